What follows belongs to an exercise in optimizing a design on an open flow for a short achievable clock period and few clock cycles; a production flow would make more cautious choices. In this exercise RTL edits were held to simulation tests only and were not proved equivalent to the original. Order is by start time. A run may have started before the one above it ended, and the first run may already hold edits. Not every run is shown, and edits may drop behaviour that the tests do not exercise.

**flow/config.mk**
```make
export PLATFORM = sky130hd
export DESIGN_NAME = arm_core
export DESIGN_NICKNAME = arm_core
export VERILOG_FILES = /design/flow/design.v
export SDC_FILE = /design/flow/constraint.sdc
export NUM_CORES = 4
export LEC_CHECK = 0
export CAP_MARGIN = 20
export CORE_MARGIN = 2
export CORE_UTILIZATION = 40
export PLACE_DENSITY = 0.6
export SLEW_MARGIN = 20
```
**flow/run.sh**
```bash
#!/bin/bash
# synth_recipe.tcl (not shown) runs the flow's synth.tcl, then flattens the netlist and writes it again
# the make line also repeats each setting of config.mk as NAME=value (left out here)
make -C /OpenROAD-flow-scripts/flow DESIGN_CONFIG=/design/flow/config.mk WORK_HOME=/design/flow/orfs CLKGATE_MAP_FILE= SYNTH_SCRIPT=/design/flow/synth_recipe.tcl finish
```
**flow/design.v**
```verilog
module arm_core (
    input  wire        clk,
    input  wire        rst,           
    input  wire [31:0] image_end,     
    output reg         mem_req,
    output reg         mem_we,
    output reg  [11:0] mem_addr,
    output reg  [31:0] mem_wdata,
    output reg  [3:0]  mem_wstrb,
    input  wire        mem_gnt,
    input  wire [31:0] mem_rdata,
    output wire        done,
    output reg  [1:0]  fault_code,    
    output reg  [31:0] fault_addr,
    output reg  [31:0] fault_word,
    output wire [31:0] pc_out,
    output wire [3:0]  flags,         
    input  wire [3:0]  dbg_sel,
    output wire [31:0] dbg_data
);
    localparam [31:0] MEM_SIZE = 32'h0000_4000;
    localparam [2:0] S_FETCH = 3'd0,
                     S_FWAIT = 3'd1,
                     S_EXEC  = 3'd2,
                     S_MEM   = 3'd3,
                     S_LWAIT = 3'd4,
                     S_DONE  = 3'd5;
    reg [2:0]  state;
    reg [31:0] pc;
    reg [31:0] ir;
    reg [31:0] regs [0:14];
    reg        fN, fZ, fC, fV;
    reg [31:0] ls_addr;
    reg [31:0] ls_wbval;
    reg        ls_wb;
    reg        ls_load;
    reg        ls_byte;
    reg [3:0]  ls_rd;
    reg [3:0]  ls_rn;
    assign done     = (state == S_DONE);
    assign pc_out   = pc;
    assign flags    = {fN, fZ, fC, fV};
    assign dbg_data = (dbg_sel == 4'd15) ? pc : regs[dbg_sel];
    wire [31:0] pc_plus4 = pc + 32'd4;
    wire [31:0] pc_plus8 = pc + 32'd8;
    wire [3:0] cond   = ir[31:28];
    wire [2:0] cls    = ir[27:25];
    wire [3:0] opcode = ir[24:21];
    wire       sbit   = ir[20];
    wire [3:0] f_rn   = ir[19:16];
    wire [3:0] f_rd   = ir[15:12];
    wire [3:0] f_rs   = ir[11:8];
    wire [3:0] f_rm   = ir[3:0];
    wire [4:0] shamt  = ir[11:7];
    wire [1:0] stype  = ir[6:5];
    wire [31:0] rn_val  = (f_rn == 4'd15) ? pc_plus8 : regs[f_rn];
    wire [31:0] rm_val  = (f_rm == 4'd15) ? pc_plus8 : regs[f_rm];
    wire [31:0] rs_val  = (f_rs == 4'd15) ? pc_plus8 : regs[f_rs];
    wire [31:0] rd_val  = (f_rd == 4'd15) ? pc_plus8 : regs[f_rd];
    wire [3:0]  m_rd    = ir[19:16];
    wire [3:0]  m_rn    = ir[15:12];
    wire [31:0] m_rnval = regs[m_rn];
    reg is_dp, is_mul, is_sdt, is_br, illegal;
    always @* begin
        is_dp   = 1'b0;
        is_mul  = 1'b0;
        is_sdt  = 1'b0;
        is_br   = 1'b0;
        illegal = 1'b0;
        if (cond == 4'b1111) begin
            illegal = 1'b1;
        end else begin
            case (cls)
                3'b000, 3'b001: begin
                    if (!ir[25] && ir[7] && ir[4]) begin
                        if (ir[24:22] == 3'b000 && ir[6:5] == 2'b00) begin
                            if (!ir[21] && m_rn != 4'd0)
                                illegal = 1'b1;
                            else if (m_rd == 4'd15 || f_rs == 4'd15 || f_rm == 4'd15)
                                illegal = 1'b1;
                            else if (ir[21] && m_rn == 4'd15)
                                illegal = 1'b1;
                            else
                                is_mul = 1'b1;
                        end else begin
                            illegal = 1'b1;
                        end
                    end else begin
                        is_dp = 1'b1;
                        if (opcode[3:2] == 2'b10) begin
                            if (!sbit || f_rd != 4'd0) illegal = 1'b1;
                        end
                        if ((opcode == 4'b1101 || opcode == 4'b1111) && f_rn != 4'd0)
                            illegal = 1'b1;
                        if (f_rd == 4'd15 && sbit)
                            illegal = 1'b1;
                        if (!ir[25] && ir[4]) begin
                            if (f_rd == 4'd15 || f_rn == 4'd15 || f_rs == 4'd15 || f_rm == 4'd15)
                                illegal = 1'b1;
                        end
                        if (illegal) is_dp = 1'b0;
                    end
                end
                3'b010, 3'b011: begin
                    is_sdt = 1'b1;
                    if (ir[25] && ir[4])
                        illegal = 1'b1;
                    if (!ir[24] && ir[21])
                        illegal = 1'b1;
                    if (f_rd == 4'd15 && !(ir[20] && !ir[22]))
                        illegal = 1'b1;
                    if ((!ir[24] || ir[21]) && f_rn == 4'd15)
                        illegal = 1'b1;
                    if ((!ir[24] || ir[21]) && f_rn == f_rd)
                        illegal = 1'b1;
                    if (ir[25] && f_rm == 4'd15)
                        illegal = 1'b1;
                    if (illegal) is_sdt = 1'b0;
                end
                3'b101: is_br = 1'b1;
                default: illegal = 1'b1;
            endcase
        end
    end
    reg cond_pass;
    always @* begin
        case (cond)
            4'h0: cond_pass = fZ;
            4'h1: cond_pass = !fZ;
            4'h2: cond_pass = fC;
            4'h3: cond_pass = !fC;
            4'h4: cond_pass = fN;
            4'h5: cond_pass = !fN;
            4'h6: cond_pass = fV;
            4'h7: cond_pass = !fV;
            4'h8: cond_pass = fC && !fZ;
            4'h9: cond_pass = !fC || fZ;
            4'hA: cond_pass = (fN == fV);
            4'hB: cond_pass = (fN != fV);
            4'hC: cond_pass = !fZ && (fN == fV);
            4'hD: cond_pass = fZ || (fN != fV);
            default: cond_pass = 1'b1;
        endcase
    end
    wire        reg_shift = is_dp && !ir[25] && ir[4];
    reg  [7:0]  sh_n;
    reg         sh_rrx;
    reg  [31:0] sh_val;
    reg         sh_c;
    reg  [32:0] sh_t;
    reg  [31:0] sh_ror;
    always @* begin
        sh_rrx = 1'b0;
        if (reg_shift) begin
            sh_n = rs_val[7:0];
        end else begin
            case (stype)
                2'b00: sh_n = {3'b000, shamt};
                2'b01, 2'b10: sh_n = (shamt == 5'd0) ? 8'd32 : {3'b000, shamt};
                default: begin
                    sh_n   = {3'b000, shamt};
                    sh_rrx = (shamt == 5'd0);
                end
            endcase
        end
        sh_val = rm_val;
        sh_c   = fC;
        sh_t   = 33'd0;
        sh_ror = 32'd0;
        if (sh_rrx) begin
            sh_val = {fC, rm_val[31:1]};
            sh_c   = rm_val[0];
        end else if (sh_n != 8'd0) begin
            case (stype)
                2'b00: begin
                    if (sh_n <= 8'd32) begin
                        sh_t   = {1'b0, rm_val} << sh_n[5:0];
                        sh_val = sh_t[31:0];
                        sh_c   = sh_t[32];
                    end else begin
                        sh_val = 32'd0;
                        sh_c   = 1'b0;
                    end
                end
                2'b01: begin
                    if (sh_n <= 8'd32) begin
                        sh_t   = {rm_val, 1'b0} >> sh_n[5:0];
                        sh_val = sh_t[32:1];
                        sh_c   = sh_t[0];
                    end else begin
                        sh_val = 32'd0;
                        sh_c   = 1'b0;
                    end
                end
                2'b10: begin
                    if (sh_n < 8'd32) begin
                        sh_t   = $signed({rm_val, 1'b0}) >>> sh_n[4:0];
                        sh_val = sh_t[32:1];
                        sh_c   = sh_t[0];
                    end else begin
                        sh_val = {32{rm_val[31]}};
                        sh_c   = rm_val[31];
                    end
                end
                default: begin
                    sh_ror = (rm_val >> sh_n[4:0]) | (rm_val << (6'd32 - {1'b0, sh_n[4:0]}));
                    sh_val = sh_ror;
                    sh_c   = sh_ror[31];
                end
            endcase
        end
    end
    wire [4:0]  imm_rot = {ir[11:8], 1'b0};
    wire [31:0] imm8    = {24'd0, ir[7:0]};
    wire [31:0] imm_val = (imm8 >> imm_rot) | (imm8 << (6'd32 - {1'b0, imm_rot}));
    wire        imm_c   = (ir[11:8] == 4'd0) ? fC : imm_val[31];
    wire [31:0] op2   = ir[25] ? imm_val : sh_val;
    wire        op2_c = ir[25] ? imm_c   : sh_c;
    reg  [31:0] add_x, add_y;
    reg         add_cin;
    reg         arith;
    reg  [31:0] alu_r;
    wire [32:0] add_sum = {1'b0, add_x} + {1'b0, add_y} + {32'd0, add_cin};
    wire        add_v   = (add_x[31] == add_y[31]) && (add_sum[31] != add_x[31]);
    always @* begin
        add_x   = rn_val;
        add_y   = op2;
        add_cin = 1'b0;
        arith   = 1'b0;
        case (opcode)
            4'b0010, 4'b1010: begin add_y = ~op2; add_cin = 1'b1; arith = 1'b1; end  
            4'b0011: begin add_x = op2; add_y = ~rn_val; add_cin = 1'b1; arith = 1'b1; end  
            4'b0100, 4'b1011: begin arith = 1'b1; end                                   
            4'b0101: begin add_cin = fC; arith = 1'b1; end                               
            4'b0110: begin add_y = ~op2; add_cin = fC; arith = 1'b1; end                 
            4'b0111: begin add_x = op2; add_y = ~rn_val; add_cin = fC; arith = 1'b1; end  
            default: ;
        endcase
        case (opcode)
            4'b0000, 4'b1000: alu_r = rn_val & op2;
            4'b0001, 4'b1001: alu_r = rn_val ^ op2;
            4'b1100:          alu_r = rn_val | op2;
            4'b1101:          alu_r = op2;
            4'b1110:          alu_r = rn_val & ~op2;
            4'b1111:          alu_r = ~op2;
            default:          alu_r = add_sum[31:0];
        endcase
    end
    wire dp_writes = (opcode[3:2] != 2'b10);
    wire [31:0] mul_p = regs[f_rm] * regs[f_rs];
    wire [31:0] mul_r = ir[21] ? (mul_p + m_rnval) : mul_p;
    wire [31:0] sdt_off  = ir[25] ? sh_val : {20'd0, ir[11:0]};
    wire [31:0] sdt_oadr = ir[23] ? (rn_val + sdt_off) : (rn_val - sdt_off);
    wire [31:0] sdt_addr = ir[24] ? sdt_oadr : rn_val;
    wire        sdt_wb   = !ir[24] || ir[21];
    wire        sdt_mis  = !ir[22] && (sdt_addr[1:0] != 2'b00);
    wire        sdt_oob  = (sdt_addr >= MEM_SIZE);
    wire [31:0] br_target = pc_plus8 + {{6{ir[23]}}, ir[23:0], 2'b00};
    reg [31:0] ld_val;
    always @* begin
        if (ls_byte) begin
            case (ls_addr[1:0])
                2'd0: ld_val = {24'd0, mem_rdata[7:0]};
                2'd1: ld_val = {24'd0, mem_rdata[15:8]};
                2'd2: ld_val = {24'd0, mem_rdata[23:16]};
                default: ld_val = {24'd0, mem_rdata[31:24]};
            endcase
        end else begin
            ld_val = mem_rdata;
        end
    end
    integer i;
    always @(posedge clk) begin
        if (rst) begin
            state      <= S_FETCH;
            pc         <= 32'd0;
            ir         <= 32'd0;
            fN         <= 1'b0;
            fZ         <= 1'b0;
            fC         <= 1'b0;
            fV         <= 1'b0;
            fault_code <= 2'd0;
            fault_addr <= 32'd0;
            fault_word <= 32'd0;
            mem_req    <= 1'b0;
            mem_we     <= 1'b0;
            mem_addr   <= 12'd0;
            mem_wdata  <= 32'd0;
            mem_wstrb  <= 4'd0;
            ls_addr    <= 32'd0;
            ls_wbval   <= 32'd0;
            ls_wb      <= 1'b0;
            ls_load    <= 1'b0;
            ls_byte    <= 1'b0;
            ls_rd      <= 4'd0;
            ls_rn      <= 4'd0;
            for (i = 0; i < 15; i = i + 1)
                regs[i] <= 32'd0;
        end else begin
            case (state)
                S_FETCH: begin
                    if (!mem_req) begin
                        if (pc >= image_end) begin
                            fault_code <= 2'd0;
                            state      <= S_DONE;
                        end else if (pc[1:0] != 2'b00) begin
                            fault_code <= 2'd3;
                            fault_addr <= pc;
                            state      <= S_DONE;
                        end else if (pc >= MEM_SIZE) begin
                            fault_code <= 2'd2;
                            fault_addr <= pc;
                            state      <= S_DONE;
                        end else begin
                            mem_req  <= 1'b1;
                            mem_we   <= 1'b0;
                            mem_addr <= pc[13:2];
                        end
                    end else if (mem_gnt) begin
                        mem_req <= 1'b0;
                        state   <= S_FWAIT;
                    end
                end
                S_FWAIT: begin
                    ir    <= mem_rdata;
                    state <= S_EXEC;
                end
                S_EXEC: begin
                    state <= S_FETCH;
                    if (illegal) begin
                        fault_code <= 2'd1;
                        fault_addr <= pc;
                        fault_word <= ir;
                        state      <= S_DONE;
                    end else if (!cond_pass) begin
                        pc <= pc_plus4;
                    end else if (is_dp) begin
                        if (dp_writes && f_rd == 4'd15) begin
                            if (alu_r[1:0] != 2'b00) begin
                                fault_code <= 2'd3;
                                fault_addr <= alu_r;
                                state      <= S_DONE;
                            end else begin
                                pc <= alu_r;
                            end
                        end else begin
                            if (dp_writes)
                                regs[f_rd] <= alu_r;
                            if (sbit) begin
                                fN <= alu_r[31];
                                fZ <= (alu_r == 32'd0);
                                if (arith) begin
                                    fC <= add_sum[32];
                                    fV <= add_v;
                                end else begin
                                    fC <= op2_c;
                                end
                            end
                            pc <= pc_plus4;
                        end
                    end else if (is_mul) begin
                        regs[m_rd] <= mul_r;
                        if (sbit) begin
                            fN <= mul_r[31];
                            fZ <= (mul_r == 32'd0);
                        end
                        pc <= pc_plus4;
                    end else if (is_br) begin
                        if (ir[24])
                            regs[14] <= pc_plus4;
                        pc <= br_target;
                    end else begin
                        if (sdt_mis) begin
                            fault_code <= 2'd3;
                            fault_addr <= sdt_addr;
                            state      <= S_DONE;
                        end else if (sdt_oob) begin
                            fault_code <= 2'd2;
                            fault_addr <= sdt_addr;
                            state      <= S_DONE;
                        end else begin
                            ls_addr   <= sdt_addr;
                            ls_wbval  <= sdt_oadr;
                            ls_wb     <= sdt_wb;
                            ls_load   <= ir[20];
                            ls_byte   <= ir[22];
                            ls_rd     <= f_rd;
                            ls_rn     <= f_rn;
                            mem_req   <= 1'b1;
                            mem_we    <= !ir[20];
                            mem_addr  <= sdt_addr[13:2];
                            if (ir[22]) begin
                                mem_wdata <= {4{rd_val[7:0]}};
                                mem_wstrb <= 4'b0001 << sdt_addr[1:0];
                            end else begin
                                mem_wdata <= rd_val;
                                mem_wstrb <= 4'b1111;
                            end
                            state     <= S_MEM;
                        end
                    end
                end
                S_MEM: begin
                    if (mem_gnt) begin
                        mem_req <= 1'b0;
                        mem_we  <= 1'b0;
                        if (ls_load) begin
                            state <= S_LWAIT;
                        end else begin
                            if (ls_wb)
                                regs[ls_rn] <= ls_wbval;
                            pc    <= pc_plus4;
                            state <= S_FETCH;
                        end
                    end
                end
                S_LWAIT: begin
                    state <= S_FETCH;
                    if (ls_rd == 4'd15) begin
                        if (ld_val[1:0] != 2'b00) begin
                            fault_code <= 2'd3;
                            fault_addr <= ld_val;
                            state      <= S_DONE;
                        end else begin
                            pc <= ld_val;
                            if (ls_wb)
                                regs[ls_rn] <= ls_wbval;
                        end
                    end else begin
                        regs[ls_rd] <= ld_val;
                        if (ls_wb)
                            regs[ls_rn] <= ls_wbval;
                        pc <= pc_plus4;
                    end
                end
                default: ;  
            endcase
        end
    end
endmodule
```
**flow/constraint.sdc**
```tcl
create_clock -name core_clock -period 15.0 [get_ports {clk}]
set_input_delay 3.0000 -clock core_clock [delete_from_list [all_inputs] [get_ports {clk}]]
set_output_delay 3.0000 -clock core_clock [all_outputs]
set_load 0.01 [all_outputs]
```
==> flow_metrics.tcl, run 1 <==
set metrics [dict create \
    fin_nets 10600 \
    met2_usage_pct 64.4 \
    htree_levels 3 \
    syn_avg_cell_area_um2 9.39 \
    status "complete, no violations" \
    clk_pin_slew_ns 0.06 \
    overflow 0 \
    fmax_ghz 0.0735 \
    rows 176 \
    synth_enable_flop_cells 512 \
    grt_setup_unrepaired "no" \
    fp.dieW_um 484 \
    use_met3_pct 22.1 \
    netlist_instances 9830 \
    antenna_found_initial 51 \
    crit_buf_inv 7 \
    ys_seq_elements 760 \
    synthesis.nets 10600 \
    io_buffers 255 \
    crit_required_ns 15.44 \
    gp_congestion 1.14 \
    critPathKind "register to register" \
    max_stage_delay_ns 1.01 \
    drive_above_1_share_pct 17.9 \
    grt_usage_pct 46.9 \
    maxSlewViolCount 0 \
    seqCellArea_um2 20400 \
    coreArea_um2 230000 \
    die_area_um2 235000 \
    clock-root-buffer "clkbuf_16" \
    grt_pass1_wl_um 766000 \
    synth_area_um2 92300 \
    clock_latency_ns 0.79 \
    crit_family "adder cells" \
    vias 96700 \
    setup_viol 0 \
    cts_inserted_buffers 85 \
    final_antenna_net_count 0 \
    cp_max_fo 29 \
    cts.repair.resized 0 \
    drc 0 \
    hpwl_um 412000 \
    nFillCells 22100 \
    start_kind "register" \
    cts_tree "done" \
    busiest_layer "met2" \
    grt_max_degree 95 \
    cts_hold_buf 0 \
    cts_sinks 760 \
    period_share_pct 90.7 \
    final.setup_skew_ns 0.0458 \
    setup-tns-final_ns 0 \
    synth.distinct_cells 131 \
    ios 256 \
    tightest_slew_ns 1.36 \
    grt_pass1_vias 91200 \
    synth_seq_area_share_pct 22.0 \
    hold_viol 0 \
    multi_input_area_um2 66000 \
    cts_buffer_depth 3 \
    use_met1_pct 55.7 \
    synth_ff_type "edfxtp_1" \
    yosys_warnings 1 \
    area_delta_synth_final_pct 10.8 \
    drtIter0Drc 18200 \
    cts_setup_buffers 0 \
    hp-class "register to register" \
    routed_wl_um 567000 \
    start_util_pct 40.2 \
    async_reset_ff_share_pct 0 \
    layout_min_cycle_time_ns 13.60 \
    end_kind "register" \
    crit_slowest_cell "dfxtp_2" \
    drv_cap 0 \
    dr.pass1.iters 8 \
    die_y_um 484 \
    arrival_ns 14.04 \
    vias_per_cell 7.49 \
    wl_per_cell_um 43.9 \
    relSlewSlack_pct 9.18 \
]
==> registers in the layout (all words and copies together), names as in the netlist, 12 cells and up, named ones only <==
signal,count
pc,32
ls_wbval,32
fault_addr,32
regs,512
mem_addr,12
ir,32
fault_word,32
mem_wdata,32
==> layer usage <==
layer  vias up  part of all wire [%]
met5         -                  0.10
met4        54                    10
met3      2612                    16
met1     47800                    34
met2      9506                    40
li1      36700                     -
==> cells by family (layout without fill, tap and decap cells) <==
| family | count (synthesis) | in the layout | share of synthesized area [%] |
|---|---|---|---|
| flops | 760 | 760 | 22.0 |
| compound gates | 2630 | 2630 | 18.8 |
| mux | 1137 | 1137 | 22.6 |
| xor+xnor | 297 | 297 | 2.85 |
| buf+inv | 1643 | 1666 | 7.32 |
| other cells | 0 | 34 | 0 |
| fa+ha+maj | 735 | 735 | 13.3 |
| simple gates | 2628 | 2628 | 13.1 |
==> area by class of cell <==
class | count | share of cell area [%]
multi-input combinational | 7427 | 64.5
sequential | 760 | 19.9
timing repair buffer | 756 | 6.27
tap | 3026 | 3.70
inverter | 753 | 2.76
clock buffer | 110 | 2.27
clock inverter | 47 | 0.473
antenna | 34 | 0.0832
==> per-stage QoR <==
step	cell area [um2]	cells	worst slack [ns]	hold WS [ns]	utilization, %
2_1_floorplan	92300	9830	3.52	0.436	-
3_3_place_gp	99100	12700	1.66	0.446	43.2
3_5_place_dp	99300	12700	1.81	0.448	43.2
4_1_cts	102000	12900	1.72	0.456	44.4
5_1_grt	102000	12900	0.905	0.475	44.5
6_report	102000	12900	1.40	0.456	44.5
==> cells in the mapped netlist, types with 38 or more instances <==
cell type / number / area [um2]
o221ai_1: 70 / 613
ha_1: 321 / 4020
and3_1: 40 / 250
buf_2: 93 / 465
nor2_1: 634 / 2380
nand3b_1: 55 / 413
inv_1: 746 / 2800
edfxtp_1: 512 / 15400
a22oi_1: 64 / 480
o21ai_1: 60 / 300
a211oi_1: 64 / 480
nor3_1: 194 / 971
mux4_2: 743 / 16700
a221oi_1: 63 / 552
or3_1: 51 / 319
buf_1: 116 / 435
xnor2_1: 217 / 1900
mux2i_1: 288 / 2880
nand2b_1: 86 / 538
or2_2: 38 / 238
o31ai_1: 40 / 300
o211ai_1: 93 / 698
a21o_1: 78 / 586
nand3_1: 139 / 696
a21oi_1: 582 / 2910
and2_1: 92 / 576
o22a_1: 48 / 420
nand2_1: 1060 / 3980
nand4_1: 42 / 263
nor2b_1: 82 / 513
xor2_1: 78 / 683
a31oi_1: 90 / 563
clkbuf_1: 611 / 2290
o22ai_1: 529 / 3310
dfxtp_1: 248 / 4960
mux2_2: 103 / 1160
o21a_1: 76 / 571
fa_1: 413 / 8270
o21ai_0: 389 / 1950
==> path summary, 6_finish.rpt <==
check / to / cells after the start / slack [ns] / startpoint
worst max register to register: regs[14][28] / 39 / 1.40 / register
worst min register to register: fault_word[1] / 2 / 0.46 / fault_word[1]
worst min-delay path: fault_word[1] / 2 / 0.46 / fault_word[1]
worst max-delay path: regs[14][28] / 39 / 1.40 / register
==> worst reg2reg max path: cells and delay by family, from the launching register on <==
| family | cells | cell delay [ns] |
|---|---|---|
| flip-flops | 1 | 1.01 |
| adder cells (fa/ha/maj) | 10 | 4.18 |
| AND/OR/NAND/NOR | 7 | 2.50 |
| buffers and inverters | 7 | 1.48 |
| AO/OA/AOI/OAI | 13 | 3.63 |
| XOR/XNOR | 2 | 0.50 |
==> cell usage in the layout, fill, tap and decap left out, types with 227 or more instances in the layout <==
cell,count
mux4_2,743
buf_4,492
clkdlybuf4s50_1,250
o22ai_1,523
fa_1,413
a21oi_1,572
inv_1,746
nand2_1,1058
o21ai_0,379
edfxtp_1,512
dfxtp_1,227
nor2_1,626
ha_1,321
mux2i_1,277
Testbench counts, summed over its fixed seeds: cycles 185,315.
Power of run 1 is left out: the tool's default activity adds up to more than one toggle a clock period on the data nets, which glitch-free logic cannot reach.
==> run 2: changes to the inputs <==
==> flow/design.v (replaced) <==
module arm_core (
    input  wire        clk,
    input  wire        rst,           
    input  wire [31:0] image_end,     
    output wire        mem_req,
    output wire        mem_we,
    output wire [11:0] mem_addr,
    output reg  [31:0] mem_wdata,
    output reg  [3:0]  mem_wstrb,
    input  wire        mem_gnt,
    input  wire [31:0] mem_rdata,
    output wire        done,
    output reg  [1:0]  fault_code,    
    output reg  [31:0] fault_addr,
    output reg  [31:0] fault_word,
    output wire [31:0] pc_out,
    output wire [3:0]  flags,         
    input  wire [3:0]  dbg_sel,
    output wire [31:0] dbg_data
);
    function [32:0] add32;
        input [31:0] a;
        input [31:0] b;
        input        cin;
        reg   [31:0] g, p, gg, pp, gn, pn;
        integer i, d;
        begin
            g  = a & b;
            p  = a ^ b;
            gg = g;
            pp = p;
            gg[0] = g[0] | (p[0] & cin);
            for (d = 1; d < 32; d = d * 2) begin
                gn = gg;
                pn = pp;
                for (i = d; i < 32; i = i + 1) begin
                    gn[i] = gg[i] | (pp[i] & gg[i-d]);
                    pn[i] = pp[i] & pp[i-d];
                end
                gg = gn;
                pp = pn;
            end
            add32[0] = p[0] ^ cin;
            for (i = 1; i < 32; i = i + 1)
                add32[i] = p[i] ^ gg[i-1];
            add32[32] = gg[31];
        end
    endfunction
    function [63:0] csa;
        input [31:0] a;
        input [31:0] b;
        input [31:0] c;
        reg   [31:0] cy;
        begin
            cy  = (a & b) | (a & c) | (b & c);
            csa = {a ^ b ^ c, cy[30:0], 1'b0};
        end
    endfunction
    function [31:0] ror32;
        input [31:0] x;
        input [4:0]  n;
        reg   [31:0] t;
        begin
            t = x;
            if (n[0]) t = {t[0],    t[31:1]};
            if (n[1]) t = {t[1:0],  t[31:2]};
            if (n[2]) t = {t[3:0],  t[31:4]};
            if (n[3]) t = {t[7:0],  t[31:8]};
            if (n[4]) t = {t[15:0], t[31:16]};
            ror32 = t;
        end
    endfunction
    reg [31:0] regs [0:14];
    reg        fN, fZ, fC, fV;
    reg [31:0] pc_r;
    reg        done_r;
    reg        done_d;
    reg [31:0] dbg_r [0:14];    
    reg [31:0] dbg_pc;
    assign done     = done_d;
    assign pc_out   = pc_r;
    assign flags    = {fN, fZ, fC, fV};
    wire [15:0] dbg_oh = 16'd1 << dbg_sel;
    reg  [31:0] dbg_mux;
    integer di;
    always @* begin
        dbg_mux = {32{dbg_oh[15]}} & dbg_pc;
        for (di = 0; di < 15; di = di + 1)
            dbg_mux = dbg_mux | ({32{dbg_oh[di]}} & dbg_r[di]);
    end
    assign dbg_data = dbg_mux;
    reg        f_req;           
    reg        f_req2;          
    reg [31:0] fpc;             
    wire       ic_hit;          
    reg        m_data;          
    reg        d_flt;           
    reg        d_we;
    reg [11:0] d_addr;
    localparam PW = 8;
    reg  [31:0] pf_addr;
    wire        pf_hit;
    wire [13:0] pf_diff  = pf_addr[13:0] - fpc[13:0];
    wire        pf_inwin = (pf_diff < 4 * PW);
    wire        pf_far   = (pf_diff > 14'd256);
    wire        dm_req   = f_req & !ic_hit;
    wire        pf_req   = !dm_req & pf_inwin & !pf_hit;
    assign mem_req  = (((dm_req | pf_req) & !m_data) | (m_data & !d_flt)) & !done_r;
    assign mem_we   = m_data & d_we;
    assign mem_addr = m_data ? d_addr : (dm_req ? fpc[13:2] : pf_addr[13:2]);
    wire f_acc  = dm_req & !m_data & mem_gnt;
    wire pf_acc = pf_req & !m_data & mem_gnt;
    wire d_acc = m_data & !d_flt & mem_gnt;
    reg        fv;              
    reg        arr_v;           
    reg [31:0] fv_pc;           
    reg [31:0] fv_pc4;
    reg [31:0] fv_pc8;
    reg        ld_arr;          
    reg [3:0]  ld_rd;
    reg        ld_byte;
    reg [1:0]  ld_boff;
    reg        ld_pc;           
    reg        d_load;          
    reg [3:0]  d_rd;
    reg        d_byte;
    reg [1:0]  d_boff;
    reg        d_ldpc;          
    reg        d_wb;            
    reg [3:0]  d_rn;
    reg [31:0] d_wbval;
    reg [31:0] d_old;           
    reg [31:0] d_pc;            
    reg [1:0]  d_fcode;
    reg [31:0] d_faddr;
    reg        ld_wb;           
    reg [3:0]  ld_rn;
    reg [31:0] ld_wbval;
    reg [31:0] ld_ipc;
    reg        pcwait;          
    function [4:0] predecode;    
        input [31:0] w;
        reg il, dp, mu, sd, br;
        begin
            il = 1'b0; dp = 1'b0; mu = 1'b0; sd = 1'b0; br = 1'b0;
            if (w[31:28] == 4'b1111) begin
                il = 1'b1;
            end else begin
                case (w[27:25])
                    3'b000, 3'b001: begin
                        if (!w[25] && w[7] && w[4]) begin
                            if (w[24:22] == 3'b000 && w[6:5] == 2'b00) begin
                                if (!w[21] && w[15:12] != 4'd0)
                                    il = 1'b1;
                                else if (w[19:16] == 4'd15 || w[11:8] == 4'd15 || w[3:0] == 4'd15)
                                    il = 1'b1;
                                else if (w[21] && w[15:12] == 4'd15)
                                    il = 1'b1;
                                else
                                    mu = 1'b1;
                            end else begin
                                il = 1'b1;
                            end
                        end else begin
                            if (w[24:23] == 2'b10) begin
                                if (!w[20] || w[15:12] != 4'd0) il = 1'b1;
                            end
                            if ((w[24:21] == 4'b1101 || w[24:21] == 4'b1111) && w[19:16] != 4'd0)
                                il = 1'b1;
                            if (w[15:12] == 4'd15 && w[20])
                                il = 1'b1;
                            if (!w[25] && w[4]) begin
                                if (w[15:12] == 4'd15 || w[19:16] == 4'd15 || w[11:8] == 4'd15 || w[3:0] == 4'd15)
                                    il = 1'b1;
                            end
                            dp = !il;
                        end
                    end
                    3'b010, 3'b011: begin
                        if (w[25] && w[4])
                            il = 1'b1;
                        if (!w[24] && w[21])
                            il = 1'b1;
                        if (w[15:12] == 4'd15 && !(w[20] && !w[22]))
                            il = 1'b1;
                        if ((!w[24] || w[21]) && w[19:16] == 4'd15)
                            il = 1'b1;
                        if ((!w[24] || w[21]) && w[19:16] == w[15:12])
                            il = 1'b1;
                        if (w[25] && w[3:0] == 4'd15)
                            il = 1'b1;
                        sd = !il;
                    end
                    3'b101: br = 1'b1;
                    default: il = 1'b1;
                endcase
            end
            predecode = {il, dp, mu, sd, br};
        end
    endfunction
    wire [4:0]  n_dec   = predecode(mem_rdata);
    wire [32:0] n_tgt_s = add32(fv_pc8, {{6{mem_rdata[23]}}, mem_rdata[23:0], 2'b00}, 1'b0);
    wire [31:0] n_tgt   = n_tgt_s[31:0];
    wire        n_halt  = (fv_pc >= image_end);
    wire        n_memf  = (fv_pc[31:14] != 18'd0);
    wire        n_pred  = (mem_rdata[27:25] == 3'b101) && (mem_rdata[31:28] != 4'hF) &&
                          (mem_rdata[31:28] == 4'hE || mem_rdata[23]);
    localparam XW = 16 + 16 + 16 + 32 + 5;
    localparam QW = 32 + 32 + 32 + 32 + 32 + 5 + 3 + XW;
    function [XW-1:0] xdec;
        input [31:0] w;
        reg [31:0] imm;
        reg [4:0]  rot;
        begin
            if (w[27:26] == 2'b01)
                imm = {20'd0, w[11:0]};
            else
                imm = ror32({24'd0, w[7:0]}, {w[11:8], 1'b0});
            rot = (w[6:5] == 2'b00) ? (5'd0 - w[11:7]) : w[11:7];
            xdec = {16'd1 << w[19:16], 16'd1 << w[3:0], 16'd1 << w[11:8], imm, rot};
        end
    endfunction
    localparam QN = 4;
    reg [QW-1:0]   q [0:QN-1];
    reg [QN-1:0]   qv;
    wire [QW-1:0]  q0 = q[0];
    wire           v0 = qv[0];
    localparam IW = 32 + 5 + 1 + 32;
    reg [IW-1:0] ic_d   [0:31];
    reg [6:0]    ic_tag [0:31];
    reg [31:0]   ic_v;
    wire [4:0]    ic_ix  = fpc[6:2];
    wire [IW-1:0] ic_e   = ic_d[ic_ix];
    assign ic_hit = ic_v[ic_ix] && (ic_tag[ic_ix] == fpc[13:7]);
    assign pf_hit = ic_v[pf_addr[6:2]] && (ic_tag[pf_addr[6:2]] == pf_addr[13:7]);
    wire [31:0]  ic_word = ic_e[IW-1 -: 32];
    wire [4:0]   ic_dec  = ic_e[37:33];
    wire         ic_pred = ic_e[32];
    wire [31:0]  ic_tgt  = ic_e[31:0];
    wire [31:0]  fpc4    = fpc + 32'd4;
    wire [31:0]  fpc8    = fpc + 32'd8;
    wire         ic_halt = (fpc >= image_end);
    wire         ic_memf = (fpc[31:14] != 18'd0);
    wire [4:0]    ic2_ix   = fpc4[6:2];
    wire [IW-1:0] ic2_e    = ic_d[ic2_ix];
    wire          ic2_hit  = ic_v[ic2_ix] && (ic_tag[ic2_ix] == fpc4[13:7]);
    wire          ic2_pred = ic2_e[32];
    wire [31:0]   ic2_tgt  = ic2_e[31:0];
    wire [31:0]   fpc12    = fpc + 32'd12;
    wire [QW-1:0] n_ent = fv ? {mem_rdata, fv_pc, fv_pc4, fv_pc8, n_tgt, n_dec, n_pred, n_halt, n_memf, xdec(mem_rdata)}
                             : {ic_word, fpc, fpc4, fpc8, ic_tgt, ic_dec, ic_pred, ic_halt, ic_memf, xdec(ic_word)};
    wire [31:0]   rt      = e_pred ? e_pc4 : e_tgt;
    wire [4:0]    rt_ix   = rt[6:2];
    wire [IW-1:0] rt_e    = ic_d[rt_ix];
    wire          rt_hit  = ic_v[rt_ix] && (ic_tag[rt_ix] == rt[13:7]);
    wire [31:0]   rt4     = rt + 32'd4;
    wire [31:0]   rt8     = rt + 32'd8;
    wire          rt_pred = rt_e[32];
    wire [31:0]   rt_tgt  = rt_e[31:0];
    wire [QW-1:0] rt_ent  = {rt_e[IW-1 -: 32], rt, rt4, rt8, rt_tgt, rt_e[37:33], rt_pred,
                             (rt >= image_end), (rt[31:14] != 18'd0), xdec(rt_e[IW-1 -: 32])};
    function [QW-1:0] ent_slim;
        input [QW-1:0] e;
        begin
            ent_slim = e;
            ent_slim[QW-65 -: 64] = 64'd0;
            ent_slim[XW-1:0] = {XW{1'b0}};
        end
    endfunction
    function [QW-1:0] ent_full;
        input [QW-1:0] e;
        begin
            ent_full = e;
            ent_full[QW-65 -: 32] = e[QW-33 -: 32] + 32'd4;
            ent_full[QW-97 -: 32] = e[QW-33 -: 32] + 32'd8;
            ent_full[XW-1:0] = xdec(e[QW-1 -: 32]);
        end
    endfunction
    wire [31:0] ir      = q0[QW-1 -: 32];
    wire [31:0] e_pc    = q0[QW-33 -: 32];
    wire [31:0] e_pc4   = q0[QW-65 -: 32];
    wire [31:0] e_pc8   = q0[QW-97 -: 32];
    wire [31:0] e_tgt   = q0[QW-129 -: 32];
    wire        e_ill   = q0[XW+7];
    wire        e_isdp  = q0[XW+6];
    wire        e_ismul = q0[XW+5];
    wire        e_issdt = q0[XW+4];
    wire        e_isbr  = q0[XW+3];
    wire        e_pred  = q0[XW+2];
    wire        e_halt  = q0[XW+1];
    wire        e_memf  = q0[XW+0];
    wire [3:0] cond   = ir[31:28];
    wire [3:0] opcode = ir[24:21];
    wire       sbit   = ir[20];
    wire [3:0] f_rn   = ir[19:16];
    wire [3:0] f_rd   = ir[15:12];
    wire [3:0] f_rs   = ir[11:8];
    wire [3:0] f_rm   = ir[3:0];
    wire [4:0] shamt  = ir[11:7];
    wire [1:0] stype  = ir[6:5];
    wire [15:0] oh_rn  = q0[XW-1  -: 16];
    wire [15:0] oh_rm  = q0[XW-17 -: 16];
    wire [15:0] oh_rs  = q0[XW-33 -: 16];
    wire [31:0] e_imm  = q0[XW-49 -: 32];
    wire [4:0]  e_rot  = q0[4:0];
    reg  [31:0] rn_val, rm_val, rs_val;
    integer ri;
    always @* begin
        rn_val = {32{oh_rn[15]}} & e_pc8;
        rm_val = {32{oh_rm[15]}} & e_pc8;
        rs_val = {32{oh_rs[15]}} & e_pc8;
        for (ri = 0; ri < 15; ri = ri + 1) begin
            rn_val = rn_val | ({32{oh_rn[ri]}} & regs[ri]);
            rm_val = rm_val | ({32{oh_rm[ri]}} & regs[ri]);
            rs_val = rs_val | ({32{oh_rs[ri]}} & regs[ri]);
        end
    end
    wire [31:0] rd_val = (f_rd == 4'd15) ? e_pc8 : regs[f_rd];
    wire [3:0]  m_rd   = ir[19:16];
    wire [3:0]  m_rn   = ir[15:12];
    function cond_eval;
        input [3:0] c;
        input n, z, cf, v;
        begin
            case (c)
                4'h0: cond_eval = z;
                4'h1: cond_eval = !z;
                4'h2: cond_eval = cf;
                4'h3: cond_eval = !cf;
                4'h4: cond_eval = n;
                4'h5: cond_eval = !n;
                4'h6: cond_eval = v;
                4'h7: cond_eval = !v;
                4'h8: cond_eval = cf && !z;
                4'h9: cond_eval = !cf || z;
                4'hA: cond_eval = (n == v);
                4'hB: cond_eval = (n != v);
                4'hC: cond_eval = !z && (n == v);
                4'hD: cond_eval = z || (n != v);
                default: cond_eval = 1'b1;
            endcase
        end
    endfunction
    reg cond_pass;
    always @* begin
        case (cond)
            4'h0: cond_pass = fZ;
            4'h1: cond_pass = !fZ;
            4'h2: cond_pass = fC;
            4'h3: cond_pass = !fC;
            4'h4: cond_pass = fN;
            4'h5: cond_pass = !fN;
            4'h6: cond_pass = fV;
            4'h7: cond_pass = !fV;
            4'h8: cond_pass = fC && !fZ;
            4'h9: cond_pass = !fC || fZ;
            4'hA: cond_pass = (fN == fV);
            4'hB: cond_pass = (fN != fV);
            4'hC: cond_pass = !fZ && (fN == fV);
            4'hD: cond_pass = fZ || (fN != fV);
            default: cond_pass = 1'b1;
        endcase
    end
    reg        busy2;           
    reg [7:0]  rs_amt;          
    reg [4:0]  rs_rot;          
    reg [31:0] mul_s, mul_c;    
    reg        m2_v;            
    reg [3:0]  m2_rd;
    reg        m2_s;
    wire        reg_shift = e_isdp && !ir[25] && ir[4];
    reg  [4:0]  sh_n;           
    reg         sh_zero;        
    reg         sh_rrx;
    reg         sh_big;         
    reg         sh_rm32;        
    reg  [31:0] sh_val;
    reg         sh_c;
    always @* begin
        sh_zero = 1'b0;
        sh_rrx  = 1'b0;
        sh_big  = 1'b0;
        sh_rm32 = 1'b0;
        if (reg_shift) begin
            sh_n    = rs_amt[4:0];
            sh_zero = (rs_amt == 8'd0);
            if (stype == 2'b11)
                sh_rm32 = (rs_amt[4:0] == 5'd0) && !sh_zero;
            else
                sh_big  = (rs_amt[7:5] != 3'd0);
        end else begin
            sh_n = shamt;
            if (shamt == 5'd0) begin
                case (stype)
                    2'b00: sh_zero = 1'b1;
                    2'b11: sh_rrx  = 1'b1;
                    default: sh_big = 1'b1;    
                endcase
            end
        end
    end
    wire [4:0]  sh_rot  = reg_shift ? rs_rot : e_rot;
    wire [31:0] sh_r    = ror32(rm_val, sh_rot);
    wire [31:0] mask_r  = 32'hFFFF_FFFF >> sh_n;
    wire [31:0] mask_l  = 32'hFFFF_FFFF << sh_n;
    wire        sh_is32 = reg_shift ? (rs_amt == 8'd32) : 1'b1;
    always @* begin
        if (sh_zero) begin
            sh_val = rm_val;
            sh_c   = fC;
        end else if (sh_rrx) begin
            sh_val = {fC, rm_val[31:1]};
            sh_c   = rm_val[0];
        end else if (sh_rm32) begin
            sh_val = rm_val;
            sh_c   = rm_val[31];
        end else if (sh_big) begin
            case (stype)
                2'b00:   begin sh_val = 32'd0; sh_c = sh_is32 & rm_val[0]; end
                2'b01:   begin sh_val = 32'd0; sh_c = sh_is32 & rm_val[31]; end
                default: begin sh_val = {32{rm_val[31]}}; sh_c = rm_val[31]; end
            endcase
        end else begin
            case (stype)
                2'b00:   begin sh_val = sh_r & mask_l; sh_c = sh_r[0]; end
                2'b01:   begin sh_val = sh_r & mask_r; sh_c = sh_r[31]; end
                2'b10:   begin sh_val = (sh_r & mask_r) | ({32{rm_val[31]}} & ~mask_r); sh_c = sh_r[31]; end
                default: begin sh_val = sh_r; sh_c = sh_r[31]; end
            endcase
        end
    end
    function [33:0] shifter;
        input [31:0] x;         
        input [31:0] w;         
        input [7:0]  ra;        
        input        cin;       
        reg        rf, zero, rrx, big, rm32, is32, c;
        reg [1:0]  ty;
        reg [4:0]  n, rot;
        reg [31:0] r, mr, ml, v;
        begin
            rf   = (w[27:25] == 3'b000) && w[4];
            ty   = w[6:5];
            zero = 1'b0; rrx = 1'b0; big = 1'b0; rm32 = 1'b0; is32 = 1'b1;
            if (rf) begin
                n    = ra[4:0];
                zero = (ra == 8'd0);
                is32 = (ra == 8'd32);
                if (ty == 2'b11) rm32 = (ra[4:0] == 5'd0) && !zero;
                else             big  = (ra[7:5] != 3'd0);
            end else begin
                n = w[11:7];
                if (n == 5'd0) begin
                    case (ty)
                        2'b00:   zero = 1'b1;
                        2'b11:   rrx  = 1'b1;
                        default: big  = 1'b1;
                    endcase
                end
            end
            rot = (ty == 2'b00) ? (5'd0 - n) : n;
            r   = ror32(x, rot);
            mr  = 32'hFFFF_FFFF >> n;
            ml  = 32'hFFFF_FFFF << n;
            if (zero) begin
                v = x; c = 1'b0;
            end else if (rrx) begin
                v = {cin, x[31:1]}; c = x[0];
            end else if (rm32) begin
                v = x; c = x[31];
            end else if (big) begin
                case (ty)
                    2'b00:   begin v = 32'd0; c = is32 & x[0]; end
                    2'b01:   begin v = 32'd0; c = is32 & x[31]; end
                    default: begin v = {32{x[31]}}; c = x[31]; end
                endcase
            end else begin
                case (ty)
                    2'b00:   begin v = r & ml; c = r[0]; end
                    2'b01:   begin v = r & mr; c = r[31]; end
                    2'b10:   begin v = (r & mr) | ({32{x[31]}} & ~mr); c = r[31]; end
                    default: begin v = r; c = r[31]; end
                endcase
            end
            shifter = {zero, c, v};
        end
    endfunction
    function [33:0] shifter_imm;
        input [31:0] x;         
        input [31:0] w;         
        input [4:0]  rq;        
        input        cin;       
        reg        rf, zero, rrx, big, rm32, is32, c;
        reg [1:0]  ty;
        reg [4:0]  n, rot;
        reg [31:0] r, mr, ml, v;
        begin
            rf   = 1'b0;
            ty   = w[6:5];
            zero = 1'b0; rrx = 1'b0; big = 1'b0; rm32 = 1'b0; is32 = 1'b1;
            begin
                n = w[11:7];
                if (n == 5'd0) begin
                    case (ty)
                        2'b00:   zero = 1'b1;
                        2'b11:   rrx  = 1'b1;
                        default: big  = 1'b1;
                    endcase
                end
            end
            rot = rq;
            r   = ror32(x, rot);
            mr  = 32'hFFFF_FFFF >> n;
            ml  = 32'hFFFF_FFFF << n;
            if (zero) begin
                v = x; c = 1'b0;
            end else if (rrx) begin
                v = {cin, x[31:1]}; c = x[0];
            end else if (rm32) begin
                v = x; c = x[31];
            end else if (big) begin
                case (ty)
                    2'b00:   begin v = 32'd0; c = is32 & x[0]; end
                    2'b01:   begin v = 32'd0; c = is32 & x[31]; end
                    default: begin v = {32{x[31]}}; c = x[31]; end
                endcase
            end else begin
                case (ty)
                    2'b00:   begin v = r & ml; c = r[0]; end
                    2'b01:   begin v = r & mr; c = r[31]; end
                    2'b10:   begin v = (r & mr) | ({32{x[31]}} & ~mr); c = r[31]; end
                    default: begin v = r; c = r[31]; end
                endcase
            end
            shifter_imm = {zero, c, v};
        end
    endfunction
    wire [31:0] imm_val = e_imm;
    wire        imm_c   = (ir[11:8] == 4'd0) ? fC : imm_val[31];
    wire [31:0] op2   = ir[25] ? imm_val : sh_val;
    wire        op2_c = ir[25] ? imm_c   : sh_c;
    wire op_rev = (opcode == 4'b0011) || (opcode == 4'b0111);            
    wire op_sub = (opcode == 4'b0010) || (opcode == 4'b0110) || (opcode == 4'b1010);  
    wire op_cf  = (opcode == 4'b0101) || (opcode == 4'b0110) || (opcode == 4'b0111);  
    wire arith  = (opcode[3:2] == 2'b00 && opcode[1:0] != 2'b00 && opcode != 4'b0001) ||
                  (opcode[3:2] == 2'b01) || (opcode == 4'b1010) || (opcode == 4'b1011);
    wire [31:0] add_x   = op_rev ? op2 : rn_val;
    wire [31:0] add_y   = op_rev ? ~rn_val : (op_sub ? ~op2 : op2);
    wire        add_cin = op_cf ? fC : (op_rev | op_sub);
    wire [32:0] add_sum = add32(add_x, add_y, add_cin);
    wire        add_v   = (add_x[31] == add_y[31]) && (add_sum[31] != add_x[31]);
    reg  [31:0] alu_r;
    always @* begin
        case (opcode)
            4'b0000, 4'b1000: alu_r = rn_val & op2;
            4'b0001, 4'b1001: alu_r = rn_val ^ op2;
            4'b1100:          alu_r = rn_val | op2;
            4'b1101:          alu_r = op2;
            4'b1110:          alu_r = rn_val & ~op2;
            4'b1111:          alu_r = ~op2;
            default:          alu_r = add_sum[31:0];
        endcase
    end
    wire dp_writes = (opcode[3:2] != 2'b10);
    reg [31:0] mr0 [0:32];
    reg [31:0] mr1 [0:21];
    reg [31:0] mr2 [0:14];
    reg [31:0] mr3 [0:9];
    reg [31:0] mr4 [0:6];
    reg [31:0] mr5 [0:4];
    reg [31:0] mr6 [0:3];
    reg [31:0] mr7 [0:2];
    reg [31:0] mr8 [0:1];
    integer mi;
    always @* begin
        for (mi = 0; mi < 32; mi = mi + 1)
            mr0[mi] = rs_val[mi] ? (rm_val << mi) : 32'd0;
        mr0[32] = ir[21] ? regs[m_rn] : 32'd0;
        for (mi = 0; mi < 11; mi = mi + 1)
            {mr1[2*mi], mr1[2*mi+1]} = csa(mr0[3*mi], mr0[3*mi+1], mr0[3*mi+2]);
        for (mi = 0; mi < 7; mi = mi + 1)
            {mr2[2*mi], mr2[2*mi+1]} = csa(mr1[3*mi], mr1[3*mi+1], mr1[3*mi+2]);
        mr2[14] = mr1[21];
        for (mi = 0; mi < 5; mi = mi + 1)
            {mr3[2*mi], mr3[2*mi+1]} = csa(mr2[3*mi], mr2[3*mi+1], mr2[3*mi+2]);
        for (mi = 0; mi < 3; mi = mi + 1)
            {mr4[2*mi], mr4[2*mi+1]} = csa(mr3[3*mi], mr3[3*mi+1], mr3[3*mi+2]);
        mr4[6] = mr3[9];
        for (mi = 0; mi < 2; mi = mi + 1)
            {mr5[2*mi], mr5[2*mi+1]} = csa(mr4[3*mi], mr4[3*mi+1], mr4[3*mi+2]);
        mr5[4] = mr4[6];
        {mr6[0], mr6[1]} = csa(mr5[0], mr5[1], mr5[2]);
        mr6[2] = mr5[3];
        mr6[3] = mr5[4];
        {mr7[0], mr7[1]} = csa(mr6[0], mr6[1], mr6[2]);
        mr7[2] = mr6[3];
        {mr8[0], mr8[1]} = csa(mr7[0], mr7[1], mr7[2]);
    end
    wire [32:0] mul_sum = add32(mul_s, mul_c, 1'b0);
    wire [31:0] mul_r   = mul_sum[31:0];
    wire [31:0] sdt_off  = ir[25] ? sh_val : e_imm;
    wire [32:0] sdt_sum  = add32(rn_val, ir[23] ? sdt_off : ~sdt_off, !ir[23]);
    wire [31:0] sdt_oadr = sdt_sum[31:0];
    wire [31:0] sdt_addr = ir[24] ? sdt_oadr : rn_val;
    wire        sdt_wb   = !ir[24] || ir[21];
    wire        sdt_mis  = !ir[22] && (sdt_addr[1:0] != 2'b00);
    wire        sdt_oob  = (sdt_addr[31:14] != 18'd0);
    wire rd_rn = (e_isdp && opcode != 4'b1101 && opcode != 4'b1111) || e_issdt;
    wire rd_rm = (e_isdp && !ir[25]) || (e_issdt && ir[25]) || e_ismul;
    wire rd_rs = reg_shift || e_ismul;
    wire rd_rd = (e_issdt && !ir[20]) || (e_ismul && ir[21]);
    wire ld_hz = ld_arr && !ld_pc &&
                 ((rd_rn && f_rn == ld_rd) || (rd_rm && f_rm == ld_rd) ||
                  (rd_rs && f_rs == ld_rd) || (rd_rd && f_rd == ld_rd));
    wire smc;
    wire [3:0] wr_idx = e_ismul ? m_rd : (e_isbr ? 4'd14 : (e_issdt ? f_rn : f_rd));
    wire       wr_any = (e_isdp && dp_writes) || e_ismul || (e_isbr && ir[24]) ||
                        (e_issdt && sdt_wb);
    wire md_hz = (d_load && ((rd_rn && f_rn == d_rd) || (rd_rm && f_rm == d_rd) ||
                             (rd_rs && f_rs == d_rd) || (rd_rd && f_rd == d_rd) ||
                             (wr_any && wr_idx == d_rd)));
    wire md_ok = !d_flt && !smc && (!e_issdt || mem_gnt) && !e_halt && !e_memf && !e_ill &&
                 !(e_isdp && dp_writes && f_rd == 4'd15) && !md_hz;
    wire m2_hz = m2_v && (((rd_rn && f_rn == m2_rd) || (rd_rm && f_rm == m2_rd) ||
                           (rd_rs && f_rs == m2_rd) || (rd_rd && f_rd == m2_rd)) ||
                          (m2_s && cond != 4'hE));
    wire e_ok   = v0 && (!m_data || md_ok) && !pcwait && !ld_hz && !m2_hz && !done_r;
    wire e_run  = e_ok && !e_halt && !e_memf && !e_ill && cond_pass;
    wire e_two  = reg_shift;
    wire e_first = e_run && e_two && !busy2;
    wire e_go   = e_ok && !e_first;         
    wire e_ex   = e_go && !e_halt && !e_memf && !e_ill && cond_pass;
    wire e_br_t = e_ex && e_isbr;
    wire e_dppc = e_ex && e_isdp && dp_writes && (f_rd == 4'd15);
    wire e_dppc_mis = alu_r[1:0] != 2'b00;
    wire e_sdt  = e_ex && e_issdt;
    wire e_ldpc = e_sdt && ir[20] && (f_rd == 4'd15);
    wire e_mis  = e_go && !e_halt && !e_memf && !e_ill && (e_br_t != e_pred);
    reg q_hit;
    integer qi;
    always @* begin
        q_hit = 1'b0;
        for (qi = 0; qi < QN; qi = qi + 1)
            if (qv[qi] && q[qi][QW-33-18 -: 12] == d_addr) q_hit = 1'b1;
    end
    assign smc = m_data && d_we && !d_flt &&
               (q_hit || (fv && fv_pc[13:2] == d_addr));
    wire [31:0] ld_word = mem_rdata;
    reg  [31:0] ld_val;
    always @* begin
        if (ld_byte) begin
            case (ld_boff)
                2'd0: ld_val = {24'd0, ld_word[7:0]};
                2'd1: ld_val = {24'd0, ld_word[15:8]};
                2'd2: ld_val = {24'd0, ld_word[23:16]};
                default: ld_val = {24'd0, ld_word[31:24]};
            endcase
        end else begin
            ld_val = ld_word;
        end
    end
    wire ldpc_done = ld_arr && ld_pc;
    wire ldpc_mis  = ld_word[1:0] != 2'b00;
    wire end_halt = e_go && e_halt;
    wire end_memf = e_go && !e_halt && e_memf;
    wire end_ill  = e_go && !e_halt && !e_memf && e_ill;
    wire end_dpal = e_dppc && e_dppc_mis;
    wire end_sdt  = m_data && d_flt;
    wire end_ldpc = ldpc_done && ldpc_mis;
    wire done_n   = end_halt || end_memf || end_ill || end_dpal || end_sdt || end_ldpc;
    wire        redir = e_mis || e_dppc || e_ldpc || smc || ldpc_done;
    reg  [31:0] redir_pc;
    always @* begin
        if (ldpc_done)       redir_pc = ld_word;
        else if (smc)        redir_pc = pc_r;
        else if (e_dppc)     redir_pc = alu_r;
        else if (e_br_t)     redir_pc = e_tgt;
        else                 redir_pc = e_pc4;
    end
    wire dpred = fv && n_pred && !redir;
    wire e_issue = e_sdt;
    wire       consume = e_go;
    wire [31:0] q1_word = q[1][QW-1 -: 32];
    wire [31:0] q1_pc   = q[1][QW-33 -: 32];
    wire [31:0] q1_pc4  = q[1][QW-65 -: 32];
    wire [31:0] q1_pc8  = q[1][QW-97 -: 32];
    wire [15:0] q1_ohn  = q[1][XW-1  -: 16];
    wire [15:0] q1_ohm  = q[1][XW-17 -: 16];
    wire [31:0] q1_imm  = q[1][XW-49 -: 32];
    wire        q1_isdp = q[1][XW+6];
    wire        q1_odd  = q[1][XW+7] || q[1][XW+2] || q[1][XW+1] || q[1][XW+0];  
    wire [3:0]  b_op    = q1_word[24:21];
    wire        b_s     = q1_word[20];
    wire [3:0]  b_rnf   = q1_word[19:16];
    wire [3:0]  b_rdf   = q1_word[15:12];
    wire [3:0]  b_rmf   = q1_word[3:0];
    wire        b_i     = q1_word[25];
    reg  [31:0] b_rn, b_rm;
    always @* begin
        b_rn = {32{q1_ohn[15]}} & q1_pc8;
        b_rm = {32{q1_ohm[15]}} & q1_pc8;
        for (ri = 0; ri < 15; ri = ri + 1) begin
            b_rn = b_rn | ({32{q1_ohn[ri]}} & regs[ri]);
            b_rm = b_rm | ({32{q1_ohm[ri]}} & regs[ri]);
        end
    end
    wire [33:0] b_sh    = shifter_imm(b_rm, q1_word, q[1][4:0], fC);
    wire [31:0] b_op2   = b_i ? q1_imm : b_sh[31:0];
    wire        b_op2c  = b_i ? ((q1_word[11:8] == 4'd0) ? fC : q1_imm[31]) : (b_sh[33] ? fC : b_sh[32]);
    wire        b_rev   = (b_op == 4'b0011) || (b_op == 4'b0111);
    wire        b_sub   = (b_op == 4'b0010) || (b_op == 4'b0110) || (b_op == 4'b1010);
    wire        b_cf    = (b_op == 4'b0101) || (b_op == 4'b0110) || (b_op == 4'b0111);
    wire        b_arith = (b_op[3:2] == 2'b00 && b_op[1:0] != 2'b00 && b_op != 4'b0001) ||
                          (b_op[3:2] == 2'b01) || (b_op == 4'b1010) || (b_op == 4'b1011);
    wire [31:0] b_x     = b_rev ? b_op2 : b_rn;
    wire [31:0] b_y     = b_rev ? ~b_rn : (b_sub ? ~b_op2 : b_op2);
    wire [32:0] b_sum   = add32(b_x, b_y, b_cf ? fC : (b_rev | b_sub));
    wire        b_v     = (b_x[31] == b_y[31]) && (b_sum[31] != b_x[31]);
    reg  [31:0] b_res;
    always @* begin
        case (b_op)
            4'b0000, 4'b1000: b_res = b_rn & b_op2;
            4'b0001, 4'b1001: b_res = b_rn ^ b_op2;
            4'b1100:          b_res = b_rn | b_op2;
            4'b1101:          b_res = b_op2;
            4'b1110:          b_res = b_rn & ~b_op2;
            4'b1111:          b_res = ~b_op2;
            default:          b_res = b_sum[31:0];
        endcase
    end
    wire        b_writes = (b_op[3:2] != 2'b10);
    wire        b_keepc  = !b_arith && (b_i ? (q1_word[11:8] == 4'd0) : b_sh[33]);
    wire        b_rrx    = !b_i && (q1_word[6:5] == 2'b11) && (q1_word[11:7] == 5'd0);
    wire        b_flrd   = (q1_word[31:28] != 4'hE) || b_cf || b_rrx || (b_s && b_keepc);
    wire        b_rd_rn  = (b_op != 4'b1101) && (b_op != 4'b1111);
    wire        b_rd_rm  = !b_i;
    function b_reads;
        input [3:0] r;
        begin
            b_reads = (b_rd_rn && b_rnf == r) || (b_rd_rm && b_rmf == r);
        end
    endfunction
    wire        h_wfl    = sbit && (e_isdp || e_ismul);
    wire        b_hz     = (wr_any && b_reads(wr_idx)) ||
                           (e_issdt && ir[20] && (b_reads(f_rd) || (b_writes && b_rdf == f_rd))) ||
                           (e_ismul && b_writes && b_rdf == m_rd) ||
                           (ld_arr && !ld_pc && b_reads(ld_rd)) ||
                           (m2_v && b_reads(m2_rd)) ||
                           (m_data && d_load && (b_reads(d_rd) || (b_writes && b_rdf == d_rd)));
    wire        b_base   = consume && qv[1] && !redir && !done_n && !q1_odd &&
                           !(e_issdt && !ir[20]);
    wire        b_cond   = cond_eval(q1_word[31:28], fN, fZ, fC, fV);
    wire        pair     = b_base && q1_isdp && !e_issdt && !(b_writes && b_rdf == 4'd15) &&
                           !(!b_i && q1_word[4]) && !b_hz &&
                           !(wr_any && b_writes && b_rdf == wr_idx) &&
                           !((h_wfl || (m2_v && m2_s)) && b_flrd) && !(e_ismul && sbit && b_s) &&
                           b_cond;
    wire        fold     = b_base && !h_wfl && !(m2_v && m2_s) && !b_cond;
    wire        co2      = pair || fold;
    wire        b_we     = pair && b_writes;
    wire [QN-1:0] qv_sh = co2 ? {2'b00, qv[QN-1:2]} : (consume ? {1'b0, qv[QN-1:1]} : qv);
    wire       ic_enq  = f_req && !fv && ic_hit && !(m_data && d_we && fpc[13:2] == d_addr) && !redir;
    wire       enq     = (fv || ic_enq) && !redir;
    wire       ic_enq2 = ic_enq && f_req2 && !ic_pred && ic2_hit &&
                         !(m_data && d_we && fpc4[13:2] == d_addr);
    wire [QW-1:0] n_ent2 = {ic2_e[IW-1 -: 32], fpc4, fpc8, fpc12, ic2_tgt, ic2_e[37:33], ic2_pred,
                            (fpc4 >= image_end), (fpc4[31:14] != 18'd0), xdec(ic2_e[IW-1 -: 32])};
    wire       r_enq   = e_mis && !e_dppc && !smc && !ldpc_done && rt_hit &&
                         !(m_data && d_we && rt[13:2] == d_addr);
    wire [QN-1:0] enq_pos = {QN{enq}} & ~qv_sh & {qv_sh[QN-2:0], 1'b1};
    wire [QN-1:0] enq_pos2 = {QN{ic_enq2}} & {enq_pos[QN-2:0], 1'b0};
    wire [QN-1:0] qv_nx   = redir ? {{(QN-1){1'b0}}, r_enq} : (qv_sh | enq_pos | enq_pos2);
    wire       fv_nx   = f_acc && !redir && !dpred;
    wire       mdata_nx = e_issue || (m_data && !d_flt && !mem_gnt);
    wire       pcwait_nx = e_ldpc ? 1'b1 : (ldpc_done ? 1'b0 : pcwait);
    wire       room    = fv_nx ? !qv_nx[QN-2] : !qv_nx[QN-1];
    wire       freq_nx = !pcwait_nx && room;
    wire       freq2_nx = !pcwait_nx && (fv_nx ? !qv_nx[QN-3] : !qv_nx[QN-2]);
    reg [31:0] fpc_nx;
    always @* begin
        if (r_enq)      fpc_nx = rt_pred ? rt_tgt : rt4;
        else if (redir) fpc_nx = redir_pc;
        else if (dpred) fpc_nx = n_tgt;
        else if (ic_enq2) fpc_nx = ic2_pred ? ic2_tgt : fpc8;
        else if (ic_enq) fpc_nx = ic_pred ? ic_tgt : fpc4;
        else if (f_acc) fpc_nx = fpc4;
        else            fpc_nx = fpc;
    end
    reg        we_e;
    reg [3:0]  we_idx;
    reg [31:0] we_val;
    always @* begin
        we_e   = 1'b0;
        we_idx = f_rd;
        we_val = alu_r;
        if (e_ex) begin
            if (e_isdp) begin
                we_e   = dp_writes && (f_rd != 4'd15);
                we_idx = f_rd;
                we_val = alu_r;
            end else if (e_isbr) begin
                we_e   = ir[24];
                we_idx = 4'd14;
                we_val = e_pc4;
            end else if (e_issdt) begin
                we_e   = sdt_wb && !e_ldpc;
                we_idx = f_rn;
                we_val = sdt_oadr;
            end
        end
    end
    wire        wl_e   = ld_arr && (ld_pc ? (ld_wb && !ldpc_mis) : 1'b1);
    wire [3:0]  wl_idx = ld_pc ? ld_rn : ld_rd;
    wire [31:0] wl_val = ld_pc ? ld_wbval : ld_val;
    wire        wb_e   = m_data && d_flt && !d_ldpc && d_wb;
    wire [3:0]  q1_rs  = q[1][QW-21 -: 4];
    wire [31:0] q1_rsv = regs[q1_rs];
    function wr_hit;            
        input [3:0] r;
        begin
            wr_hit = (we_e && we_idx == r) || (b_we && b_rdf == r) || (m2_v && m2_rd == r) ||
                     (wb_e && d_rn == r) || (wl_e && wl_idx == r);
        end
    endfunction
    function wr_pend;           
        input [3:0] r;
        begin
            wr_pend = (m_data && d_load && d_rd == r) ||
                      (e_ex && e_ismul && m_rd == r) ||
                      (e_sdt && ir[20] && f_rd == r);
        end
    endfunction
    integer i;
    reg s_b, s_e, s_m, s_wb, s_wl;
    always @(posedge clk) begin
        if (rst) begin
            done_d <= 1'b0;
            dbg_pc <= 32'd0;
            for (i = 0; i < 15; i = i + 1)
                dbg_r[i] <= 32'd0;
        end else begin
            done_d <= done_r;
            dbg_pc <= pc_r;
            for (i = 0; i < 15; i = i + 1)
                dbg_r[i] <= regs[i];
        end
    end
    always @(posedge clk) begin
        if (rst) begin
            for (i = 0; i < 15; i = i + 1)
                regs[i] <= 32'd0;
        end else begin
            for (i = 0; i < 15; i = i + 1) begin
                s_b  = b_we && b_rdf == i;
                s_e  = we_e && we_idx == i;
                s_m  = m2_v && m2_rd == i && !s_b && !s_e;
                s_wb = wb_e && d_rn == i && !s_b && !s_e && !s_m;
                s_wl = wl_e && wl_idx == i && !s_b && !s_e && !s_m && !s_wb;
                if (s_b || s_e || s_m || s_wb || s_wl)
                    regs[i] <= ({32{s_b}} & b_res) | ({32{s_e}} & we_val) | ({32{s_m}} & mul_r) |
                               ({32{s_wb}} & d_old) | ({32{s_wl}} & wl_val);
            end
        end
    end
    wire h_fl = e_ex && sbit && e_isdp;
    wire b_fl = pair && b_s;
    always @(posedge clk) begin
        if (rst) begin
            fN <= 1'b0; fZ <= 1'b0; fC <= 1'b0; fV <= 1'b0;
        end else begin
            if (b_fl) begin
                fN <= b_res[31];
                fZ <= (b_res == 32'd0);
            end else if (h_fl) begin
                fN <= alu_r[31];
                fZ <= (alu_r == 32'd0);
            end else if (m2_v && m2_s) begin
                fN <= mul_r[31];
                fZ <= (mul_r == 32'd0);
            end
            if (b_fl && (b_arith || !b_keepc))
                fC <= b_arith ? b_sum[32] : b_op2c;
            else if (h_fl)
                fC <= arith ? add_sum[32] : op2_c;
            if (b_fl && b_arith)
                fV <= b_v;
            else if (h_fl && arith)
                fV <= add_v;
        end
    end
    integer ii;
    always @(posedge clk) begin
        if (rst) begin
            ic_v <= 32'd0;
        end else begin
            for (ii = 0; ii < 32; ii = ii + 1) begin
                if (d_acc && d_we && d_addr[4:0] == ii)
                    ic_v[ii] <= 1'b0;
                else if (arr_v && fv_pc[6:2] == ii)
                    ic_v[ii] <= 1'b1;
            end
        end
    end
    always @(posedge clk) begin
        for (ii = 0; ii < 32; ii = ii + 1) begin
            if (arr_v && fv_pc[6:2] == ii) begin
                ic_d[ii]   <= {mem_rdata, n_dec, n_pred, n_tgt};
                ic_tag[ii] <= fv_pc[13:7];
            end
        end
    end
    always @(posedge clk) begin
        if (rst) begin
            busy2  <= 1'b0;
            rs_amt <= 8'd0;
            rs_rot <= 5'd0;
            mul_s  <= 32'd0;
            mul_c  <= 32'd0;
            m2_v   <= 1'b0;
            m2_rd  <= 4'd0;
            m2_s   <= 1'b0;
        end else begin
            m2_v  <= e_ex && e_ismul;
            m2_rd <= m_rd;
            m2_s  <= sbit;
            mul_s <= mr8[0];
            mul_c <= mr8[1];
            if (redir) begin
                busy2  <= 1'b0;
            end else if (consume) begin
                busy2  <= !co2 && qv[1] && !wr_hit(q1_rs) && !wr_pend(q1_rs);
                rs_amt <= q1_rsv[7:0];
                rs_rot <= (q[1][QW-26 -: 2] == 2'b00) ? (5'd0 - q1_rsv[4:0]) : q1_rsv[4:0];
            end else if (e_first) begin
                busy2  <= 1'b1;
                rs_amt <= rs_val[7:0];
                rs_rot <= (stype == 2'b00) ? (5'd0 - rs_val[4:0]) : rs_val[4:0];
            end else if (wr_hit(f_rs)) begin
                busy2  <= 1'b0;
            end
        end
    end
    always @(posedge clk) begin
        if (rst) begin
            pc_r       <= 32'd0;
            done_r     <= 1'b0;
            fault_code <= 2'd0;
            fault_addr <= 32'd0;
            fault_word <= 32'd0;
        end else begin
            if (done_n) done_r <= 1'b1;
            if (end_sdt) begin
                fault_code <= d_fcode;
                fault_addr <= d_faddr;
            end else if (end_ldpc) begin
                fault_code <= 2'd3;
                fault_addr <= ld_word;
            end else if (end_halt) begin
                fault_code <= 2'd0;
            end else if (end_memf) begin
                fault_code <= 2'd2;
                fault_addr <= e_pc;
            end else if (end_ill) begin
                fault_code <= 2'd1;
                fault_addr <= e_pc;
                fault_word <= ir;
            end else if (end_dpal) begin
                fault_code <= 2'd3;
                fault_addr <= alu_r;
            end
            if (end_sdt)
                pc_r <= d_pc;
            else if (ldpc_done && !ldpc_mis)
                pc_r <= ld_word;
            else if (e_go && !done_n) begin
                if (e_dppc)       pc_r <= alu_r;
                else if (e_br_t)  pc_r <= e_tgt;
                else if (co2)     pc_r <= q1_pc4;
                else if (!e_ldpc) pc_r <= e_pc4;
            end
        end
    end
    always @(posedge clk) begin
        if (rst) begin
            f_req     <= 1'b1;
            f_req2    <= 1'b0;
            fpc       <= 32'd0;
            m_data    <= 1'b0;
            d_flt     <= 1'b0;
            d_we      <= 1'b0;
            d_addr    <= 12'd0;
            mem_wdata <= 32'd0;
            mem_wstrb <= 4'd0;
            fv        <= 1'b0;
            arr_v     <= 1'b0;
            pf_addr   <= 32'd4;
            fv_pc     <= 32'd0;
            fv_pc4    <= 32'd4;
            fv_pc8    <= 32'd8;
            ld_arr    <= 1'b0;
            ld_rd     <= 4'd0;
            ld_byte   <= 1'b0;
            ld_boff   <= 2'd0;
            d_rd      <= 4'd0;
            d_byte    <= 1'b0;
            d_boff    <= 2'd0;
            ld_pc     <= 1'b0;
            d_load    <= 1'b0;
            d_ldpc    <= 1'b0;
            d_wb      <= 1'b0;
            d_rn      <= 4'd0;
            d_wbval   <= 32'd0;
            d_old     <= 32'd0;
            d_pc      <= 32'd0;
            d_fcode   <= 2'd0;
            d_faddr   <= 32'd0;
            ld_wb     <= 1'b0;
            ld_rn     <= 4'd0;
            ld_wbval  <= 32'd0;
            ld_ipc    <= 32'd0;
            pcwait    <= 1'b0;
            qv <= {QN{1'b0}};
            for (qi = 0; qi < QN; qi = qi + 1)
                q[qi] <= {QW{1'b0}};
        end else begin
            f_req  <= freq_nx;
            f_req2 <= freq2_nx;
            fpc    <= fpc_nx;
            fv     <= fv_nx;
            arr_v  <= f_acc || pf_acc;
            fv_pc  <= f_acc ? fpc  : pf_addr;
            fv_pc4 <= f_acc ? fpc4 : pf_addr + 32'd4;
            fv_pc8 <= f_acc ? fpc8 : pf_addr + 32'd8;
            if (pf_far)
                pf_addr <= fpc;
            else if (pf_acc || (pf_inwin && pf_hit))
                pf_addr <= pf_addr + 32'd4;
            m_data <= mdata_nx;
            pcwait <= pcwait_nx;
            ld_arr <= d_acc && d_load;
            if (d_acc) begin
                ld_rd    <= d_rd;
                ld_byte  <= d_byte;
                ld_boff  <= d_boff;
                ld_pc    <= d_ldpc;
                ld_wb    <= d_wb;
                ld_rn    <= d_rn;
                ld_wbval <= d_wbval;
            end
            if (e_issue) begin
                d_flt     <= sdt_mis || sdt_oob;
                d_fcode   <= sdt_mis ? 2'd3 : 2'd2;
                d_faddr   <= sdt_addr;
                d_pc      <= e_pc;
                d_we      <= !ir[20];
                d_addr    <= sdt_addr[13:2];
                d_load    <= ir[20];
                d_ldpc    <= e_ldpc;
                d_wb      <= sdt_wb;
                d_rn      <= f_rn;
                d_wbval   <= sdt_oadr;
                d_old     <= rn_val;
                d_rd      <= f_rd;
                d_byte    <= ir[22];
                d_boff    <= sdt_addr[1:0];
                if (ir[22]) begin
                    mem_wdata <= {4{rd_val[7:0]}};
                    mem_wstrb <= 4'b0001 << sdt_addr[1:0];
                end else begin
                    mem_wdata <= rd_val;
                    mem_wstrb <= 4'b1111;
                end
            end
            qv <= qv_nx;
            if (redir) begin
                q[0] <= rt_ent;
            end else begin
                if (enq_pos[0])
                    q[0] <= n_ent;
                else if (co2)
                    q[0] <= ent_full(q[2]);
                else if (consume)
                    q[0] <= ent_full(q[1]);
                if (enq_pos2[1])
                    q[1] <= n_ent2;
                else if (enq_pos[1])
                    q[1] <= n_ent;
                else if (co2)
                    q[1] <= ent_full(q[3]);
                else if (consume)
                    q[1] <= ent_full(q[2]);
                for (qi = 2; qi < QN; qi = qi + 1) begin
                    if (enq_pos2[qi])
                        q[qi] <= ent_slim(n_ent2);
                    else if (enq_pos[qi])
                        q[qi] <= ent_slim(n_ent);
                    else if (co2 && qi < QN - 2)
                        q[qi] <= q[qi+2];
                    else if (consume && !co2 && qi < QN - 1)
                        q[qi] <= q[qi+1];
                end
            end
        end
    end
endmodule
==> flow/flow/run.sh (new file) <==
#!/bin/bash
set -euo pipefail
bash standard.sh finish SETUP_SLACK_MARGIN=7 TNS_END_PERCENT=20 > standard_flow.log 2>&1
==> flow/standard.sh (new file) <==
#!/bin/bash
# synth_recipe.tcl (not shown) runs the flow's synth.tcl, then flattens the netlist and writes it again
# the make line also repeats each setting of config.mk as NAME=value (left out here)
make -C /OpenROAD-flow-scripts/flow DESIGN_CONFIG=/design/flow/config.mk WORK_HOME=/design/flow/orfs CLKGATE_MAP_FILE= SYNTH_SCRIPT=/design/flow/synth_recipe.tcl "${@:-finish}"
--- a/flow/config.mk
+++ b/flow/config.mk
@@ -8,5 +8,5 @@
 export CAP_MARGIN = 20
 export CORE_MARGIN = 2
-export CORE_UTILIZATION = 40
-export PLACE_DENSITY = 0.6
+export CORE_UTILIZATION = 35
+export PLACE_DENSITY = 0.55
 export SLEW_MARGIN = 20
removed: flow/run.sh
==> flow_metrics.tcl, run 2 <==
set metrics [dict create \
    stop_stage "5_1_grt" \
    ios 256 \
    io_buffers 255 \
    synth_top_area_share_pct 23.6 \
    clock-root-buffer "clkbuf_16" \
    synthesis.nets 36700 \
    cts_hold_buf 0 \
    overflow 2 \
    synth_comb_area_leader "compound AO/OA/AOI/OAI gates" \
    cts_inserted_buffers 589 \
    grt_usage_pct 66.3 \
    synth_seq_area_share_pct 38.2 \
    synth_fa_ha_area_share_pct 4.89 \
    start_util_pct 35.1 \
    fp.dieW_um 950 \
    status "stopped before the end" \
    synth-xor-area-share_pct 2.75 \
    syn_avg_cell_area_um2 8.79 \
    grt_max_degree 183 \
    async_reset_ff_share_pct 0 \
    synth_simple_gate_area_share_pct 16.0 \
    synth_ff_type "edfxtp_1" \
    synth-compound-area-share_pct 28.8 \
    synth.mux.area_fraction_pct 3.54 \
    yosys_warnings 15 \
    synth.distinct_cells 104 \
    synth_enable_flop_cells 2464 \
    cts_buffer_depth 4 \
    firstError "[ERROR GRT-0232] Routing congestion too high. Check the congestion heatmap in the GUI." \
    ys_seq_elements 4749 \
    synth.most_common_cell "nand2_1" \
    htree_levels 6 \
    synthTopCellsByCount "nand2_1, nor2_1, clkbuf_1" \
    hpwl_um 2010000 \
    synth_area_um2 313000 \
    netlist_instances 35600 \
    yosysTopAreaCell "edfxtp_1" \
    die_y_um 950 \
    rows 347 \
    gp_congestion 1.25 \
    ys_top_cells_by_area "edfxtp_1, dfxtp_1, a22oi_1" \
    cts_sinks 4749 \
]
[run 2: cell count changes after synthesis, moves of 850 or more]
cell      change
nor2_1     +2544
clkbuf_1   +2466
nand2_1    +2353
a22oi_1    +2192
dfxtp_1    +2037
edfxtp_1   +1952
a221oi_1   +1729
a21oi_1    +1549
a22o_1     +1345
nand3_1     +850
[run 2: logic make-up after synthesis]
group,after synthesis
simple gates,10900
fa+ha+maj,959
compound gates,12400
buf+inv,4700
xor+xnor,979
flops,4749
mux,937
[run 2: routing by layer]
metal  track usage, %  GRT overflow
met1             67.9             0
met3             47.7             0
met4             67.2             2
met5             24.1             0
met2             82.3             0
[run 2: worst max path at each step]
| stage | from | endpoint | slack (ns) | cells past startpoint |
|---|---|---|---|---|
| after CTS | fpc[3] | mem_addr[4] | 6.67 | 19 |
| after detailed placement | q[0][64] | regs[11][25] | 4.19 | 31 |
| after global placement | mem_gnt | q[0][229] | 2.85 | 16 |
| after floorplan | q[1][230] | regs[4][30] | 7.06 | 33 |
[run 2: timing repair]
action	4_1_cts
resized for setup	898
setup buffers	298
gates cloned	30
endpoints found under the setup margin	1349
pin swaps	144
[run 2: per-stage QoR]
stage | hold WS [ns] | area, um2 | worst slack [ns] | cells
after floorplan | 0.428 | 313000 | 7.06 | 35600
after global placement | 0.437 | 339000 | 2.85 | 46300
after detailed placement | 0.444 | 340000 | 4.19 | 46300
after CTS | 0.425 | 367000 | 6.67 | 47700
Testbench counts for the RTL of run 2, summed over its fixed seeds: cycles 42,436.
==> run 3: changes to the inputs <==
--- a/flow/design.v
+++ b/flow/design.v
@@ -305,5 +305,5 @@
     wire [4:0]  e_rot  = q0[4:0];
     reg  [31:0] rn_val, rm_val, rs_val;
-    integer ri;
+    integer ri, rj;
     always @* begin
         rn_val = {32{oh_rn[15]}} & e_pc8;
@@ -365,5 +365,5 @@
     reg [7:0]  rs_amt;          
     reg [4:0]  rs_rot;          
-    reg [31:0] mul_s, mul_c;    
+    reg [31:0] mul_p [0:6];     
     reg        m2_v;            
     reg [3:0]  m2_rd;
@@ -572,5 +572,5 @@
     reg [31:0] mr7 [0:2];
     reg [31:0] mr8 [0:1];
-    integer mi;
+    integer mi, mj;
     always @* begin
         for (mi = 0; mi < 32; mi = mi + 1)
@@ -587,7 +587,9 @@
             {mr4[2*mi], mr4[2*mi+1]} = csa(mr3[3*mi], mr3[3*mi+1], mr3[3*mi+2]);
         mr4[6] = mr3[9];
-        for (mi = 0; mi < 2; mi = mi + 1)
-            {mr5[2*mi], mr5[2*mi+1]} = csa(mr4[3*mi], mr4[3*mi+1], mr4[3*mi+2]);
-        mr5[4] = mr4[6];
+    end
+    always @* begin
+        for (mj = 0; mj < 2; mj = mj + 1)
+            {mr5[2*mj], mr5[2*mj+1]} = csa(mul_p[3*mj], mul_p[3*mj+1], mul_p[3*mj+2]);
+        mr5[4] = mul_p[6];
         {mr6[0], mr6[1]} = csa(mr5[0], mr5[1], mr5[2]);
         mr6[2] = mr5[3];
@@ -597,5 +599,5 @@
         {mr8[0], mr8[1]} = csa(mr7[0], mr7[1], mr7[2]);
     end
-    wire [32:0] mul_sum = add32(mul_s, mul_c, 1'b0);
+    wire [32:0] mul_sum = add32(mr8[0], mr8[1], 1'b0);
     wire [31:0] mul_r   = mul_sum[31:0];
     wire [31:0] sdt_off  = ir[25] ? sh_val : e_imm;
@@ -638,9 +640,9 @@
     wire e_mis  = e_go && !e_halt && !e_memf && !e_ill && (e_br_t != e_pred);
     reg q_hit;
-    integer qi;
+    integer qi, qh;
     always @* begin
         q_hit = 1'b0;
-        for (qi = 0; qi < QN; qi = qi + 1)
-            if (qv[qi] && q[qi][QW-33-18 -: 12] == d_addr) q_hit = 1'b1;
+        for (qh = 0; qh < QN; qh = qh + 1)
+            if (qv[qh] && q[qh][QW-33-18 -: 12] == d_addr) q_hit = 1'b1;
     end
     assign smc = m_data && d_we && !d_flt &&
@@ -700,7 +702,7 @@
         b_rn = {32{q1_ohn[15]}} & q1_pc8;
         b_rm = {32{q1_ohm[15]}} & q1_pc8;
-        for (ri = 0; ri < 15; ri = ri + 1) begin
-            b_rn = b_rn | ({32{q1_ohn[ri]}} & regs[ri]);
-            b_rm = b_rm | ({32{q1_ohm[ri]}} & regs[ri]);
+        for (rj = 0; rj < 15; rj = rj + 1) begin
+            b_rn = b_rn | ({32{q1_ohn[rj]}} & regs[rj]);
+            b_rm = b_rm | ({32{q1_ohm[rj]}} & regs[rj]);
         end
     end
@@ -751,5 +753,5 @@
                            !(e_issdt && !ir[20]);
     wire        b_cond   = cond_eval(q1_word[31:28], fN, fZ, fC, fV);
-    wire        pair     = b_base && q1_isdp && !e_issdt && !(b_writes && b_rdf == 4'd15) &&
+    wire        pair     = b_base && q1_isdp && !(b_writes && b_rdf == 4'd15) &&
                            !(!b_i && q1_word[4]) && !b_hz &&
                            !(wr_any && b_writes && b_rdf == wr_idx) &&
@@ -759,4 +761,9 @@
     wire        co2      = pair || fold;
     wire        b_we     = pair && b_writes;
+    reg         p_v, p_we, p_fl;
+    reg  [3:0]  p_rd;
+    reg  [31:0] p_old;
+    reg  [3:0]  p_flags;
+    wire        p_undo = p_v && m_data && d_flt;
     wire [QN-1:0] qv_sh = co2 ? {2'b00, qv[QN-1:2]} : (consume ? {1'b0, qv[QN-1:1]} : qv);
     wire       ic_enq  = f_req && !fv && ic_hit && !(m_data && d_we && fpc[13:2] == d_addr) && !redir;
@@ -831,6 +838,16 @@
         end
     endfunction
-    integer i;
-    reg s_b, s_e, s_m, s_wb, s_wl;
+    integer i, im, rk;
+    reg [14:0] s_b, s_e, s_m, s_wb, s_wl, s_pu;
+    always @* begin
+        for (rk = 0; rk < 15; rk = rk + 1) begin
+            s_b[rk]  = b_we && b_rdf == rk;
+            s_e[rk]  = we_e && we_idx == rk;
+            s_m[rk]  = m2_v && m2_rd == rk && !s_b[rk] && !s_e[rk];
+            s_wb[rk] = wb_e && d_rn == rk && !s_b[rk] && !s_e[rk] && !s_m[rk];
+            s_wl[rk] = wl_e && wl_idx == rk && !s_b[rk] && !s_e[rk] && !s_m[rk] && !s_wb[rk];
+            s_pu[rk] = p_undo && p_we && p_rd == rk && !s_wb[rk];
+        end
+    end
     always @(posedge clk) begin
         if (rst) begin
@@ -852,12 +869,8 @@
         end else begin
             for (i = 0; i < 15; i = i + 1) begin
-                s_b  = b_we && b_rdf == i;
-                s_e  = we_e && we_idx == i;
-                s_m  = m2_v && m2_rd == i && !s_b && !s_e;
-                s_wb = wb_e && d_rn == i && !s_b && !s_e && !s_m;
-                s_wl = wl_e && wl_idx == i && !s_b && !s_e && !s_m && !s_wb;
-                if (s_b || s_e || s_m || s_wb || s_wl)
-                    regs[i] <= ({32{s_b}} & b_res) | ({32{s_e}} & we_val) | ({32{s_m}} & mul_r) |
-                               ({32{s_wb}} & d_old) | ({32{s_wl}} & wl_val);
+                if (s_b[i] || s_e[i] || s_m[i] || s_wb[i] || s_wl[i] || s_pu[i])
+                    regs[i] <= ({32{s_b[i]}} & b_res) | ({32{s_e[i]}} & we_val) |
+                               ({32{s_m[i]}} & mul_r) | ({32{s_wb[i]}} & d_old) |
+                               ({32{s_wl[i]}} & wl_val) | ({32{s_pu[i]}} & p_old);
             end
         end
@@ -868,4 +881,6 @@
         if (rst) begin
             fN <= 1'b0; fZ <= 1'b0; fC <= 1'b0; fV <= 1'b0;
+        end else if (p_undo && p_fl) begin
+            {fN, fZ, fC, fV} <= p_flags;
         end else begin
             if (b_fl) begin
@@ -889,5 +904,5 @@
         end
     end
-    integer ii;
+    integer ii, ij;
     always @(posedge clk) begin
         if (rst) begin
@@ -903,8 +918,8 @@
     end
     always @(posedge clk) begin
-        for (ii = 0; ii < 32; ii = ii + 1) begin
-            if (arr_v && fv_pc[6:2] == ii) begin
-                ic_d[ii]   <= {mem_rdata, n_dec, n_pred, n_tgt};
-                ic_tag[ii] <= fv_pc[13:7];
+        for (ij = 0; ij < 32; ij = ij + 1) begin
+            if (arr_v && fv_pc[6:2] == ij) begin
+                ic_d[ij]   <= {mem_rdata, n_dec, n_pred, n_tgt};
+                ic_tag[ij] <= fv_pc[13:7];
             end
         end
@@ -915,15 +930,27 @@
             rs_amt <= 8'd0;
             rs_rot <= 5'd0;
-            mul_s  <= 32'd0;
-            mul_c  <= 32'd0;
+            for (im = 0; im < 7; im = im + 1)
+                mul_p[im] <= 32'd0;
             m2_v   <= 1'b0;
+            p_v     <= 1'b0;
+            p_we    <= 1'b0;
+            p_fl    <= 1'b0;
+            p_rd    <= 4'd0;
+            p_old   <= 32'd0;
+            p_flags <= 4'd0;
             m2_rd  <= 4'd0;
             m2_s   <= 1'b0;
         end else begin
             m2_v  <= e_ex && e_ismul;
+            p_v     <= pair && e_issdt;
+            p_we    <= b_we;
+            p_fl    <= b_fl;
+            p_rd    <= b_rdf;
+            p_old   <= (b_rdf == 4'd15) ? 32'd0 : regs[b_rdf];
+            p_flags <= {fN, fZ, fC, fV};
             m2_rd <= m_rd;
             m2_s  <= sbit;
-            mul_s <= mr8[0];
-            mul_c <= mr8[1];
+            for (im = 0; im < 7; im = im + 1)
+                mul_p[im] <= mr4[im];
             if (redir) begin
                 busy2  <= 1'b0;
==> flow_metrics.tcl, run 3 <==
set metrics [dict create \
    cts_hold_buf 0 \
    overflow 1 \
    cts_buffer_depth 5 \
    synth_enable_flop_cells 2464 \
    synthTopCellsByCount "clkbuf_1, nand2_1, a22oi_1" \
    synth_ff_type "edfxtp_1" \
    synth_top_area_share_pct 23.3 \
    fp.dieW_um 957 \
    htree_levels 6 \
    synth.distinct_cells 118 \
    rows 349 \
    cts_sinks 4874 \
    async_reset_ff_share_pct 0 \
    yosys_warnings 16 \
    firstError "[ERROR GRT-0232] Routing congestion too high. Check the congestion heatmap in the GUI." \
    synthesis.nets 36600 \
    synth_area_um2 318000 \
    status "stopped before the end" \
    ios 256 \
    hpwl_um 2000000 \
    clock-root-buffer "clkbuf_16" \
    stop_stage "5_1_grt" \
    grt_usage_pct 67.7 \
    die_y_um 957 \
    cts_inserted_buffers 622 \
    yosysTopAreaCell "edfxtp_1" \
    ys_seq_elements 4874 \
    ys_top_cells_by_area "edfxtp_1, dfxtp_1, a22oi_1" \
    syn_avg_cell_area_um2 8.93 \
    io_buffers 255 \
    netlist_instances 35600 \
    synth.most_common_cell "clkbuf_1" \
    gp_congestion 1.17 \
    start_util_pct 35.1 \
    synth_seq_area_share_pct 38.5 \
    grt_max_degree 182 \
]
==> run 3: changes by cell type after synthesis, moves of 170 or more <==
| cell | change |
|---|---|
| a211oi_1 | -388 |
| a31oi_1 | +233 |
| a22o_1 | +179 |
| nor3_1 | -170 |
| a221oi_1 | +187 |
| a22oi_1 | +327 |
| nor2_1 | -613 |
| nand2_1 | -384 |
==> run 3: metrics by stage <==
| step | area (um2) | std cells | util, % | setup slack (ns) | hold slack [ns] |
|---|---|---|---|---|---|
| 3_5_place_dp | 344000 | 46100 | 38.0 | 3.97 | 0.443 |
| 3_3_place_gp | 343000 | 46100 | 38.0 | 2.93 | 0.440 |
| 2_1_floorplan | 318000 | 35600 | - | 6.78 | 0.431 |
| 4_1_cts | 376000 | 47800 | 41.6 | 6.37 | 0.445 |
==> run 3: worst max-delay path by stage <==
stage | from | to | slack, ns
2_1_floorplan | fpc[2] | mem_addr[0] | 6.78
4_1_cts | dbg_sel[1] | dbg_data[1] | 6.37
3_3_place_gp | q[0][227] | fZ | 2.93
3_5_place_dp | mem_gnt | q[0][226] | 3.97
==> run 3: metal layers <==
layer / global-route usage [%] / overflow
met5: 27.8 / 0
met3: 50.2 / 0
met1: 69.2 / 0
met2: 83.2 / 1
met4: 67.7 / 0
==> run 3: timing repair <==
action,in CTS
gates cloned,60
setup buffers,484
hold endpoints to repair,0
endpoints found under the setup margin,1348
pin swaps,201
resized for setup,1197
==> run 3: kinds of logic after synthesis <==
logic type      Yosys count  share of synthesized area [%]
simple gates          10100                           14.9
buf+inv                4921                           5.99
flops                  4874                           38.5
mux                     874                           3.24
xor+xnor                904                           2.49
fa+ha+maj               961                           4.84
compound gates        13000                           30.0
Testbench counts for the RTL of run 3, summed over its fixed seeds: cycles 41,532.
==> run 4: changes to the inputs <==
==> flow/design.v (replaced) <==
module arm_core (
    input  wire        clk,
    input  wire        rst,           
    input  wire [31:0] image_end,     
    output wire        mem_req,
    output wire        mem_we,
    output wire [11:0] mem_addr,
    output reg  [31:0] mem_wdata,
    output reg  [3:0]  mem_wstrb,
    input  wire        mem_gnt,
    input  wire [31:0] mem_rdata,
    output wire        done,
    output reg  [1:0]  fault_code,    
    output reg  [31:0] fault_addr,
    output reg  [31:0] fault_word,
    output wire [31:0] pc_out,
    output wire [3:0]  flags,         
    input  wire [3:0]  dbg_sel,
    output wire [31:0] dbg_data
);
    function [32:0] add32;
        input [31:0] a;
        input [31:0] b;
        input        cin;
        reg   [31:0] g, p, gg, pp, gn, pn;
        integer i, d;
        begin
            g  = a & b;
            p  = a ^ b;
            gg = g;
            pp = p;
            gg[0] = g[0] | (p[0] & cin);
            for (d = 1; d < 32; d = d * 2) begin
                gn = gg;
                pn = pp;
                for (i = d; i < 32; i = i + 1) begin
                    gn[i] = gg[i] | (pp[i] & gg[i-d]);
                    pn[i] = pp[i] & pp[i-d];
                end
                gg = gn;
                pp = pn;
            end
            add32[0] = p[0] ^ cin;
            for (i = 1; i < 32; i = i + 1)
                add32[i] = p[i] ^ gg[i-1];
            add32[32] = gg[31];
        end
    endfunction
    function [63:0] csa;
        input [31:0] a;
        input [31:0] b;
        input [31:0] c;
        reg   [31:0] cy;
        begin
            cy  = (a & b) | (a & c) | (b & c);
            csa = {a ^ b ^ c, cy[30:0], 1'b0};
        end
    endfunction
    function [31:0] ror32;
        input [31:0] x;
        input [4:0]  n;
        reg   [31:0] t;
        begin
            t = x;
            if (n[0]) t = {t[0],    t[31:1]};
            if (n[1]) t = {t[1:0],  t[31:2]};
            if (n[2]) t = {t[3:0],  t[31:4]};
            if (n[3]) t = {t[7:0],  t[31:8]};
            if (n[4]) t = {t[15:0], t[31:16]};
            ror32 = t;
        end
    endfunction
    reg [31:0] regs [0:14];
    reg        fN, fZ, fC, fV;
    reg [31:0] pc_r;
    reg        done_r;
    assign done     = done_r;
    assign pc_out   = pc_r;
    assign flags    = {fN, fZ, fC, fV};
    assign dbg_data = (dbg_sel == 4'd15) ? pc_r : regs[dbg_sel];
    reg        f_req;           
    reg [31:0] fpc;             
    reg        m_data;          
    reg        d_flt;           
    reg        d_we;
    reg [11:0] d_addr;
    assign mem_req  = ((f_req & !m_data) | (m_data & !d_flt)) & !done_r;
    assign mem_we   = m_data & d_we;
    assign mem_addr = m_data ? d_addr : fpc[13:2];
    wire f_acc = f_req & !m_data & mem_gnt;
    wire d_acc = m_data & !d_flt & mem_gnt;
    reg        fv;
    reg [31:0] fv_pc;
    reg [31:0] fv_pc4;
    reg [31:0] fv_pc8;
    reg        ld_arr;          
    reg [3:0]  ld_rd;
    reg        ld_byte;
    reg [1:0]  ld_boff;
    reg        ld_pc;           
    reg        d_load;          
    reg        d_ldpc;          
    reg        d_wb;            
    reg [3:0]  d_rn;
    reg [31:0] d_wbval;
    reg [31:0] d_pc;            
    reg [1:0]  d_fcode;
    reg [31:0] d_faddr;
    reg        ld_wb;           
    reg [3:0]  ld_rn;
    reg [31:0] ld_wbval;
    reg [31:0] ld_ipc;
    reg        pcwait;          
    function [4:0] predecode;    
        input [31:0] w;
        reg il, dp, mu, sd, br;
        begin
            il = 1'b0; dp = 1'b0; mu = 1'b0; sd = 1'b0; br = 1'b0;
            if (w[31:28] == 4'b1111) begin
                il = 1'b1;
            end else begin
                case (w[27:25])
                    3'b000, 3'b001: begin
                        if (!w[25] && w[7] && w[4]) begin
                            if (w[24:22] == 3'b000 && w[6:5] == 2'b00) begin
                                if (!w[21] && w[15:12] != 4'd0)
                                    il = 1'b1;
                                else if (w[19:16] == 4'd15 || w[11:8] == 4'd15 || w[3:0] == 4'd15)
                                    il = 1'b1;
                                else if (w[21] && w[15:12] == 4'd15)
                                    il = 1'b1;
                                else
                                    mu = 1'b1;
                            end else begin
                                il = 1'b1;
                            end
                        end else begin
                            if (w[24:23] == 2'b10) begin
                                if (!w[20] || w[15:12] != 4'd0) il = 1'b1;
                            end
                            if ((w[24:21] == 4'b1101 || w[24:21] == 4'b1111) && w[19:16] != 4'd0)
                                il = 1'b1;
                            if (w[15:12] == 4'd15 && w[20])
                                il = 1'b1;
                            if (!w[25] && w[4]) begin
                                if (w[15:12] == 4'd15 || w[19:16] == 4'd15 || w[11:8] == 4'd15 || w[3:0] == 4'd15)
                                    il = 1'b1;
                            end
                            dp = !il;
                        end
                    end
                    3'b010, 3'b011: begin
                        if (w[25] && w[4])
                            il = 1'b1;
                        if (!w[24] && w[21])
                            il = 1'b1;
                        if (w[15:12] == 4'd15 && !(w[20] && !w[22]))
                            il = 1'b1;
                        if ((!w[24] || w[21]) && w[19:16] == 4'd15)
                            il = 1'b1;
                        if ((!w[24] || w[21]) && w[19:16] == w[15:12])
                            il = 1'b1;
                        if (w[25] && w[3:0] == 4'd15)
                            il = 1'b1;
                        sd = !il;
                    end
                    3'b101: br = 1'b1;
                    default: il = 1'b1;
                endcase
            end
            predecode = {il, dp, mu, sd, br};
        end
    endfunction
    wire [4:0]  n_dec   = predecode(mem_rdata);
    wire [32:0] n_tgt_s = add32(fv_pc8, {{6{mem_rdata[23]}}, mem_rdata[23:0], 2'b00}, 1'b0);
    wire [31:0] n_tgt   = n_tgt_s[31:0];
    wire        n_halt  = (fv_pc >= image_end);
    wire        n_memf  = (fv_pc[31:14] != 18'd0);
    wire        n_pred  = (mem_rdata[27:25] == 3'b101) && (mem_rdata[31:28] != 4'hF) &&
                          (mem_rdata[31:28] == 4'hE || mem_rdata[23]);
    localparam QW = 32 + 32 + 32 + 32 + 32 + 5 + 3;
    localparam QN = 6;
    reg [QW-1:0]   q [0:QN-1];
    reg [QN-1:0]   qv;
    wire [QW-1:0]  q0 = q[0];
    wire           v0 = qv[0];
    wire [QW-1:0] n_ent = {mem_rdata, fv_pc, fv_pc4, fv_pc8, n_tgt, n_dec, n_pred, n_halt, n_memf};
    wire [31:0] ir      = q0[QW-1 -: 32];
    wire [31:0] e_pc    = q0[QW-33 -: 32];
    wire [31:0] e_pc4   = q0[QW-65 -: 32];
    wire [31:0] e_pc8   = q0[QW-97 -: 32];
    wire [31:0] e_tgt   = q0[QW-129 -: 32];
    wire        e_ill   = q0[7];
    wire        e_isdp  = q0[6];
    wire        e_ismul = q0[5];
    wire        e_issdt = q0[4];
    wire        e_isbr  = q0[3];
    wire        e_pred  = q0[2];
    wire        e_halt  = q0[1];
    wire        e_memf  = q0[0];
    wire [3:0] cond   = ir[31:28];
    wire [3:0] opcode = ir[24:21];
    wire       sbit   = ir[20];
    wire [3:0] f_rn   = ir[19:16];
    wire [3:0] f_rd   = ir[15:12];
    wire [3:0] f_rs   = ir[11:8];
    wire [3:0] f_rm   = ir[3:0];
    wire [4:0] shamt  = ir[11:7];
    wire [1:0] stype  = ir[6:5];
    wire [31:0] rn_val = (f_rn == 4'd15) ? e_pc8 : regs[f_rn];
    wire [31:0] rm_val = (f_rm == 4'd15) ? e_pc8 : regs[f_rm];
    wire [31:0] rs_val = regs[f_rs];
    wire [31:0] rd_val = (f_rd == 4'd15) ? e_pc8 : regs[f_rd];
    wire [3:0]  m_rd   = ir[19:16];
    wire [3:0]  m_rn   = ir[15:12];
    reg cond_pass;
    always @* begin
        case (cond)
            4'h0: cond_pass = fZ;
            4'h1: cond_pass = !fZ;
            4'h2: cond_pass = fC;
            4'h3: cond_pass = !fC;
            4'h4: cond_pass = fN;
            4'h5: cond_pass = !fN;
            4'h6: cond_pass = fV;
            4'h7: cond_pass = !fV;
            4'h8: cond_pass = fC && !fZ;
            4'h9: cond_pass = !fC || fZ;
            4'hA: cond_pass = (fN == fV);
            4'hB: cond_pass = (fN != fV);
            4'hC: cond_pass = !fZ && (fN == fV);
            4'hD: cond_pass = fZ || (fN != fV);
            default: cond_pass = 1'b1;
        endcase
    end
    reg        busy2;
    reg [7:0]  rs_amt;          
    reg [31:0] mul_s, mul_c;    
    wire        reg_shift = e_isdp && !ir[25] && ir[4];
    reg  [4:0]  sh_n;           
    reg         sh_zero;        
    reg         sh_rrx;
    reg         sh_big;         
    reg         sh_rm32;        
    reg  [31:0] sh_val;
    reg         sh_c;
    always @* begin
        sh_zero = 1'b0;
        sh_rrx  = 1'b0;
        sh_big  = 1'b0;
        sh_rm32 = 1'b0;
        if (reg_shift) begin
            sh_n    = rs_amt[4:0];
            sh_zero = (rs_amt == 8'd0);
            if (stype == 2'b11)
                sh_rm32 = (rs_amt[4:0] == 5'd0) && !sh_zero;
            else
                sh_big  = (rs_amt[7:5] != 3'd0);
        end else begin
            sh_n = shamt;
            if (shamt == 5'd0) begin
                case (stype)
                    2'b00: sh_zero = 1'b1;
                    2'b11: sh_rrx  = 1'b1;
                    default: sh_big = 1'b1;    
                endcase
            end
        end
    end
    wire [4:0]  sh_rot  = (stype == 2'b00) ? (5'd0 - sh_n) : sh_n;
    wire [31:0] sh_r    = ror32(rm_val, sh_rot);
    wire [31:0] mask_r  = 32'hFFFF_FFFF >> sh_n;
    wire [31:0] mask_l  = 32'hFFFF_FFFF << sh_n;
    wire        sh_is32 = reg_shift ? (rs_amt == 8'd32) : 1'b1;
    always @* begin
        if (sh_zero) begin
            sh_val = rm_val;
            sh_c   = fC;
        end else if (sh_rrx) begin
            sh_val = {fC, rm_val[31:1]};
            sh_c   = rm_val[0];
        end else if (sh_rm32) begin
            sh_val = rm_val;
            sh_c   = rm_val[31];
        end else if (sh_big) begin
            case (stype)
                2'b00:   begin sh_val = 32'd0; sh_c = sh_is32 & rm_val[0]; end
                2'b01:   begin sh_val = 32'd0; sh_c = sh_is32 & rm_val[31]; end
                default: begin sh_val = {32{rm_val[31]}}; sh_c = rm_val[31]; end
            endcase
        end else begin
            case (stype)
                2'b00:   begin sh_val = sh_r & mask_l; sh_c = sh_r[0]; end
                2'b01:   begin sh_val = sh_r & mask_r; sh_c = sh_r[31]; end
                2'b10:   begin sh_val = (sh_r & mask_r) | ({32{rm_val[31]}} & ~mask_r); sh_c = sh_r[31]; end
                default: begin sh_val = sh_r; sh_c = sh_r[31]; end
            endcase
        end
    end
    wire [31:0] imm_val = ror32({24'd0, ir[7:0]}, {ir[11:8], 1'b0});
    wire        imm_c   = (ir[11:8] == 4'd0) ? fC : imm_val[31];
    wire [31:0] op2   = ir[25] ? imm_val : sh_val;
    wire        op2_c = ir[25] ? imm_c   : sh_c;
    wire op_rev = (opcode == 4'b0011) || (opcode == 4'b0111);            
    wire op_sub = (opcode == 4'b0010) || (opcode == 4'b0110) || (opcode == 4'b1010);  
    wire op_cf  = (opcode == 4'b0101) || (opcode == 4'b0110) || (opcode == 4'b0111);  
    wire arith  = (opcode[3:2] == 2'b00 && opcode[1:0] != 2'b00 && opcode != 4'b0001) ||
                  (opcode[3:2] == 2'b01) || (opcode == 4'b1010) || (opcode == 4'b1011);
    wire [31:0] add_x   = op_rev ? op2 : rn_val;
    wire [31:0] add_y   = op_rev ? ~rn_val : (op_sub ? ~op2 : op2);
    wire        add_cin = op_cf ? fC : (op_rev | op_sub);
    wire [32:0] add_sum = add32(add_x, add_y, add_cin);
    wire        add_v   = (add_x[31] == add_y[31]) && (add_sum[31] != add_x[31]);
    reg  [31:0] alu_r;
    always @* begin
        case (opcode)
            4'b0000, 4'b1000: alu_r = rn_val & op2;
            4'b0001, 4'b1001: alu_r = rn_val ^ op2;
            4'b1100:          alu_r = rn_val | op2;
            4'b1101:          alu_r = op2;
            4'b1110:          alu_r = rn_val & ~op2;
            4'b1111:          alu_r = ~op2;
            default:          alu_r = add_sum[31:0];
        endcase
    end
    wire dp_writes = (opcode[3:2] != 2'b10);
    reg [31:0] mr0 [0:32];
    reg [31:0] mr1 [0:21];
    reg [31:0] mr2 [0:14];
    reg [31:0] mr3 [0:9];
    reg [31:0] mr4 [0:6];
    reg [31:0] mr5 [0:4];
    reg [31:0] mr6 [0:3];
    reg [31:0] mr7 [0:2];
    reg [31:0] mr8 [0:1];
    integer mi;
    always @* begin
        for (mi = 0; mi < 32; mi = mi + 1)
            mr0[mi] = rs_val[mi] ? (rm_val << mi) : 32'd0;
        mr0[32] = ir[21] ? regs[m_rn] : 32'd0;
        for (mi = 0; mi < 11; mi = mi + 1)
            {mr1[2*mi], mr1[2*mi+1]} = csa(mr0[3*mi], mr0[3*mi+1], mr0[3*mi+2]);
        for (mi = 0; mi < 7; mi = mi + 1)
            {mr2[2*mi], mr2[2*mi+1]} = csa(mr1[3*mi], mr1[3*mi+1], mr1[3*mi+2]);
        mr2[14] = mr1[21];
        for (mi = 0; mi < 5; mi = mi + 1)
            {mr3[2*mi], mr3[2*mi+1]} = csa(mr2[3*mi], mr2[3*mi+1], mr2[3*mi+2]);
        for (mi = 0; mi < 3; mi = mi + 1)
            {mr4[2*mi], mr4[2*mi+1]} = csa(mr3[3*mi], mr3[3*mi+1], mr3[3*mi+2]);
        mr4[6] = mr3[9];
        for (mi = 0; mi < 2; mi = mi + 1)
            {mr5[2*mi], mr5[2*mi+1]} = csa(mr4[3*mi], mr4[3*mi+1], mr4[3*mi+2]);
        mr5[4] = mr4[6];
        {mr6[0], mr6[1]} = csa(mr5[0], mr5[1], mr5[2]);
        mr6[2] = mr5[3];
        mr6[3] = mr5[4];
        {mr7[0], mr7[1]} = csa(mr6[0], mr6[1], mr6[2]);
        mr7[2] = mr6[3];
        {mr8[0], mr8[1]} = csa(mr7[0], mr7[1], mr7[2]);
    end
    wire [32:0] mul_sum = add32(mul_s, mul_c, 1'b0);
    wire [31:0] mul_r   = mul_sum[31:0];
    wire [31:0] sdt_off  = ir[25] ? sh_val : {20'd0, ir[11:0]};
    wire [32:0] sdt_sum  = add32(rn_val, ir[23] ? sdt_off : ~sdt_off, !ir[23]);
    wire [31:0] sdt_oadr = sdt_sum[31:0];
    wire [31:0] sdt_addr = ir[24] ? sdt_oadr : rn_val;
    wire        sdt_wb   = !ir[24] || ir[21];
    wire        sdt_mis  = !ir[22] && (sdt_addr[1:0] != 2'b00);
    wire        sdt_oob  = (sdt_addr[31:14] != 18'd0);
    wire rd_rn = (e_isdp && opcode != 4'b1101 && opcode != 4'b1111) || e_issdt;
    wire rd_rm = (e_isdp && !ir[25]) || (e_issdt && ir[25]) || e_ismul;
    wire rd_rs = reg_shift || e_ismul;
    wire rd_rd = (e_issdt && !ir[20]) || (e_ismul && ir[21]);
    wire ld_hz = ld_arr && !ld_pc &&
                 ((rd_rn && f_rn == ld_rd) || (rd_rm && f_rm == ld_rd) ||
                  (rd_rs && f_rs == ld_rd) || (rd_rd && f_rd == ld_rd));
    wire smc;
    wire [3:0] wr_idx = e_ismul ? m_rd : (e_isbr ? 4'd14 : f_rd);
    wire       wr_any = (e_isdp && dp_writes) || e_ismul || (e_isbr && ir[24]);
    wire md_hz = (d_load && ((rd_rn && f_rn == ld_rd) || (rd_rm && f_rm == ld_rd) ||
                             (rd_rs && f_rs == ld_rd) || (rd_rd && f_rd == ld_rd) ||
                             (wr_any && wr_idx == ld_rd))) ||
                 (d_wb && ((rd_rn && f_rn == d_rn) || (rd_rm && f_rm == d_rn) ||
                           (rd_rs && f_rs == d_rn) || (rd_rd && f_rd == d_rn) ||
                           (wr_any && wr_idx == d_rn)));
    wire md_ok = !d_flt && !smc && !e_issdt && !e_halt && !e_memf && !e_ill &&
                 !(e_isdp && dp_writes && f_rd == 4'd15) && !md_hz;
    wire e_ok   = v0 && (!m_data || md_ok) && !pcwait && !ld_hz && !done_r;
    wire e_run  = e_ok && !e_halt && !e_memf && !e_ill && cond_pass;
    wire e_two  = e_ismul || reg_shift;
    wire e_first = e_run && e_two && !busy2;
    wire e_go   = e_ok && !e_first;         
    wire e_ex   = e_go && !e_halt && !e_memf && !e_ill && cond_pass;
    wire e_br_t = e_ex && e_isbr;
    wire e_dppc = e_ex && e_isdp && dp_writes && (f_rd == 4'd15);
    wire e_dppc_mis = alu_r[1:0] != 2'b00;
    wire e_sdt  = e_ex && e_issdt;
    wire e_ldpc = e_sdt && ir[20] && (f_rd == 4'd15);
    wire e_mis  = e_go && !e_halt && !e_memf && !e_ill && (e_br_t != e_pred);
    reg q_hit;
    integer qi;
    always @* begin
        q_hit = 1'b0;
        for (qi = 0; qi < QN; qi = qi + 1)
            if (qv[qi] && q[qi][QW-33-18 -: 12] == d_addr) q_hit = 1'b1;
    end
    assign smc = m_data && d_we && !d_flt &&
               (q_hit || (fv && fv_pc[13:2] == d_addr));
    wire [31:0] ld_word = mem_rdata;
    reg  [31:0] ld_val;
    always @* begin
        if (ld_byte) begin
            case (ld_boff)
                2'd0: ld_val = {24'd0, ld_word[7:0]};
                2'd1: ld_val = {24'd0, ld_word[15:8]};
                2'd2: ld_val = {24'd0, ld_word[23:16]};
                default: ld_val = {24'd0, ld_word[31:24]};
            endcase
        end else begin
            ld_val = ld_word;
        end
    end
    wire ldpc_done = ld_arr && ld_pc;
    wire ldpc_mis  = ld_word[1:0] != 2'b00;
    wire end_halt = e_go && e_halt;
    wire end_memf = e_go && !e_halt && e_memf;
    wire end_ill  = e_go && !e_halt && !e_memf && e_ill;
    wire end_dpal = e_dppc && e_dppc_mis;
    wire end_sdt  = m_data && d_flt;
    wire end_ldpc = ldpc_done && ldpc_mis;
    wire done_n   = end_halt || end_memf || end_ill || end_dpal || end_sdt || end_ldpc;
    wire        redir = e_mis || e_dppc || e_ldpc || smc || ldpc_done;
    reg  [31:0] redir_pc;
    always @* begin
        if (ldpc_done)       redir_pc = ld_word;
        else if (smc)        redir_pc = pc_r;
        else if (e_dppc)     redir_pc = alu_r;
        else if (e_br_t)     redir_pc = e_tgt;
        else                 redir_pc = e_pc4;
    end
    wire dpred = fv && n_pred && !redir;
    wire e_issue = e_sdt;
    wire       consume = e_go;
    reg  [3:0] cnt;
    always @* begin
        cnt = 4'd0;
        for (qi = 0; qi < QN; qi = qi + 1)
            cnt = cnt + {3'd0, qv[qi]};
    end
    wire [3:0] cnt_aft = cnt - {3'd0, consume};
    wire       enq     = fv && !redir;
    wire [3:0] cnt_nx  = redir ? 4'd0 : (cnt_aft + {3'd0, enq});
    wire       fv_nx   = f_acc && !redir && !dpred;
    wire       mdata_nx = e_issue || (m_data && !d_flt && !mem_gnt);
    wire       pcwait_nx = e_ldpc ? 1'b1 : (ldpc_done ? 1'b0 : pcwait);
    wire       room    = (cnt_nx + {3'd0, fv_nx}) <= (QN - 1);
    wire       freq_nx = !mdata_nx && !pcwait_nx && room;
    reg [31:0] fpc_nx;
    always @* begin
        if (redir)      fpc_nx = redir_pc;
        else if (dpred) fpc_nx = n_tgt;
        else if (f_acc) fpc_nx = fpc + 32'd4;
        else            fpc_nx = fpc;
    end
    reg        we_e;
    reg [3:0]  we_idx;
    reg [31:0] we_val;
    always @* begin
        we_e   = 1'b0;
        we_idx = f_rd;
        we_val = alu_r;
        if (e_ex) begin
            if (e_isdp) begin
                we_e   = dp_writes && (f_rd != 4'd15);
                we_idx = f_rd;
                we_val = alu_r;
            end else if (e_ismul) begin
                we_e   = 1'b1;
                we_idx = m_rd;
                we_val = mul_r;
            end else if (e_isbr) begin
                we_e   = ir[24];
                we_idx = 4'd14;
                we_val = e_pc4;
            end
        end
    end
    reg        wl_e;
    reg [3:0]  wl_idx;
    reg [31:0] wl_val;
    always @* begin
        wl_e   = 1'b0;
        wl_idx = ld_rd;
        wl_val = ld_val;
        if (ld_arr) begin
            if (ld_pc) begin
                wl_e   = ld_wb && !ldpc_mis;
                wl_idx = ld_rn;
                wl_val = ld_wbval;
            end else begin
                wl_e   = 1'b1;
                wl_idx = ld_rd;
                wl_val = ld_val;
            end
        end else if (m_data && !d_flt && !d_ldpc && d_acc) begin
            wl_e   = d_wb;
            wl_idx = d_rn;
            wl_val = d_wbval;
        end
    end
    integer i;
    always @(posedge clk) begin
        if (rst) begin
            for (i = 0; i < 15; i = i + 1)
                regs[i] <= 32'd0;
        end else begin
            for (i = 0; i < 15; i = i + 1) begin
                if (we_e && we_idx == i)
                    regs[i] <= we_val;
                else if (wl_e && wl_idx == i)
                    regs[i] <= wl_val;
            end
        end
    end
    always @(posedge clk) begin
        if (rst) begin
            fN <= 1'b0; fZ <= 1'b0; fC <= 1'b0; fV <= 1'b0;
        end else if (e_ex && sbit) begin
            if (e_isdp) begin
                fN <= alu_r[31];
                fZ <= (alu_r == 32'd0);
                if (arith) begin
                    fC <= add_sum[32];
                    fV <= add_v;
                end else begin
                    fC <= op2_c;
                end
            end else if (e_ismul) begin
                fN <= mul_r[31];
                fZ <= (mul_r == 32'd0);
            end
        end
    end
    always @(posedge clk) begin
        if (rst) begin
            busy2  <= 1'b0;
            rs_amt <= 8'd0;
            mul_s  <= 32'd0;
            mul_c  <= 32'd0;
        end else begin
            if (e_first) begin
                busy2  <= 1'b1;
                rs_amt <= rs_val[7:0];
                mul_s  <= mr8[0];
                mul_c  <= mr8[1];
            end else if (e_go) begin
                busy2  <= 1'b0;
            end
        end
    end
    always @(posedge clk) begin
        if (rst) begin
            pc_r       <= 32'd0;
            done_r     <= 1'b0;
            fault_code <= 2'd0;
            fault_addr <= 32'd0;
            fault_word <= 32'd0;
        end else begin
            if (done_n) done_r <= 1'b1;
            if (end_sdt) begin
                fault_code <= d_fcode;
                fault_addr <= d_faddr;
            end else if (end_ldpc) begin
                fault_code <= 2'd3;
                fault_addr <= ld_word;
            end else if (end_halt) begin
                fault_code <= 2'd0;
            end else if (end_memf) begin
                fault_code <= 2'd2;
                fault_addr <= e_pc;
            end else if (end_ill) begin
                fault_code <= 2'd1;
                fault_addr <= e_pc;
                fault_word <= ir;
            end else if (end_dpal) begin
                fault_code <= 2'd3;
                fault_addr <= alu_r;
            end
            if (end_sdt)
                pc_r <= d_pc;
            else if (ldpc_done && !ldpc_mis)
                pc_r <= ld_word;
            else if (e_go && !done_n) begin
                if (e_dppc)       pc_r <= alu_r;
                else if (e_br_t)  pc_r <= e_tgt;
                else if (!e_ldpc) pc_r <= e_pc4;
            end
        end
    end
    always @(posedge clk) begin
        if (rst) begin
            f_req     <= 1'b1;
            fpc       <= 32'd0;
            m_data    <= 1'b0;
            d_flt     <= 1'b0;
            d_we      <= 1'b0;
            d_addr    <= 12'd0;
            mem_wdata <= 32'd0;
            mem_wstrb <= 4'd0;
            fv        <= 1'b0;
            fv_pc     <= 32'd0;
            fv_pc4    <= 32'd4;
            fv_pc8    <= 32'd8;
            ld_arr    <= 1'b0;
            ld_rd     <= 4'd0;
            ld_byte   <= 1'b0;
            ld_boff   <= 2'd0;
            ld_pc     <= 1'b0;
            d_load    <= 1'b0;
            d_ldpc    <= 1'b0;
            d_wb      <= 1'b0;
            d_rn      <= 4'd0;
            d_wbval   <= 32'd0;
            d_pc      <= 32'd0;
            d_fcode   <= 2'd0;
            d_faddr   <= 32'd0;
            ld_wb     <= 1'b0;
            ld_rn     <= 4'd0;
            ld_wbval  <= 32'd0;
            ld_ipc    <= 32'd0;
            pcwait    <= 1'b0;
            qv <= {QN{1'b0}};
            for (qi = 0; qi < QN; qi = qi + 1)
                q[qi] <= {QW{1'b0}};
        end else begin
            f_req  <= freq_nx;
            fpc    <= fpc_nx;
            fv     <= fv_nx;
            fv_pc  <= fpc;
            fv_pc4 <= fpc + 32'd4;
            fv_pc8 <= fpc + 32'd8;
            m_data <= mdata_nx;
            pcwait <= pcwait_nx;
            ld_arr <= d_acc && d_load;
            if (d_acc) begin
                ld_pc    <= d_ldpc;
                ld_wb    <= d_wb;
                ld_rn    <= d_rn;
                ld_wbval <= d_wbval;
            end
            if (e_issue) begin
                d_flt     <= sdt_mis || sdt_oob;
                d_fcode   <= sdt_mis ? 2'd3 : 2'd2;
                d_faddr   <= sdt_addr;
                d_pc      <= e_pc;
                d_we      <= !ir[20];
                d_addr    <= sdt_addr[13:2];
                d_load    <= ir[20];
                d_ldpc    <= e_ldpc;
                d_wb      <= sdt_wb;
                d_rn      <= f_rn;
                d_wbval   <= sdt_oadr;
                ld_rd     <= f_rd;
                ld_byte   <= ir[22];
                ld_boff   <= sdt_addr[1:0];
                if (ir[22]) begin
                    mem_wdata <= {4{rd_val[7:0]}};
                    mem_wstrb <= 4'b0001 << sdt_addr[1:0];
                end else begin
                    mem_wdata <= rd_val;
                    mem_wstrb <= 4'b1111;
                end
            end
            if (redir) begin
                qv <= {QN{1'b0}};
            end else begin
                for (qi = 0; qi < QN; qi = qi + 1) begin
                    if (enq && cnt_aft == qi) begin
                        q[qi]  <= n_ent;
                        qv[qi] <= 1'b1;
                    end else if (consume) begin
                        if (qi < QN - 1) begin
                            q[qi]  <= q[qi+1];
                            qv[qi] <= qv[qi+1];
                        end else begin
                            qv[qi] <= 1'b0;
                        end
                    end
                end
            end
        end
    end
endmodule
==> flow/flow/run.sh (replaced) <==
#!/bin/bash
set -euo pipefail
bash standard.sh finish SETUP_SLACK_MARGIN=6 TNS_END_PERCENT=20 > standard_flow.log 2>&1
--- a/flow/config.mk
+++ b/flow/config.mk
@@ -8,5 +8,5 @@
 export CAP_MARGIN = 20
 export CORE_MARGIN = 2
-export CORE_UTILIZATION = 35
-export PLACE_DENSITY = 0.55
+export CORE_UTILIZATION = 40
+export PLACE_DENSITY = 0.6
 export SLEW_MARGIN = 20
==> flow_metrics.tcl, run 4 <==
set metrics [dict create \
    status "complete, but fails checks" \
    so.violations "capacitance limit, slew limit" \
    setup_viol 0 \
    yosys_warnings 12 \
    multi_input_area_um2 89300 \
    fp.dieW_um 585 \
    grt_usage_pct 47.8 \
    die_area_um2 342000 \
    synth.most_common_cell "nand2_1" \
    grt_pass1_vias 136000 \
    cts_buffer_depth 4 \
    synth-xor-area-share_pct 2.60 \
    crit_path_cell_trace "clkdlybuf4s50_1, nand2b_1, nor3_2, buf_4, buf_6, a22oi_1, nand3_1, nor2_1, nor2_2, clkdlybuf4s50_1" \
    synth_enable_flop_cells 0 \
    clock_latency_ns 1.05 \
    final.setup_skew_ns 0.108 \
    cts_inserted_buffers 227 \
    end_kind "primary output" \
    rows 213 \
    start_util_pct 40.1 \
    top_regs "q: 966 flops, regs: 480 flops" \
    drive_above_1_share_pct 10.5 \
    synth_fa_ha_area_share_pct 9.44 \
    wl_per_cell_um 38.9 \
    coreArea_um2 336000 \
    area_delta_synth_final_pct 14.3 \
    tightest_slew_ns 1.53 \
    setup-tns-final_ns 0 \
    clk_pin_slew_ns 0.06 \
    synth_comb_area_leader "compound AO/OA/AOI/OAI gates" \
    cts_tree "done" \
    cts_sinks 1939 \
    overflow 0 \
    max_stage_delay_ns 0.64 \
    syn_avg_cell_area_um2 7.66 \
    synth_top_area_share_pct 28.8 \
    drv_cap 1 \
    synth_simple_gate_area_share_pct 21.4 \
    netlist_instances 17600 \
    seqCellArea_um2 38900 \
    start_kind "input pin" \
    synth_seq_area_share_pct 28.8 \
    maxSlewViolCount 2 \
    hpwl_um 585000 \
    path_common_cell "clkdlybuf4s50_1" \
    final_common_cell "nand2_1" \
    top_register "q" \
    ys_seq_elements 1939 \
    crit_required_ns 12.00 \
    final_util_pct 45.8 \
    dr.pass1.iters 17 \
    yosysTopAreaCell "dfxtp_1" \
    largest_register_ffs 966 \
    ys_top_cells_by_area "dfxtp_1, nand2_1, fa_1" \
    vias 152000 \
    vias_per_cell 6.94 \
    grt_max_degree 229 \
    arrival_ns 6.45 \
    drc 0 \
    crit_slowest_cell "clkdlybuf4s50_1" \
    nFillCells 33400 \
    fmax_ghz 0.106 \
    clock-root-buffer "clkbuf_16" \
    synth_area_um2 135000 \
    die_y_um 585 \
    synth-compound-area-share_pct 27.4 \
    ios 256 \
    mostFrequentLayoutCells "nand2_1, nor2_1, dfxtp_1, a211oi_1, a21oi_1" \
    drtIter0Drc 27400 \
    critPathKind "input pin to primary output" \
    io_buffers 255 \
    relSlewSlack_pct -1.91 \
    async_reset_ff_share_pct 0 \
    grt_pass1_wl_um 1150000 \
    synthesis.nets 18400 \
    final_antenna_net_count 0 \
    antenna_found_initial 108 \
    routed_wl_um 853000 \
    fin_nets 18000 \
    period_share_pct 63.0 \
    hp-class "register to register" \
    gp_congestion 1.14 \
    layout_min_cycle_time_ns 9.45 \
    cp_max_fo 17 \
    synthTopCellsByCount "nand2_1, nor2_1, dfxtp_1" \
    synth.distinct_cells 125 \
    synth.mux.area_fraction_pct 3.41 \
    hold_viol 0 \
    htree_levels 4 \
    synth_ff_type "dfxtp_1" \
    grt_setup_unrepaired "yes" \
]
## run 4: cell types whose count changed after synthesis, moves of 475 or more
cell	before	now
a22o_1	1554	52
o21ai_0	1076	376
a211oi_1	443	1093
nand4_1	748	169
a311oi_1	56	801
nor2_1	2565	2090
a21oi_1	2140	1027
a22oi_1	2583	665
clkbuf_1	3146	1358
buf_1	658	99
a221oi_1	1979	83
nand3_1	1156	269
edfxtp_1	2464	0
## run 4: final timing paths
check             start            to  slack (ns)  cells after the start
max          dbg_sel[1]  dbg_data[31]        5.55                     10
max reg2reg   q[0][106]     q[0][141]        5.82                     20
min reg2reg    q[4][12]      q[3][12]        0.43                      2
min            q[4][12]      q[3][12]        0.43                      2
## run 4: area by class of cell
class,count,area share [%]
flip-flops and latches,1939,25.2
clock inverters,81,0.731
well taps,4515,3.67
inverters,584,1.43
multi-input cells,13400,58.0
diodes,116,0.188
repair buffers,1019,6.39
clock buffers,336,4.35
## run 4: worst max-delay path: cells and delay by family
kind,cells,cell delay [ns]
buf+inv,4,2.03
compound gates,1,0.16
simple gates,5,1.23
## run 4: timing repair
item,4_1_cts,5_1_grt
gates resized for setup,152,249
cloned,13,12
setup endpoints to repair,555,580
setup buffers,64,60
pin swaps,22,34
hold buffers,0,0
## run 4: cells by family after synthesis
kind of cell | count (synthesis)
adders and majority gates | 750
buffers and inverters | 2302
and+or+nand+nor | 6665
xor gates and xnor gates | 399
AOI/OAI and AO/OA | 5149
muxes | 397
DFF | 1939
## run 4: metrics by stage
| stage | area (um2) | instances | hold WS, ns | worst slack, ns |
|---|---|---|---|---|
| finish | 154000 | 22000 | 0.425 | 5.55 |
| global route | 154000 | 21900 | 0.445 | 5.72 |
| global placement | 142000 | 21300 | 0.441 | 3.99 |
| detailed placement | 142000 | 21300 | 0.447 | 3.94 |
| floorplan | 135000 | 17600 | 0.432 | 6.41 |
| CTS | 152000 | 21800 | 0.435 | 5.77 |
## run 4: routing by layer
metal	vias up	global-route usage [%]	share of wire, %
li1	62300	-	-
met1	73500	55.9	36
met2	12400	64.4	38
met5	-	3.04	0.20
met4	58	44.1	12
met3	4017	21.4	14
Testbench counts for the RTL of run 4, summed over its fixed seeds: cycles 59,238.
Power of run 4 is not shown: the default activity estimate is doubtful for this run.
==> run 5: changes to the inputs <==
==> flow/run.sh (new file) <==
#!/bin/bash
# synth_recipe.tcl (not shown) runs the flow's synth.tcl, then flattens the netlist and writes it again
# the make line also repeats each setting of config.mk as NAME=value (left out here)
make -C /OpenROAD-flow-scripts/flow DESIGN_CONFIG=/design/flow/config.mk WORK_HOME=/design/flow/orfs CLKGATE_MAP_FILE= SYNTH_SCRIPT=/design/flow/synth_recipe.tcl finish
--- a/flow/config.mk
+++ b/flow/config.mk
@@ -6,7 +6,8 @@
 export NUM_CORES = 4
 export LEC_CHECK = 0
-export CAP_MARGIN = 20
+export CAP_MARGIN = 30
 export CORE_MARGIN = 2
 export CORE_UTILIZATION = 40
 export PLACE_DENSITY = 0.6
-export SLEW_MARGIN = 20
+export SETUP_SLACK_MARGIN = 5
+export SLEW_MARGIN = 30
removed: flow/flow/run.sh
removed: flow/standard.sh
==> flow_metrics.tcl, run 5 <==
set metrics [dict create \
    vias_per_cell 6.93 \
    synth.mux.area_fraction_pct 3.41 \
    r2r-start "q[0][147]" \
    synth.most_common_cell "nand2_1" \
    crit_required_ns 15.82 \
    synthTopCellsByCount "nand2_1, nor2_1, dfxtp_1" \
    fin_nets 17900 \
    arrival_ns 10.94 \
    syn_avg_cell_area_um2 7.66 \
    synth_ff_type "dfxtp_1" \
    overflow 0 \
    ys_top_cells_by_area "dfxtp_1, nand2_1, fa_1" \
    tightest_slew_ns 1.38 \
    r2r_cells 28 \
    hpwl_um 585000 \
    yosys_warnings 12 \
    cts_tree "done" \
    synth-compound-area-share_pct 27.4 \
    status "complete, no violations" \
    synth-xor-area-share_pct 2.60 \
    hold_depth 2 \
    area_delta_synth_final_pct 12.9 \
    dr.pass1.iters 17 \
    relSlewSlack_pct 7.88 \
    cts_sinks 1939 \
    synth_simple_gate_area_share_pct 21.4 \
    layout_min_cycle_time_ns 10.12 \
    rows 213 \
    final_antenna_net_count 0 \
    fp.dieW_um 585 \
    synth.distinct_cells 125 \
    drv_cap 0 \
    ys_seq_elements 1939 \
    drc 0 \
    maxSlewViolCount 0 \
    clk_pin_slew_ns 0.08 \
    synth_enable_flop_cells 0 \
    mostFrequentLayoutCells "nand2_1, nor2_1, dfxtp_1, a211oi_1, a21oi_1" \
    start_kind "register" \
    grt_pass1_wl_um 1140000 \
    wl_per_cell_um 38.5 \
    end_kind "register" \
    die_y_um 585 \
    grt_usage_pct 47.2 \
    fmax_ghz 0.0988 \
    synth_comb_area_leader "compound AO/OA/AOI/OAI gates" \
    path_common_cell "xnor2_1" \
    hold_start "q[5][49]" \
    top_regs "q: 966 flops, regs: 480 flops" \
    final_common_cell "nand2_1" \
    drtIter0Drc 26400 \
    top_register "q" \
    start_util_pct 40.1 \
    htree_levels 4 \
    synth_fa_ha_area_share_pct 9.44 \
    grt_pass1_vias 135000 \
    max_stage_delay_ns 1.06 \
    final.setup_skew_ns 0.0732 \
    final_util_pct 45.3 \
    antenna_found_initial 101 \
    clock_latency_ns 1.01 \
    routed_wl_um 841000 \
    clock-root-buffer "clkbuf_16" \
    synth_seq_area_share_pct 28.8 \
    nFillCells 33500 \
    grt_setup_unrepaired "no" \
    io_buffers 255 \
    synth_area_um2 135000 \
    cts_inserted_buffers 227 \
    cts_buffer_depth 4 \
    setup-tns-final_ns 0 \
    synthesis.nets 18400 \
    largest_register_ffs 966 \
    hold_viol 0 \
    ios 256 \
    period_share_pct 67.5 \
    cp_max_fo 19 \
    drive_above_1_share_pct 9.66 \
    hp-class "register to register" \
    die_area_um2 342000 \
    setup_viol 0 \
    netlist_instances 17600 \
    synth_top_area_share_pct 28.8 \
    grt_max_degree 229 \
    startpoint "q[0][147]" \
    critPathKind "register to register" \
    yosysTopAreaCell "dfxtp_1" \
    async_reset_ff_share_pct 0 \
    crit_slowest_cell "nand4_1" \
    coreArea_um2 336000 \
    gp_congestion 1.14 \
    vias 151000 \
]
==> run 5: critical path: cells and delay by family (launching register included) <==
kind,cells,cell delay (ns)
compound gates,3,1.28
xor+xnor,11,1.97
fa+ha+maj,7,3.38
buf+inv,4,1.16
flops,1,0.33
simple gates,3,1.67
==> run 5: final cells by class <==
class / instances / area [um2] / share of cell area [%]
Antenna cell: 97 / 243 / 0.160
Clock inverter: 102 / 1500 / 0.988
Clock buffer: 316 / 6690 / 4.40
Sequential cell: 1939 / 38900 / 25.5
Multi-Input combinational cell: 13400 / 88700 / 58.3
Tap cell: 4515 / 5650 / 3.71
Timing Repair Buffer: 916 / 8300 / 5.45
Inverter: 584 / 2200 / 1.44
==> run 5: layer usage <==
metal | vias up | wire (um) | GRT usage, %
li1 | 62100 | - | -
met4 | 59 | 97700 | 43.7
met3 | 3885 | 111000 | 20.0
met1 | 72900 | 304000 | 55.3
met5 | - | 1330 | 3.52
met2 | 12300 | 326000 | 64.1
==> run 5: logic make-up after synthesis <==
group                      Yosys count
AOI/OAI and AO/OA                 5149
xor gates and xnor gates           399
adders and majority gates          750
buffers and inverters             2302
DFF                               1939
muxes                              397
and+or+nand+nor                   6665
==> run 5: final timing paths <==
kind               end  slack, ns
min reg2reg   q[5][49]       0.45
min           q[5][49]       0.45
max          mul_s[31]       4.88
max reg2reg  mul_s[31]       4.88
==> run 5: repair_timing <==
item,in CTS,in global routing
resized for setup,31,54
hold buffers,0,0
pin swaps,5,11
setup endpoints to repair,266,263
cloned,2,4
setup buffers,16,24
==> run 5: per-stage QoR <==
stage / instance area (um2) / std cells / hold slack [ns] / setup WS, ns
3_3_place_gp: 142000 / 21300 / 0.441 / 3.99
5_1_grt: 152000 / 21800 / 0.469 / 5.01
4_1_cts: 151000 / 21700 / 0.451 / 5.01
3_5_place_dp: 143000 / 21300 / 0.445 / 4.04
6_report: 152000 / 21800 / 0.453 / 4.88
2_1_floorplan: 135000 / 17600 / 0.432 / 6.41
Power of run 5 is not shown: the default activity estimate is doubtful for this run.

## separate check: timing with driven ports
The results above use ideal ports. As a check the final layouts listed here were re-extracted and re-timed, cells and wires unchanged. Step 1 assumes that a clkbuf_16 drives the clock port and a buf_2 every other input. Step 2, shift: input delay + t, output delay - t, t = (earliest + latest rising clock arrival at the registers) / 2. This alone moves slack from input paths to output paths. a / b / c = ideal ports / drivers / drivers and shift; a / b = the first two.
run | shift t [ns] | setup WS [ns] | hold WS [ns] | clock arrival spread, ns | pins driven straight from the clock port
run 1 | 0.855 | 1.399 / 1.399 / 1.399 | 0.456 / 0.456 / 0.456 | 0.046 / 0.046 | 1
run 4 | 1.107 | 5.549 / 5.523 / 5.255 | 0.425 / 0.425 / 0.425 | 0.108 / 0.109 | 1
run 5 | 1.087 | 4.876 / 4.853 / 4.853 | 0.453 / 0.453 / 0.453 | 0.074 / 0.074 | 1
The setup slack of run 4, which loses most, moves by -0.026 ns with the drivers and by -0.294 ns with both steps.
